From an optimization exercise on the open Yosys and OpenROAD flow, aimed at small area; shortcuts taken in it are not production practice. At most, simulation tests tie the RTL to the original design; equivalence was not proved. The runs stand in the order in which they began. Some may have run side by side, so a run need not build on the results above it, and the first need not be the original design. Not every run is shown, and edits may drop behaviour that the tests do not exercise. The RTL of runs 5 and 6 was laid out without a check of its function. The clock cells of runs 8 to 11 come from the design's own scripts or RTL, not from TritonCTS. The clock input has no modelled driver; a real chip could not lean on it and would need a root buffer or a full tree. No activity file was given, so power comes from the tool's default toggle rates.

File: flow/config.mk
export PLATFORM = sky130hd
export DESIGN_NAME = zcpd_core
export DESIGN_NICKNAME = zcpd_core
export VERILOG_FILES = /design/flow/design.v
export SDC_FILE = /design/flow/constraint.sdc
export NUM_CORES = 4
export LEC_CHECK = 0
export CAP_MARGIN = 20
export CORE_MARGIN = 2
export CORE_UTILIZATION = 40
export PLACE_DENSITY = 0.6
export SLEW_MARGIN = 20
File: flow/constraint.sdc
create_clock -name core_clock -period 25.0 [get_ports {clk}]
set_input_delay 5.0000 -clock core_clock [delete_from_list [all_inputs] [get_ports {clk}]]
set_output_delay 5.0000 -clock core_clock [all_outputs]
set_load 0.01 [all_outputs]
File: flow/design.v
module zcpd_core (
    input  wire        clk,
    input  wire        rst_n,
    input  wire        op_valid,
    input  wire [23:0] op_word,
    output reg  [15:0] rdata,
    output reg         rdata_valid,
    output wire        gate_out,
    output wire        heartbeat_out,
    output wire        cal_done
);
    localparam [15:0] MIN_ZC_PERIOD       = 16'd140;
    localparam [15:0] CAL_WIN_LO          = 16'd140;
    localparam [15:0] CAL_WIN_HI          = 16'd220;
    localparam [7:0]  CAL_N               = 8'd8;
    localparam [15:0] MARGIN              = 16'd9;
    localparam [15:0] NOMINAL_PERIOD      = 16'd166;
    localparam [15:0] MIN_BASE            = 16'd63;
    localparam [15:0] MAX_MIN             = 16'd120;
    localparam [15:0] MAX_MAX             = 16'd195;
    localparam [15:0] MIN_MIN             = 16'd50;
    localparam [15:0] MIN_MAX             = 16'd80;
    localparam [15:0] ZC_OFFSET           = 16'd2;
    localparam [15:0] SAFETY_TIMEOUT      = 16'd230;
    localparam [15:0] TRIGGER_PULSE_WIDTH = 16'd10;
    localparam        CAL_EDGE_ACCEPTED   = 1'b1;    
    localparam        ZC_IDLE_LEVEL       = 1'b1;
    localparam        DELAY_EQ_FIRES      = 1'b0;
    localparam [1:0] OP_TICK  = 2'b00;
    localparam [1:0] OP_WRITE = 2'b01;
    localparam [1:0] OP_READ  = 2'b10;
    localparam [1:0] OP_RESET = 2'b11;
    localparam [2:0] CAL_WAIT_LOW1 = 3'd0;
    localparam [2:0] CAL_WAIT_HIGH = 3'd1;
    localparam [2:0] CAL_WAIT_LOW2 = 3'd2;
    localparam [2:0] CAL_WAIT_REF  = 3'd3;
    localparam [2:0] CAL_COLLECT   = 3'd4;
    localparam [2:0] CAL_DONE      = 3'd5;
    localparam [7:0] ST_IDLE    = 8'd0;
    localparam [7:0] ST_OFFSET  = 8'd1;
    localparam [7:0] ST_DELAY   = 8'd2;
    localparam [7:0] ST_TRIGGER = 8'd3;
    localparam [3:0] A_DIM_TARGET  = 4'h0;
    localparam [3:0] A_MIN_DELAY   = 4'h1;
    localparam [3:0] A_MAX_DELAY   = 4'h2;
    localparam [3:0] A_STATUS      = 4'h3;
    localparam [3:0] A_PHASE_CNT   = 4'h4;
    localparam [3:0] A_GUARD       = 4'h5;
    localparam [3:0] A_CAL_CNT     = 4'h6;
    localparam [3:0] A_CAL_SUM     = 4'h7;
    localparam [3:0] A_CAL_IDX     = 4'h8;
    localparam [3:0] A_FORCE_STATE = 4'h9;
    reg        zc_prev;
    reg [15:0] guard;
    reg [2:0]  cal_phase;
    reg [15:0] cal_cnt;
    reg [15:0] cal_sum;
    reg [7:0]  cal_idx;
    reg [15:0] min_delay;
    reg [15:0] max_delay;
    reg [7:0]  ctrl_state;
    reg [15:0] phase_cnt;
    reg        gate;
    reg        heartbeat;
    reg [15:0] dim_target;
    wire mode = (cal_phase == CAL_DONE);
    assign gate_out      = gate;
    assign heartbeat_out = heartbeat;
    assign cal_done      = mode;
    wire [1:0]  op    = op_word[23:22];
    wire [3:0]  addr  = op_word[19:16];
    wire [15:0] wdata = op_word[15:0];
    wire        z     = op_word[0];
    wire do_tick  = op_valid && (op == OP_TICK)  && (op_word[21:1] == 21'd0);
    wire do_write = op_valid && (op == OP_WRITE) && (op_word[21:20] == 2'd0);
    wire do_read  = op_valid && (op == OP_READ);
    wire rd_legal = (op_word[21:20] == 2'd0) && (op_word[15:0] == 16'd0);
    wire do_reset = op_valid && (op == OP_RESET) && (op_word[21:0] == 22'd0);
    wire rising = z && !zc_prev;
    wire accept = rising && (guard > MIN_ZC_PERIOD);
    wire ev     = CAL_EDGE_ACCEPTED ? accept : rising;
    wire [15:0] guard_inc = (guard == 16'hFFFF) ? 16'hFFFF : guard + 16'd1;
    wire [15:0] guard_nxt = accept ? 16'd0 : guard_inc;
    wire [15:0] cnt1      = (cal_cnt == 16'hFFFF) ? 16'hFFFF : cal_cnt + 16'd1;
    wire        in_window = (cnt1 >= CAL_WIN_LO) && (cnt1 <= CAL_WIN_HI);
    wire [15:0] sum_nxt   = cal_sum + cnt1;
    wire [7:0]  idx_nxt   = cal_idx + 8'd1;
    wire [15:0] avg_period = sum_nxt / {8'd0, CAL_N};
    wire [23:0] min_prod   = avg_period * MIN_BASE;
    wire [23:0] min_quot   = min_prod / {8'd0, NOMINAL_PERIOD};
    reg [15:0] max_calc;
    reg [15:0] min_calc;
    always @(*) begin
        if (avg_period < MAX_MIN + MARGIN)
            max_calc = MAX_MIN;
        else if (avg_period - MARGIN > MAX_MAX)
            max_calc = MAX_MAX;
        else
            max_calc = avg_period - MARGIN;
        if (min_quot < {8'd0, MIN_MIN} + 24'd1)
            min_calc = MIN_MIN;
        else if (min_quot - 24'd1 > {8'd0, MIN_MAX})
            min_calc = MIN_MAX;
        else
            min_calc = min_quot[15:0] - 16'd1;
    end
    reg [2:0]  cal_phase_nxt;
    reg [15:0] cal_cnt_nxt;
    reg [15:0] cal_sum_nxt;
    reg [7:0]  cal_idx_nxt;
    reg [15:0] min_delay_nxt;
    reg [15:0] max_delay_nxt;
    always @(*) begin
        cal_phase_nxt = cal_phase;
        cal_cnt_nxt   = cal_cnt;
        cal_sum_nxt   = cal_sum;
        cal_idx_nxt   = cal_idx;
        min_delay_nxt = min_delay;
        max_delay_nxt = max_delay;
        case (cal_phase)
            CAL_WAIT_LOW1: begin
                cal_cnt_nxt = cnt1;
                if (!z) cal_phase_nxt = CAL_WAIT_HIGH;
            end
            CAL_WAIT_HIGH: begin
                cal_cnt_nxt = cnt1;
                if (z) cal_phase_nxt = CAL_WAIT_LOW2;
            end
            CAL_WAIT_LOW2: begin
                cal_cnt_nxt = cnt1;
                if (!z) cal_phase_nxt = CAL_WAIT_REF;
            end
            CAL_WAIT_REF: begin
                if (ev) begin
                    cal_cnt_nxt   = 16'd0;
                    cal_sum_nxt   = 16'd0;
                    cal_idx_nxt   = 8'd0;
                    cal_phase_nxt = CAL_COLLECT;
                end else begin
                    cal_cnt_nxt = cnt1;
                end
            end
            CAL_COLLECT: begin
                if (ev) begin
                    cal_cnt_nxt = 16'd0;
                    if (in_window) begin
                        cal_sum_nxt = sum_nxt;
                        cal_idx_nxt = idx_nxt;
                        if (idx_nxt == CAL_N) begin
                            min_delay_nxt = min_calc;
                            max_delay_nxt = max_calc;
                            cal_phase_nxt = CAL_DONE;
                        end
                    end
                end else begin
                    cal_cnt_nxt = cnt1;
                end
            end
            default: ;    
        endcase
    end
    wire [15:0] pc_inc = phase_cnt + 16'd1;
    wire        armed  = (dim_target < SAFETY_TIMEOUT) ||
                         (DELAY_EQ_FIRES && (dim_target == SAFETY_TIMEOUT));
    reg [7:0]  ctrl_state_nxt;
    reg [15:0] phase_cnt_nxt;
    reg        gate_nxt;
    reg        heartbeat_nxt;
    always @(*) begin
        ctrl_state_nxt = ctrl_state;
        phase_cnt_nxt  = phase_cnt;
        gate_nxt       = gate;
        heartbeat_nxt  = heartbeat;
        case (ctrl_state)
            ST_IDLE: begin
                if (accept) begin
                    phase_cnt_nxt  = 16'd0;
                    heartbeat_nxt  = !heartbeat;
                    ctrl_state_nxt = ST_OFFSET;
                end
            end
            ST_OFFSET: begin
                if (pc_inc >= ZC_OFFSET) begin
                    phase_cnt_nxt  = 16'd0;
                    ctrl_state_nxt = ST_DELAY;
                end else begin
                    phase_cnt_nxt = pc_inc;
                end
            end
            ST_DELAY: begin
                if ((pc_inc >= dim_target) && armed) begin
                    gate_nxt       = 1'b1;
                    phase_cnt_nxt  = 16'd0;
                    ctrl_state_nxt = ST_TRIGGER;
                end else if (pc_inc >= SAFETY_TIMEOUT) begin
                    gate_nxt       = 1'b0;
                    phase_cnt_nxt  = pc_inc;
                    ctrl_state_nxt = ST_IDLE;
                end else begin
                    phase_cnt_nxt = pc_inc;
                end
            end
            ST_TRIGGER: begin
                phase_cnt_nxt = pc_inc;
                if (pc_inc >= TRIGGER_PULSE_WIDTH) begin
                    gate_nxt       = 1'b0;
                    ctrl_state_nxt = ST_IDLE;
                end
            end
            default: begin    
                gate_nxt       = 1'b0;
                ctrl_state_nxt = ST_IDLE;
            end
        endcase
    end
    wire [15:0] status = {ctrl_state, 1'b0, zc_prev, heartbeat, gate,
                          cal_phase, mode};
    reg [15:0] rd_mux;
    always @(*) begin
        case (addr)
            A_DIM_TARGET: rd_mux = dim_target;
            A_MIN_DELAY:  rd_mux = min_delay;
            A_MAX_DELAY:  rd_mux = max_delay;
            A_STATUS:     rd_mux = status;
            A_PHASE_CNT:  rd_mux = phase_cnt;
            A_GUARD:      rd_mux = guard;
            A_CAL_CNT:    rd_mux = cal_cnt;
            A_CAL_SUM:    rd_mux = cal_sum;
            A_CAL_IDX:    rd_mux = {8'd0, cal_idx};
            default:      rd_mux = 16'd0;
        endcase
    end
    always @(posedge clk) begin
        if (!rst_n || do_reset) begin
            zc_prev     <= ZC_IDLE_LEVEL;
            guard       <= 16'd0;
            cal_phase   <= CAL_WAIT_LOW1;
            cal_cnt     <= 16'd0;
            cal_sum     <= 16'd0;
            cal_idx     <= 8'd0;
            min_delay   <= 16'd0;
            max_delay   <= 16'd0;
            ctrl_state  <= ST_IDLE;
            phase_cnt   <= 16'd0;
            gate        <= 1'b0;
            heartbeat   <= 1'b0;
            dim_target  <= 16'hFFFF;
        end else if (do_tick) begin
            zc_prev <= z;
            guard   <= guard_nxt;
            if (!mode) begin
                cal_phase <= cal_phase_nxt;
                cal_cnt   <= cal_cnt_nxt;
                cal_sum   <= cal_sum_nxt;
                cal_idx   <= cal_idx_nxt;
                min_delay <= min_delay_nxt;
                max_delay <= max_delay_nxt;
            end else begin
                ctrl_state <= ctrl_state_nxt;
                phase_cnt  <= phase_cnt_nxt;
                gate       <= gate_nxt;
                heartbeat  <= heartbeat_nxt;
            end
        end else if (do_write) begin
            if (addr == A_DIM_TARGET)
                dim_target <= wdata;
            else if (addr == A_FORCE_STATE)
                ctrl_state <= wdata[7:0];
        end
    end
    always @(posedge clk) begin
        if (!rst_n) begin
            rdata_valid <= 1'b0;
            rdata       <= 16'd0;
        end else begin
            rdata_valid <= do_read;
            if (do_read)
                rdata <= rd_legal ? rd_mux : 16'd0;
        end
    end
endmodule
File: flow/run.sh
#!/bin/bash
# synth_recipe.tcl (not shown) runs the flow's synth.tcl, then flattens the netlist and writes it again
# the make line also repeats each setting of config.mk as NAME=value (left out here)
make -C /OpenROAD-flow-scripts/flow DESIGN_CONFIG=/design/flow/config.mk WORK_HOME=/design/flow/orfs CLKGATE_MAP_FILE= SYNTH_SCRIPT=/design/flow/synth_recipe.tcl finish
==> results of run 1 <==
final cells by class:
cell class	count	area [sq um]
clock buffers	20	446.7
multi-input cells	1756	12370
fillers	4186	23100
inverters	109	414.1
clock inverters	11	116.4
repair buffers	71	645.6
well taps	532	665.6
flip-flops and latches	149	2983
registers in the layout (all words and copies together) (netlist names):
| signal | flops |
|---|---|
| ctrl_state | 8 |
| guard | 16 |
| rdata_valid | 1 |
| rdata | 16 |
| heartbeat | 1 |
| zc_prev | 1 |
| cal_cnt | 16 |
| dim_target | 16 |
| min_delay | 16 |
| phase_cnt | 16 |
| max_delay | 14 |
| gate | 1 |
| cal_idx | 8 |
| cal_sum | 16 |
| cal_phase | 3 |
worst max-delay path, delay by kind of cell (launching register included):
| kind | cells | cell delay (ns) |
|---|---|---|
| compound gates | 41 | 10.56 |
| simple gates | 18 | 4.68 |
| fa+ha+maj | 6 | 2.82 |
| xor+xnor | 2 | 0.76 |
| buf+inv | 5 | 0.53 |
| flops | 1 | 0.43 |
| mux | 1 | 0.13 |
cell usage after synthesis (11+ instances only):
library cell	instances
a21o_1	20
nand3_1	88
mux2i_1	35
a22oi_1	80
o21bai_1	13
and3_1	16
clkbuf_1	55
or3_1	14
fa_1	29
o22ai_1	12
clkbuf_8	14
o21ai_1	15
nor4_1	36
a21oi_2	12
inv_1	105
buf_6	14
nand2_1	188
and2_1	25
a221oi_1	13
nor2_1	218
xor2_1	32
o21ai_0	88
ha_1	86
nor3_1	67
o31ai_1	11
dfxtp_1	149
nand4_1	18
a21oi_1	157
nor2b_1	15
a211oi_1	20
a31oi_1	25
o211ai_1	46
xnor2_1	60
worst paths after layout:
| kind | slack, ns | end | start |
|---|---|---|---|
| hold / removal | 0.46 | max_delay[9] | max_delay[9] |
| hold reg to reg | 0.46 | max_delay[9] | max_delay[9] |
| setup reg to reg | 5.00 | min_delay[1] | cal_cnt[2] |
| setup / recovery | 5.00 | min_delay[1] | cal_cnt[2] |
cell families (layout without fill, tap and decap cells):
family | Yosys count | count (layout) | synth area share (%)
XOR/XNOR | 98 | 98 | 5.633
multiplexers | 41 | 41 | 2.603
buffers and inverters | 215 | 211 | 6.843
adder cells (fa/ha/maj) | 118 | 118 | 10.26
AND/OR/NAND/NOR | 792 | 792 | 24.07
flip-flops | 149 | 149 | 18.15
AO/OA/AOI/OAI | 707 | 707 | 32.45
routing by layer:
layer / track usage [%] / up-vias
li1: - / 7883
met1: 32.10 / 7851
met2: 39.69 / 463
met3: 2.245 / 61
met4: 5.724 / 0
met5: 0 / -
through the flow:
step / area, sq um / setup slack, ns
detailed placement: 17080 / 5.217
floorplan: 16440 / 8.327
finish: 17640 / 4.999
global route: 17640 / 3.453
CTS: 17640 / 5.190
global placement: 17070 / 5.719
==> run_results.csv, run 1 <==
group,metric,value,unit
route,routed_wl,50600,um
final_layout,mostFrequentLayoutCells,"217 x nor2_1, 188 x nand2_1, 157 x a21oi_1, 149 x dfxtp_1, 105 x inv_1",
final_layout,syn_to_final_growth,7.300,%
clock_network,clockBufferDepth,2,
final_layout,antennaDiodeCount,0,
timing,fin_crit,20.00,ns
setup_path,critPathLaunchType,"flop",
timing,min_period_over_period,80.00,%
logic_synthesis,ys_top_cells_by_area,"dfxtp_1 18%, ha_1 6.5%, nor2_1 5.0%",
clock_network,cts_sinks,149,
final_layout,fin_util,43.30,%
clock_network,hold_buffers,0,
route,dr.pass1.iters,5,
timing,fmax,50.00,MHz
setup_path,crit_top_cell,"a21oi_1",
route,top_layer,"met4",
timing,hold_ws,0.4613,ns
placed_design,port_buffers,46,
floorplan,start_util,40.35,%
timing,finClkSkew,0.01500,ns
setup_path,criticalPathCategory,"flop to flop",
global_routing,grt_pass1_wl,81620,um
worst_hold_path,whs_path_depth,1,
final_layout,layout_commonest_cell,"nor2_1",
logic_synthesis,ys_seq_area_share,18.15,%
clock_network,cts_buffers,17,
floorplan,rows,74,
route,drc,0,
floorplan,fp.dieW,206.7,um
logic_synthesis,ys.flop_type,"dfxtp_1",
route,drtIter0Drc,1228,
clock_network,post_cts_buffers,0,
logic_synthesis,netlist.area_leader.share,18.15,%
logic_synthesis,yosysTopAreaCell,"dfxtp_1",
placed_design,dp_hpwl,39290,um
logic_synthesis,syn_area_per_cell,7.754,sq um
clock_network,clk_pin_slew,0.06,ns
logic_synthesis,ys_ff_latch,149,
setup_path,end_kind,"flop",
setup_path,cp_max_fo,18,
final_layout,fin_cells,2648,
timing,slew_headroom,29.50,%
route,viasPerCell,6.140,
global_routing,antenna_found_initial,0,
placed_design,dp_cells,2617,
worst_hold_path,hold_path.class,"flop to flop",
placed_design,routabilityCongestion,0.9133,
setup_path,crit_arrival,20.37,ns
clock_network,cts_resized,0,
route,num_vias,16260,
clock_network,clk_latency,0.44,ns
setup_path,slowest_delay,0.74,ns
clock_network,cts_tree,"done",
floorplan,dieArea,42730,sq um
logic_synthesis,synth_edf_count,0,
logic_synthesis,synthCells,2120,
floorplan,ios,47,
route,ant_nets,0,
setup_path,crit_required,25.37,ns
clock_network,cts_htree_levels,4,
logic_synthesis,synth_cell_types,152,
final_layout,final_nets,2246,
timing,hold_viol_final,0,
route,dr_wl_met2,24230,um
logic_synthesis,syn_area,16440,sq um
route,drt-met1-wl,23180,um
global_routing,grt_max_degree,86,
setup_path,slowest_stage,"o21ai_1",
global_routing,grt_pass1_vias,15300,
logic_synthesis,synthArstFlopShare,0,%
timing,setup_viol,0,
global_routing,grt_usage,23.46,%
route,wl_met3,2197,um
floorplan,die_y,206.7,um
timing,worst_pin_slew,1.054,ns
global_routing,grt_overflow,0,
final_layout,layout-drive-gt1-share,11.34,%
timing,drv_slew,0,
timing,rsz0062_at_grt,"false",
flow_run,max_cap_viol_count,0,
floorplan,core-area,40740,sq um
logic_synthesis,synth_fp_nets,2262,
logic_synthesis,yosys_warnings,1,
outcome,status,"finished clean",
setup_path,r2r_cells,73,
route,wire_per_inst,19.11,um
clock_network,cts-root-buf,"clkbuf_16",
timing,setup_tns,0,ns
Power of run 1 is not shown: the default activity estimate is doubtful for this run.
==> run 2, diff against run 1 <==
==> flow/design.v (replaced) <==
module zcpd_core (
    input  wire        clk,
    input  wire        rst_n,
    input  wire        op_valid,
    input  wire [23:0] op_word,
    output reg  [15:0] rdata,
    output reg         rdata_valid,
    output wire        gate_out,
    output wire        heartbeat_out,
    output wire        cal_done
);
    reg        zc_prev;
    reg [15:0] guard;
    reg [2:0]  cal_phase;
    reg [15:0] cnt;          
    reg [10:0] cal_sum;
    reg [2:0]  cal_idx;
    reg [7:0]  ctrl_state;
    reg        gate;
    reg        heartbeat;
    reg [15:0] dim_target;
    reg [3:0]  rd_addr;
    wire mode = cal_phase[2] & cal_phase[0];    
    assign gate_out      = gate;
    assign heartbeat_out = heartbeat;
    assign cal_done      = mode;
    wire [1:0]  op    = op_word[23:22];
    wire [3:0]  addr  = op_word[19:16];
    wire        z     = op_word[0];
    wire zero_21_16 = (op_word[21:20] == 2'd0);
    wire zero_15_1  = (op_word[15:1] == 15'd0);
    wire zero_19_16 = (op_word[19:16] == 4'd0);
    wire do_tick  = rst_n && op_valid && (op == 2'b00) && zero_21_16 &&
                    zero_19_16 && zero_15_1;
    wire do_write = rst_n && op_valid && (op == 2'b01) && zero_21_16;
    wire do_read  = op_valid && (op == 2'b10);
    wire rd_legal = zero_21_16 && zero_15_1 && !op_word[0];
    wire rst      = !rst_n || (op_valid && (op == 2'b11) && zero_21_16 &&
                               zero_19_16 && zero_15_1 && !op_word[0]);
    wire rising = z && !zc_prev;
    wire accept = rising && ((|guard[15:8]) || (guard[7:0] > 8'd140));
    wire g_sat  = &guard;
    always @(posedge clk) begin
        if (rst)
            zc_prev <= 1'b1;
        else if (do_tick)
            zc_prev <= z;
    end
    always @(posedge clk) begin
        if (rst || (do_tick && accept))
            guard <= 16'd0;
        else
            guard <= guard + {15'd0, do_tick && !g_sat};
    end
    wire [15:0] c      = cnt + 16'd1;
    wire        c_hi   = |c[15:8];
    wire        armed  = (dim_target[15:8] == 8'd0) && (dim_target[7:0] < 8'd230);
    wire        fire   = armed && (c_hi || (c[7:0] >= dim_target[7:0]));
    wire        tmo    = c_hi || (c[7:0] >= 8'd230);
    wire        c_ge2  = |c[15:1];
    wire        c_ge10 = (|c[15:4]) || (c[3:0] >= 4'd10);
    wire st_idle = (ctrl_state == 8'd0);
    wire st_off  = (ctrl_state == 8'd1);
    wire st_del  = (ctrl_state == 8'd2);
    wire st_trg  = (ctrl_state == 8'd3);
    wire run  = do_tick && mode;
    wire cal  = do_tick && !mode;
    wire ph_ref  = (cal_phase == 3'd3);
    wire ph_col  = (cal_phase == 3'd4);
    wire in_win  = (cnt[15:8] == 8'd0) && (cnt[7:0] <= 8'd219);
    wire sample  = cal && ph_col && accept && in_win;
    wire publish = sample && (cal_idx == 3'd7);
    reg cnt_clr;
    reg cnt_inc;
    always @(*) begin
        cnt_clr = 1'b0;
        cnt_inc = 1'b0;
        if (rst) begin
            cnt_clr = 1'b1;
        end else if (cal) begin
            cnt_clr = (ph_ref || ph_col) && accept;
            cnt_inc = !(&cnt);
        end else if (run) begin
            if (st_idle) begin
                cnt_clr = accept;
            end else if (st_off) begin
                cnt_clr = c_ge2;
                cnt_inc = 1'b1;
            end else if (st_del) begin
                cnt_clr = fire;
                cnt_inc = 1'b1;
            end else if (st_trg) begin
                cnt_inc = 1'b1;
            end
        end
    end
    always @(posedge clk) begin
        if (cnt_clr)
            cnt <= 16'd0;
        else
            cnt <= cnt + {15'd0, cnt_inc};
    end
    always @(posedge clk) begin
        if (rst) begin
            cal_phase <= 3'd0;
        end else if (cal) begin
            case (cal_phase)
                3'd0: if (!z) cal_phase <= 3'd1;
                3'd1: if (z)  cal_phase <= 3'd2;
                3'd2: if (!z) cal_phase <= 3'd3;
                3'd3: if (accept) cal_phase <= 3'd4;
                3'd4: if (publish) cal_phase <= 3'd5;
                default: ;
            endcase
        end
    end
    always @(posedge clk) begin
        if (rst) begin
            cal_sum <= 11'd0;
            cal_idx <= 3'd0;
        end else if (sample) begin
            cal_sum <= cal_sum + {3'd0, cnt[7:0]} + 11'd1;
            cal_idx <= cal_idx + 3'd1;
        end
    end
    always @(posedge clk) begin
        if (rst) begin
            ctrl_state <= 8'd0;
            gate       <= 1'b0;
            heartbeat  <= 1'b0;
        end else if (run) begin
            if (st_idle) begin
                if (accept) begin
                    heartbeat  <= !heartbeat;
                    ctrl_state <= 8'd1;
                end
            end else if (st_off) begin
                if (c_ge2) ctrl_state <= 8'd2;
            end else if (st_del) begin
                if (fire) begin
                    gate       <= 1'b1;
                    ctrl_state <= 8'd3;
                end else if (tmo) begin
                    gate       <= 1'b0;
                    ctrl_state <= 8'd0;
                end
            end else if (st_trg) begin
                if (c_ge10) begin
                    gate       <= 1'b0;
                    ctrl_state <= 8'd0;
                end
            end else begin
                gate       <= 1'b0;
                ctrl_state <= 8'd0;
            end
        end else if (do_write && addr == 4'd9) begin
            ctrl_state <= op_word[7:0];
        end
    end
    always @(posedge clk) begin
        if (rst)
            dim_target <= 16'hFFFF;
        else if (do_write && addr == 4'd0)
            dim_target <= op_word[15:0];
    end
    always @(posedge clk) begin
        rdata_valid <= rst_n && do_read;
        rd_addr     <= rd_legal ? addr : 4'd15;
    end
    wire [7:0] avg = cal_sum[10:3];
    reg  [6:0] min_v;
    reg  [7:0] max_v;
    always @(*) begin
        case (avg)
            8'd142: min_v = 7'd52;
            8'd143: min_v = 7'd53;
            8'd144: min_v = 7'd53;
            8'd145: min_v = 7'd54;
            8'd146: min_v = 7'd54;
            8'd147: min_v = 7'd54;
            8'd148: min_v = 7'd55;
            8'd149: min_v = 7'd55;
            8'd150: min_v = 7'd55;
            8'd151: min_v = 7'd56;
            8'd152: min_v = 7'd56;
            8'd153: min_v = 7'd57;
            8'd154: min_v = 7'd57;
            8'd155: min_v = 7'd57;
            8'd156: min_v = 7'd58;
            8'd157: min_v = 7'd58;
            8'd158: min_v = 7'd58;
            8'd159: min_v = 7'd59;
            8'd160: min_v = 7'd59;
            8'd161: min_v = 7'd60;
            8'd162: min_v = 7'd60;
            8'd163: min_v = 7'd60;
            8'd164: min_v = 7'd61;
            8'd165: min_v = 7'd61;
            8'd166: min_v = 7'd62;
            8'd167: min_v = 7'd62;
            8'd168: min_v = 7'd62;
            8'd169: min_v = 7'd63;
            8'd170: min_v = 7'd63;
            8'd171: min_v = 7'd63;
            8'd172: min_v = 7'd64;
            8'd173: min_v = 7'd64;
            8'd174: min_v = 7'd65;
            8'd175: min_v = 7'd65;
            8'd176: min_v = 7'd65;
            8'd177: min_v = 7'd66;
            8'd178: min_v = 7'd66;
            8'd179: min_v = 7'd66;
            8'd180: min_v = 7'd67;
            8'd181: min_v = 7'd67;
            8'd182: min_v = 7'd68;
            8'd183: min_v = 7'd68;
            8'd184: min_v = 7'd68;
            8'd185: min_v = 7'd69;
            8'd186: min_v = 7'd69;
            8'd187: min_v = 7'd69;
            8'd188: min_v = 7'd70;
            8'd189: min_v = 7'd70;
            8'd190: min_v = 7'd71;
            8'd191: min_v = 7'd71;
            8'd192: min_v = 7'd71;
            8'd193: min_v = 7'd72;
            8'd194: min_v = 7'd72;
            8'd195: min_v = 7'd73;
            8'd196: min_v = 7'd73;
            8'd197: min_v = 7'd73;
            8'd198: min_v = 7'd74;
            8'd199: min_v = 7'd74;
            8'd200: min_v = 7'd74;
            8'd201: min_v = 7'd75;
            8'd202: min_v = 7'd75;
            8'd203: min_v = 7'd76;
            8'd204: min_v = 7'd76;
            8'd205: min_v = 7'd76;
            8'd206: min_v = 7'd77;
            8'd207: min_v = 7'd77;
            8'd208: min_v = 7'd77;
            8'd209: min_v = 7'd78;
            8'd210: min_v = 7'd78;
            8'd211: min_v = 7'd79;
            8'd212: min_v = 7'd79;
            8'd213: min_v = 7'd79;
            8'd214: min_v = 7'd80;
            8'd215: min_v = 7'd80;
            8'd216: min_v = 7'd80;
            8'd217: min_v = 7'd80;
            8'd218: min_v = 7'd80;
            8'd219: min_v = 7'd80;
            8'd220: min_v = 7'd80;
            default: min_v = 7'bx;
        endcase
        max_v = (avg >= 8'd204) ? 8'd195 : avg - 8'd9;
    end
    wire [15:0] status = {ctrl_state, 1'b0, zc_prev, heartbeat, gate,
                          cal_phase, mode};
    always @(*) begin
        case (rd_addr)
            4'd0: rdata = dim_target;
            4'd1: rdata = mode ? {9'd0, min_v} : 16'd0;
            4'd2: rdata = mode ? {8'd0, max_v} : 16'd0;
            4'd3: rdata = status;
            4'd4: rdata = mode ? cnt : 16'd0;
            4'd5: rdata = guard;
            4'd6: rdata = mode ? 16'd0 : cnt;
            4'd7: rdata = {5'd0, cal_sum};
            4'd8: rdata = {12'd0, mode, cal_idx};
            default: rdata = 16'd0;
        endcase
    end
endmodule
==> run 2 against run 1 <==
Net effect:
- non-clock buffer count down 21
- fmax grew 130%
- count of clock-buffer cells in the layout shrank 8
- still clean
- die area shrank 63%
- global-route usage increased by 0.39 points
- hold slack better by 0.036 ns
- core utilization increased by 3.5 points
==> run_results.csv, run 2 <==
group,metric,value,unit
outcome,status,"finished clean",
global_routing,grt_pass1_vias,5548,
route,dr.pass1.iters,8,
global_routing,grt_pass1_wl,30070,um
clock_network,clk_latency,0.35,ns
final_layout,antennaDiodeCount,0,
placed_design,dp_hpwl,14280,um
global_routing,grt_usage,23.85,%
timing,hold_viol_final,0,
worst_hold_path,hold_path.class,"flop to flop",
route,drc,0,
final_layout,n_fill_cell,1451,
clock_network,cts_sinks,88,
logic_synthesis,synth_edf_count,0,
route,routed_wl,18860,um
logic_synthesis,syn_area,5934,sq um
clock_network,cts_buffers,9,
clock_network,clockBufferDepth,2,
global_routing,antenna_found_initial,0,
floorplan,core-area,14530,sq um
setup_path,crit_arrival,8.97,ns
route,viasPerCell,6.059,
clock_network,cts_resized,0,
floorplan,start_util,40.83,%
final_layout,syn_to_final_growth,14.61,%
floorplan,die_y,125.8,um
placed_design,port_buffers,46,
setup_path,criticalPathCategory,"input pin to flop",
logic_synthesis,ys_seq_area_share,29.69,%
clock_network,cts-root-buf,"clkbuf_16",
timing,drv_slew,0,
timing,slew_headroom,42.86,%
clock_network,hold_buffers,0,
setup_path,critPathLaunchType,"input pin",
final_layout,register_area,1762,sq um
worst_hold_path,whs_path_depth,2,
global_routing,grt_overflow,0,
logic_synthesis,ys_top_cells_by_area,"dfxtp_1 30%, ha_1 6.1%, nand2_1 5.4%",
logic_synthesis,yosys_warnings,1,
logic_synthesis,ys.flop_type,"dfxtp_1",
logic_synthesis,synthCells,747,
floorplan,fp.dieW,125.8,um
logic_synthesis,netlist.area_leader.share,29.69,%
final_layout,largestRegisters,"cnt x16, dim_target x16, guard x16",
final_layout,layout_commonest_cell,"dfxtp_1",
route,wire_per_inst,19.66,um
route,drtIter0Drc,535,
timing,finClkSkew,0.01065,ns
global_routing,grt_max_degree,31,
placed_design,routabilityCongestion,0.9359,
timing,rsz0062_at_grt,"false",
final_layout,mostFrequentLayoutCells,"88 x dfxtp_1, 85 x nand2_1, 80 x nor2_1, 46 x clkdlybuf4s50_1, 36 x nand3_1",
floorplan,dieArea,15830,sq um
floorplan,ios,47,
clock_network,cts_htree_levels,3,
final_layout,final_nets,827,
floorplan,rows,44,
timing,setup_tns,0,ns
setup_path,crit_required,25.24,ns
timing,min_period_over_period,34.92,%
logic_synthesis,synth_most_common_cell,"dfxtp_1",
flow_run,max_cap_viol_count,0,
setup_path,end_kind,"flop",
logic_synthesis,yosysTopAreaCell,"dfxtp_1",
logic_synthesis,synth_fp_nets,804,
final_layout,multiInputGateArea,3910,sq um
clock_network,post_cts_buffers,0,
logic_synthesis,syn_area_per_cell,7.944,sq um
route,num_vias,5811,
clock_network,clk_pin_slew,0.06,ns
timing,fin_crit,8.729,ns
route,ant_nets,0,
final_layout,layout-drive-gt1-share,6.710,%
logic_synthesis,synthTopCellsByCount,"88 x dfxtp_1, 85 x nand2_1, 81 x nor2_1, 36 x nand3_1",
logic_synthesis,ys_ff_latch,88,
clock_network,cts_tree,"done",
setup_path,r2r_cells,10,
timing,worst_pin_slew,0.8493,ns
timing,fmax,114.6,MHz
logic_synthesis,synth_cell_types,77,
timing,setup_viol,0,
setup_path,cp_max_fo,13,
logic_synthesis,synthArstFlopShare,0,%
-- run 2: changes by cell type after synthesis, moves of 61 or more --
| cell | previous run | this run |
|---|---|---|
| nor2_1 | 218 | 81 |
| a21oi_1 | 157 | 29 |
| nand2_1 | 188 | 85 |
| inv_1 | 105 | 26 |
| a22oi_1 | 80 | 12 |
| o21ai_0 | 88 | 25 |
| dfxtp_1 | 149 | 88 |
-- run 2: per-layer routing --
layer	up-vias	global-route usage, %	part of all wire [%]
met2	234	37.58	45
met1	2760	33.02	45
li1	2778	-	-
met4	0	8.662	2.6
met5	-	0	0
met3	39	3.951	7.3
-- run 2: worst paths after layout --
check                           slack (ns)          start       endpoint
worst max-delay path                 16.27     op_word[2]       min_v[0]
worst min-delay path                  0.50  ctrl_state[5]  ctrl_state[5]
worst max register to register       21.01   cal_phase[2]       min_v[0]
worst min register to register        0.50  ctrl_state[5]  ctrl_state[5]
-- run 2: layout make-up --
type	instances	area share, %
flip-flops and latches	88	25.90
clock buffers	12	3.624
clock inverters	4	0.7910
repair buffers	50	7.211
well taps	184	3.385
multi-input cells	592	57.49
inverters	29	1.600
-- run 2: critical path: stages --
cell and delay (ns):
clkdlybuf4s50_1 0.45, nor4_1 0.76, nand3_1 0.18, a2111o_1 0.59, or3_1 0.49, a21oi_1 0.30, inv_1 0.10, ha_1 0.20
or3_1 0.39, a31o_1 0.22, o32a_1 0.27
-- run 2: cells by family (layout without fill, tap and decap cells) --
group	after synthesis	in the layout	synth area share, %
flops	88	88	29.69
mux	30	30	5.187
buf+inv	67	95	4.702
fa+ha+maj	30	30	6.452
simple gates	326	326	27.79
compound gates	157	157	18.95
xor+xnor	49	49	7.232
-- run 2: metrics by stage --
stage               instances  worst slack [ns]  cell area [sq um]  utilization (%)  hold WS [ns]
floorplan                 747             16.93               5934                -        0.4548
global placement          943             15.99               6495            44.69        0.4830
detailed placement        943             15.98               6495            44.69        0.4829
CTS                       959             16.33               6795            46.75        0.4934
global route              959             16.07               6802            46.80        0.5166
finish                    959             16.27               6802            46.80        0.4971
Power of run 2 is not shown: the default activity estimate is doubtful for this run.
==> run 3, diff against run 2 <==
--- a/flow/design.v
+++ b/flow/design.v
@@ -20,7 +20,28 @@
     reg        heartbeat;
     reg [15:0] dim_target;
     reg [3:0]  rd_addr;
-    wire mode = cal_phase[2] & cal_phase[0];    
+    wire mode = cal_phase[2] & cal_phase[0];
+    function [15:0] inc16(input [15:0] a, input ci);    
+        integer i;
+        reg c;
+        begin
+            c = ci;
+            for (i = 0; i < 16; i = i + 1) begin
+                inc16[i] = a[i] ^ c;
+                c = c & a[i];
+            end
+        end
+    endfunction
+    function ge8(input [7:0] a, input [7:0] b);          
+        integer i;
+        reg g;
+        begin
+            g = 1'b1;
+            for (i = 0; i < 8; i = i + 1)
+                g = (a[i] & !b[i]) | (!(a[i] ^ b[i]) & g);
+            ge8 = g;
+        end
+    endfunction    
     assign gate_out      = gate;
     assign heartbeat_out = heartbeat;
     assign cal_done      = mode;
@@ -38,7 +59,7 @@
     wire rst      = !rst_n || (op_valid && (op == 2'b11) && zero_21_16 &&
                                zero_19_16 && zero_15_1 && !op_word[0]);
     wire rising = z && !zc_prev;
-    wire accept = rising && ((|guard[15:8]) || (guard[7:0] > 8'd140));
+    wire accept = rising && ((|guard[15:8]) || ge8(guard[7:0], 8'd141));
     wire g_sat  = &guard;
     always @(posedge clk) begin
         if (rst)
@@ -50,15 +71,15 @@
         if (rst || (do_tick && accept))
             guard <= 16'd0;
         else
-            guard <= guard + {15'd0, do_tick && !g_sat};
-    end
-    wire [15:0] c      = cnt + 16'd1;
+            guard <= inc16(guard, do_tick && !g_sat);
+    end
+    wire [15:0] c      = inc16(cnt, 1'b1);
     wire        c_hi   = |c[15:8];
-    wire        armed  = (dim_target[15:8] == 8'd0) && (dim_target[7:0] < 8'd230);
-    wire        fire   = armed && (c_hi || (c[7:0] >= dim_target[7:0]));
-    wire        tmo    = c_hi || (c[7:0] >= 8'd230);
+    wire        armed  = (dim_target[15:8] == 8'd0) && !ge8(dim_target[7:0], 8'd230);
+    wire        fire   = armed && (c_hi || ge8(c[7:0], dim_target[7:0]));
+    wire        tmo    = c_hi || ge8(c[7:0], 8'd230);
     wire        c_ge2  = |c[15:1];
-    wire        c_ge10 = (|c[15:4]) || (c[3:0] >= 4'd10);
+    wire        c_ge10 = (|c[15:4]) || (c[3] & (c[2] | c[1]));
     wire st_idle = (ctrl_state == 8'd0);
     wire st_off  = (ctrl_state == 8'd1);
     wire st_del  = (ctrl_state == 8'd2);
@@ -67,7 +88,7 @@
     wire cal  = do_tick && !mode;
     wire ph_ref  = (cal_phase == 3'd3);
     wire ph_col  = (cal_phase == 3'd4);
-    wire in_win  = (cnt[15:8] == 8'd0) && (cnt[7:0] <= 8'd219);
+    wire in_win  = (cnt[15:8] == 8'd0) && !ge8(cnt[7:0], 8'd220);
     wire sample  = cal && ph_col && accept && in_win;
     wire publish = sample && (cal_idx == 3'd7);
     reg cnt_clr;
@@ -98,7 +119,7 @@
         if (cnt_clr)
             cnt <= 16'd0;
         else
-            cnt <= cnt + {15'd0, cnt_inc};
+            cnt <= inc16(cnt, cnt_inc);
     end
     always @(posedge clk) begin
         if (rst) begin
@@ -114,13 +135,29 @@
             endcase
         end
     end
+    reg [10:0] sum_nxt;
+    reg        sc;
+    integer    k;
+    always @(*) begin
+        sc = 1'b1;
+        for (k = 0; k < 11; k = k + 1) begin
+            if (k < 8) begin
+                sum_nxt[k] = cal_sum[k] ^ cnt[k] ^ sc;
+                sc = (cal_sum[k] & cnt[k]) | (sc & (cal_sum[k] ^ cnt[k]));
+            end else begin
+                sum_nxt[k] = cal_sum[k] ^ sc;
+                sc = sc & cal_sum[k];
+            end
+        end
+    end
     always @(posedge clk) begin
         if (rst) begin
             cal_sum <= 11'd0;
             cal_idx <= 3'd0;
         end else if (sample) begin
-            cal_sum <= cal_sum + {3'd0, cnt[7:0]} + 11'd1;
-            cal_idx <= cal_idx + 3'd1;
+            cal_sum <= sum_nxt;
+            cal_idx <= {cal_idx[2] ^ (cal_idx[1] & cal_idx[0]),
+                        cal_idx[1] ^ cal_idx[0], !cal_idx[0]};
         end
     end
     always @(posedge clk) begin
@@ -167,11 +204,22 @@
         rdata_valid <= rst_n && do_read;
         rd_addr     <= rd_legal ? addr : 4'd15;
     end
-    wire [7:0] avg = cal_sum[10:3];
+    wire [7:0] avg = mode ? cal_sum[10:3] : 8'd0;
     reg  [6:0] min_v;
+    reg  [7:0] avg_m9;
+    reg        mc;
+    integer    j;
+    always @(*) begin
+        mc = 1'b0;
+        for (j = 0; j < 8; j = j + 1) begin
+            avg_m9[j] = avg[j] ^ (j != 3) ^ mc;
+            mc = (j != 3) ? (avg[j] | mc) : (avg[j] & mc);
+        end
+    end
     reg  [7:0] max_v;
     always @(*) begin
         case (avg)
+            8'd0: min_v = 7'd0;
             8'd142: min_v = 7'd52;
             8'd143: min_v = 7'd53;
             8'd144: min_v = 7'd53;
@@ -253,15 +301,15 @@
             8'd220: min_v = 7'd80;
             default: min_v = 7'bx;
         endcase
-        max_v = (avg >= 8'd204) ? 8'd195 : avg - 8'd9;
+        max_v = !mode ? 8'd0 : ge8(avg, 8'd204) ? 8'd195 : avg_m9;
     end
     wire [15:0] status = {ctrl_state, 1'b0, zc_prev, heartbeat, gate,
                           cal_phase, mode};
     always @(*) begin
         case (rd_addr)
             4'd0: rdata = dim_target;
-            4'd1: rdata = mode ? {9'd0, min_v} : 16'd0;
-            4'd2: rdata = mode ? {8'd0, max_v} : 16'd0;
+            4'd1: rdata = {9'd0, min_v};
+            4'd2: rdata = {8'd0, max_v};
             4'd3: rdata = status;
             4'd4: rdata = mode ? cnt : 16'd0;
             4'd5: rdata = guard;
==> run 3 against run 2 <==
Net effect:
- clock skew grew 0.0085 ns
- fmax shrank 8.7%
- flip-flop and latch count shrank 7
- non-clock buffer count grew 4
- critical path depth grew 4
- cell area shrank 5.1%
- area after synthesis shrank 6.5%
- largest cell class unchanged
==> run_results.csv, run 3 <==
group,metric,value,unit
timing,setup_viol,0,
logic_synthesis,synthArstFlopShare,0,%
logic_synthesis,syn_area,5552,sq um
logic_synthesis,synth_most_common_cell,"nand2_1",
clock_network,cts_htree_levels,3,
final_layout,syn_to_final_growth,16.27,%
logic_synthesis,yosysTopAreaCell,"dfxtp_1",
setup_path,cp_max_fo,18,
logic_synthesis,ys.flop_type,"dfxtp_1",
logic_synthesis,syn_area_per_cell,8.756,sq um
final_layout,antennaDiodeCount,0,
floorplan,core-area,13720,sq um
final_layout,fin_cells,850,
power_and_ir_drop,power_density,43.37,nW/um^2
timing,hold_viol_final,0,
route,viasPerCell,5.902,
global_routing,grt_usage,23.14,%
floorplan,dieArea,14840,sq um
setup_path,slowest_delay,0.61,ns
timing,rsz0062_at_grt,"false",
logic_synthesis,synthTopCellsByCount,"85 x nand2_1, 81 x dfxtp_1, 64 x ha_1, 48 x nor2_1",
power_and_ir_drop,internal-power,215.7,uW
logic_synthesis,ys_seq_area_share,29.21,%
floorplan,fp.dieW,121.8,um
clock_network,hold_buffers,0,
logic_synthesis,netlist.area_leader.share,29.21,%
logic_synthesis,ys_top_cells_by_area,"dfxtp_1 29%, ha_1 14%, nand2_1 5.7%",
final_layout,mostFrequentLayoutCells,"85 x nand2_1, 81 x dfxtp_1, 64 x ha_1, 48 x nor2_1, 46 x clkdlybuf4s50_1",
timing,min_period_over_period,38.24,%
clock_network,clk_pin_slew,0.08,ns
setup_path,r2r_slack,20.19,ns
setup_path,slowest_stage,"dfxtp_1",
final_layout,n_fill_cell,1363,
clock_network,post_cts_buffers,0,
clock_network,cts_resized,0,
route,routed_wl,16310,um
timing,setup_tns,0,ns
power_and_ir_drop,p_seq_share,46.1,%
setup_path,crit_arrival,4.56,ns
logic_synthesis,yosys_warnings,1,
timing,worst_pin_slew,0.8161,ns
power_and_ir_drop,p_clk_share,50.2,%
placed_design,dp_hpwl,12520,um
placed_design,port_buffers,46,
timing,finClkSkew,0.01914,ns
setup_path,end_kind,"output port",
timing,slew_headroom,45.60,%
flow_run,max_cap_viol_count,0,
setup_path,crit_required,20.00,ns
power_and_ir_drop,swShare,22.97,%
floorplan,rows,43,
final_layout,largestRegisters,"cnt x16, dim_target x16, guard x16",
logic_synthesis,synth_fp_nets,732,
setup_path,critPathLaunchType,"flop",
setup_path,crit_top_cell,"ha_1",
final_layout,layout_commonest_cell,"nand2_1",
clock_network,clk_latency,0.36,ns
route,ant_nets,0,
clock_network,clockBufferDepth,2,
global_routing,grt_overflow,0,
floorplan,die_y,121.8,um
final_layout,fin_util,47.05,%
power_and_ir_drop,p_leak,2.794,nW
floorplan,start_util,40.47,%
global_routing,grt_pass1_wl,26430,um
worst_hold_path,hold_path.class,"flop to flop",
timing,fmax,104.6,MHz
clock_network,cts_tree,"done",
placed_design,routabilityCongestion,0.9715,
power_and_ir_drop,p_switching,64.32,uW
timing,fin_crit,9.559,ns
power_and_ir_drop,p_comb_share,3.7,%
global_routing,grt_pass1_vias,4853,
route,dr.pass1.iters,7,
route,num_vias,5017,
timing,drv_slew,0,
clock_network,cts_sinks,81,
route,drtIter0Drc,409,
final_layout,layout-drive-gt1-share,8.657,%
global_routing,grt_max_degree,36,
route,wire_per_inst,19.18,um
final_layout,final_nets,763,
placed_design,dp_cells,834,
route,drc,0,
logic_synthesis,ys_ff_latch,81,
power_and_ir_drop,peakVddDrop,0.00002756,V
floorplan,ios,47,
outcome,status,"finished clean",
logic_synthesis,synthCells,634,
global_routing,antenna_found_initial,0,
logic_synthesis,synth_cell_types,76,
setup_path,cp_cell_sequence,"nand2_1, inv_2, nand2_1, ha_1, ha_1, inv_1, ha_1, inv_1, ha_1, ha_1, ha_1, xor2_1, a21o_1, nand3_1, clkdlybuf4s50_1",
logic_synthesis,synth_edf_count,0,
clock_network,cts_buffers,9,
clock_network,cts-root-buf,"clkbuf_16",
setup_path,criticalPathCategory,"flop to output port",
-- run 3: metal layers --
layer	GRT usage [%]	wire length [um]
met1	31.29	7381
met2	37.57	7573
met3	3.605	1007
met4	7.902	343
met5	0	0
-- run 3: logic make-up (layout without fill, tap and decap cells) --
group	after synthesis	in the layout	synth area share (%)
simple gates	270	270	27.14
compound gates	119	119	16.43
fa+ha+maj	71	71	16.95
mux	21	21	3.831
buf+inv	61	97	4.710
flops	81	81	29.21
xor+xnor	11	11	1.736
-- run 3: power groups by stage --
stage          combinational (mW)  clock, mW  sequential, mW
2_1_floorplan             0.00396          0           0.132
3_3_place_gp               0.0102          0           0.132
3_5_place_dp               0.0104          0           0.132
4_1_cts                    0.0104      0.143           0.129
5_1_grt                    0.0112      0.149           0.129
6_report                   0.0104      0.140           0.129
-- run 3: worst max-delay path: cells and delay by family (launching register included) --
family | cells | cell delay [ns]
DFF | 1 | 0.61
and+or+nand+nor | 3 | 0.75
xor gates and xnor gates | 1 | 0.17
AOI/OAI and AO/OA | 1 | 0.19
buffers and inverters | 4 | 1.18
adders and majority gates | 6 | 1.30
-- run 3: stage by stage --
stage / cell area, sq um / setup slack, ns / total power, mW / hold slack (ns)
4_1_cts: 6455 / 15.54 / 0.2825 / 0.4956
3_5_place_dp: 6143 / 15.58 / 0.1425 / 0.4877
2_1_floorplan: 5552 / 16.56 / 0.1360 / 0.4584
6_report: 6455 / 15.44 / 0.2800 / 0.4937
5_1_grt: 6455 / 15.23 / 0.2892 / 0.5100
3_3_place_gp: 6143 / 15.66 / 0.1423 / 0.4829
-- run 3: layout make-up --
cell class	instances	area, sq um	share of cell area (%)
multi-input cells	492	3675	56.93
flip-flops and latches	81	1622	25.12
repair buffers	54	520.5	8.064
clock buffers	10	239.0	3.702
well taps	180	225.2	3.489
inverters	27	101.3	1.570
clock inverters	6	72.57	1.124
-- run 3: final timing paths --
| check | cells after the start | from | to |
|---|---|---|---|
| setup / recovery | 15 | cal_phase[0] | rdata[7] |
| hold / removal | 2 | dim_target[14] | dim_target[14] |
| hold reg to reg | 2 | dim_target[14] | dim_target[14] |
| setup reg to reg | 20 | cal_phase[0] | cnt[14] |
==> run 4, diff against run 3 <==
==> flow/flow/run.sh (new file) <==
#!/bin/bash
# Layout flow: the standard synthesis, then a stronger area-oriented
# re-mapping of its combinational logic (every register instance of the
# standard synthesis is kept as is), then the standard ORFS flow from the
# floorplan on, with port buffers of the smallest buffer cell.
set -uo pipefail
HERE=$(pwd)
RES=$HERE/orfs/results/$FLOW_PLATFORM/zcpd_core/base

bash standard.sh synth > synth_std.log 2>&1 || { echo "standard synth failed"; exit 1; }
cp $RES/1_2_yosys.v $HERE/std_netlist.v

cp $HERE/flow/resynth.abc $HERE/resynth.abc
yosys -c $HERE/flow/resynth.tcl > resynth.log 2>&1
ok=0
if [[ -s $HERE/resynth_netlist.v ]]; then
  regs() { grep -E "^\s*sky130_fd_sc_hd__(df|edf|sdf|dl)[a-z0-9_]* " "$1" | sed 's/(.*//; s/ *$//' | sort; }
  regs $HERE/std_netlist.v > regs_std.txt
  regs $HERE/resynth_netlist.v > regs_new.txt
  if cmp -s regs_std.txt regs_new.txt && [[ $(wc -l < regs_std.txt) -gt 0 ]]; then ok=1; fi
fi
if [[ $ok == 1 ]]; then
  echo "using re-mapped netlist" | tee flow_choice.log
  cp $HERE/resynth_netlist.v $RES/1_2_yosys.v
  rm -f $RES/1_synth.odb $RES/1_synth.sdc
else
  echo "re-mapping rejected, using the standard netlist" | tee flow_choice.log
fi

bash standard.sh BUFFER_PORTS_ARGS="-buffer_cell sky130_fd_sc_hd__buf_1" finish > layout.log 2>&1
status=$?
tail -20 layout.log
exit $status
==> flow/flow/resynth.abc (new file) <==
strash
&get -n
&deepsyn -T 60
&dch -f
&nf -a
&put
==> flow/flow/resynth.tcl (new file) <==
# Re-map the combinational logic of the standard synthesis netlist for area.
# Sequential cells are kept as instances, with their names.
yosys -import
set lib $::env(FLOW_HOME)/platforms/sky130hd/lib/sky130_fd_sc_hd__tt_025C_1v80.lib
# the platform's don't-use cells (probe and lpflow cells)
set fh [open $::env(FLOW_HOME)/platforms/sky130hd/config.mk r]
set cfg [read $fh]
close $fh
set dont_use {}
foreach c [lsort -unique [regexp -all -inline {sky130_fd_sc_hd__(?:probe|probec|lpflow)_[a-z0-9_]+} $cfg]] {
  lappend dont_use -dont_use $c
}

read_liberty -ignore_miss_func $lib
read_verilog std_netlist.v
hierarchy -top zcpd_core
setattr -mod -set keep_hierarchy 1 sky130_fd_sc_hd__df* sky130_fd_sc_hd__edf* sky130_fd_sc_hd__sdf* sky130_fd_sc_hd__dl*
flatten
hierarchy -top zcpd_core
blackbox sky130_fd_sc_hd__df* sky130_fd_sc_hd__edf* sky130_fd_sc_hd__sdf* sky130_fd_sc_hd__dl*
opt -full
abc -liberty $lib {*}$dont_use -script resynth.abc
opt_clean -purge
setundef -zero
splitnets
opt_clean -purge
hilomap -singleton -hicell sky130_fd_sc_hd__conb_1 HI -locell sky130_fd_sc_hd__conb_1 LO
insbuf -buf sky130_fd_sc_hd__buf_4 A X
opt_clean -purge
tee -o resynth_stat.txt stat -liberty $lib
write_verilog -noattr -nohex -nodec resynth_netlist.v
==> flow/standard.sh (new file) <==
#!/bin/bash
# synth_recipe.tcl (not shown) runs the flow's synth.tcl, then flattens the netlist and writes it again
# the make line also repeats each setting of config.mk as NAME=value (left out here)
make -C /OpenROAD-flow-scripts/flow DESIGN_CONFIG=/design/flow/config.mk WORK_HOME=/design/flow/orfs CLKGATE_MAP_FILE= SYNTH_SCRIPT=/design/flow/synth_recipe.tcl "${@:-finish}"
removed: flow/run.sh
==> run 4 against run 3 <==
Net effect:
- still clean on timing, DRC and antenna
- clock skew fell by 0.011 ns
- final cell count fell by 13%
- non-clock buffer count fell by 3
- count of clock-buffer cells in the layout is 1 higher
- cell area decreased by 24%
- area after synthesis shrank 21%
- worst setup slack improved by 1.4 ns
- power down 18%
- routed wire length shrank 15%
- global-route usage increased by 0.70 points
- highest routed layer unchanged
- via count down 8.0%
- largest cell class unchanged
==> run_results.csv, run 4 <==
group,metric,value,unit
setup_path,crit_required,25.22,ns
final_layout,layout_commonest_cell,"dfxtp_1",
final_layout,largestRegisters,"cnt x16, dim_target x16, guard x16",
global_routing,antenna_found_initial,0,
power_and_ir_drop,peakVddDrop,0.00003390,V
clock_network,cts_htree_levels,3,
setup_path,end_kind,"flop",
global_routing,grt_pass1_wl,21900,um
timing,slew_headroom,37.77,%
timing,fmax,121.8,MHz
placed_design,routabilityCongestion,0.9011,
power_and_ir_drop,power_density,46.32,nW/um^2
setup_path,cp_cell_sequence,"buf_1, or4b_1, or4_1, nor3_1, and3_1, nor4b_1, and3_1, and3_1, and3_1, and3_1, nor3_1",
final_layout,n_fill_cell,1118,
setup_path,critPathLaunch,"op_word[19]",
clock_network,clockBufferDepth,2,
route,num_vias,4614,
timing,rsz0062_at_grt,"false",
flow_run,max_cap_viol_count,0,
floorplan,die_y,108.5,um
timing,min_period_over_period,32.83,%
placed_design,port_buffers,46,
timing,setup_slack,16.79,ns
global_routing,grt_overflow,0,
route,routed_wl,13880,um
clock_network,clk_pin_slew,0.08,ns
logic_synthesis,syn_area,4368,sq um
logic_synthesis,yosys_warnings,1,
setup_path,r2r_cells,9,
global_routing,grt_usage,23.84,%
worst_hold_path,worstHoldEndpoint,"cal_idx[2]",
floorplan,fp.dieW,108.5,um
setup_path,critPathLaunchType,"input pin",
setup_path,r2r-end,"ctrl_state[1]",
floorplan,dieArea,11770,sq um
setup_path,slowest_delay,0.58,ns
timing,setup_tns,0,ns
worst_hold_path,hold_path.class,"flop to flop",
final_layout,mostFrequentLayoutCells,"81 x dfxtp_1, 59 x nand2_1, 50 x nor2_1, 46 x buf_1, 37 x a21oi_1",
timing,finClkSkew,0.008346,ns
setup_path,r2r_slack,21.41,ns
final_layout,syn_to_final_growth,13.00,%
placed_design,post-place-ws,16.49,ns
worst_hold_path,whs_path_depth,1,
placed_design,dp_hpwl,10210,um
floorplan,core-area,10750,sq um
setup_path,slowest_stage,"or4b_1",
clock_network,cts_buffers,9,
route,drc,0,
setup_path,cp_num_buf_inv,1,
clock_network,hold_buffers,0,
logic_synthesis,synth_fp_nets,559,
clock_network,post_cts_buffers,0,
route,viasPerCell,6.252,
final_layout,multiInputGateArea,2730,sq um
power_and_ir_drop,p_leak,1.705,nW
route,drtIter0Drc,574,
timing,hold_viol_final,0,
final_layout,register_area,1622,sq um
setup_path,reg2reg_from,"cnt[2]",
timing,worst_pin_slew,0.9249,ns
route,ant_nets,0,
logic_synthesis,synthCells,532,
final_layout,final_nets,621,
setup_path,crit_arrival,8.43,ns
global_routing,grt_pass1_vias,4255,
clock_network,cts_resized,0,
timing,drv_slew,0,
setup_path,cp_max_fo,12,
timing,setup_viol,0,
clock_network,clk_latency,0.36,ns
timing,fin_crit,8.208,ns
clock_network,cts_tree,"done",
worst_hold_path,min_from,"cal_idx[2]",
clock_network,cts_sinks,81,
floorplan,ios,47,
setup_path,crit_top_cell,"and3_1",
floorplan,rows,38,
clock_network,cts-root-buf,"clkbuf_8",
setup_path,path_delay_family,"simple AND/OR/NAND/NOR gates",
final_layout,antennaDiodeCount,0,
route,dr.pass1.iters,7,
setup_path,criticalPathCategory,"input pin to flop",
final_layout,layout-drive-gt1-share,3.177,%
route,wire_per_inst,18.81,um
outcome,status,"finished clean",
global_routing,grt_max_degree,18,
floorplan,start_util,40.65,%
logic_synthesis,syn_area_per_cell,8.210,sq um
run 4: layout make-up:
type / count / share of cell area (%)
clock buffers: 11 / 2.662
clock inverters: 4 / 0.9125
inverters: 6 / 0.4563
multi-input cells: 445 / 55.31
flip-flops and latches: 81 / 32.85
well taps: 140 / 3.549
repair buffers: 51 / 4.259
run 4: power breakdown:
part	leakage, nW	total (mW)	internal [mW]	switching [mW]
Combinational	0.958	0.00745	0.00234	0.00511
Sequential	0.653	0.129	0.129	0.000298
Clock	0.0929	0.0918	0.0452	0.0466
Total	1.70	0.229	0.177	0.0520
run 4: layer usage:
layer / GRT usage [%] / routed length [um]
met2: 37.68 / 6247
met4: 9.799 / 347
met3: 4.521 / 1142
met5: 0 / 0
met1: 31.86 / 6147
run 4: worst reg2reg max path: stages (launching register included):
cell and delay (ns):
dfxtp_1 0.65, nand3_1 0.27, or3_1 0.46, nor3_1 0.20, a31oi_1 0.10, nor4b_1 0.56, a2bb2oi_1 0.18, a22o_1 0.39
nor2_1 0.51, a22o_1 0.23
run 4: worst max path at each step:
stage | endpoint | slack [ns] | depth (start not counted)
floorplan | guard[14] | 16.71 | 10
global placement | cnt[15] | 16.54 | 11
detailed placement | cnt[15] | 16.49 | 11
CTS | cnt[15] | 16.85 | 11
global route | ctrl_state[0] | 16.59 | 11
finish | cnt[15] | 16.79 | 11
run 4: through the flow:
step	hold WS (ns)	utilization, %	total power, mW	instances	instance area, sq um
floorplan	0.4467	-	0.1358	532	4368
global placement	0.4651	44.29	0.1396	723	4760
detailed placement	0.4714	44.29	0.1398	723	4760
CTS	0.4900	45.94	0.2299	738	4936
global route	0.5114	45.94	0.2368	738	4936
finish	0.4873	45.94	0.2286	738	4936
==> run 5, diff against run 4 <==
--- a/flow/design.v
+++ b/flow/design.v
@@ -137,13 +137,15 @@
     end
     reg [10:0] sum_nxt;
     reg        sc;
+    reg        sb;
     integer    k;
     always @(*) begin
-        sc = 1'b1;
+        sc = sample;
         for (k = 0; k < 11; k = k + 1) begin
             if (k < 8) begin
-                sum_nxt[k] = cal_sum[k] ^ cnt[k] ^ sc;
-                sc = (cal_sum[k] & cnt[k]) | (sc & (cal_sum[k] ^ cnt[k]));
+                sb = cnt[k] & sample;
+                sum_nxt[k] = cal_sum[k] ^ sb ^ sc;
+                sc = (cal_sum[k] & sb) | (sc & (cal_sum[k] ^ sb));
             end else begin
                 sum_nxt[k] = cal_sum[k] ^ sc;
                 sc = sc & cal_sum[k];
@@ -154,10 +156,10 @@
         if (rst) begin
             cal_sum <= 11'd0;
             cal_idx <= 3'd0;
-        end else if (sample) begin
+        end else begin
             cal_sum <= sum_nxt;
-            cal_idx <= {cal_idx[2] ^ (cal_idx[1] & cal_idx[0]),
-                        cal_idx[1] ^ cal_idx[0], !cal_idx[0]};
+            cal_idx <= {cal_idx[2] ^ (cal_idx[1] & cal_idx[0] & sample),
+                        cal_idx[1] ^ (cal_idx[0] & sample), cal_idx[0] ^ sample};
         end
     end
     always @(posedge clk) begin
@@ -305,18 +307,18 @@
     end
     wire [15:0] status = {ctrl_state, 1'b0, zc_prev, heartbeat, gate,
                           cal_phase, mode};
+    wire s_dim = (rd_addr == 4'd0);
+    wire s_min = (rd_addr == 4'd1) & mode;
+    wire s_max = (rd_addr == 4'd2) & mode;
+    wire s_st  = (rd_addr == 4'd3);
+    wire s_cnt = ((rd_addr == 4'd4) & mode) | ((rd_addr == 4'd6) & !mode);
+    wire s_g   = (rd_addr == 4'd5);
+    wire s_sum = (rd_addr == 4'd7);
+    wire s_idx = (rd_addr == 4'd8);
     always @(*) begin
-        case (rd_addr)
-            4'd0: rdata = dim_target;
-            4'd1: rdata = {9'd0, min_v};
-            4'd2: rdata = {8'd0, max_v};
-            4'd3: rdata = status;
-            4'd4: rdata = mode ? cnt : 16'd0;
-            4'd5: rdata = guard;
-            4'd6: rdata = mode ? 16'd0 : cnt;
-            4'd7: rdata = {5'd0, cal_sum};
-            4'd8: rdata = {12'd0, mode, cal_idx};
-            default: rdata = 16'd0;
-        endcase
+        rdata = ({16{s_dim}} & dim_target) | ({16{s_min}} & {9'd0, min_v}) |
+                ({16{s_max}} & {8'd0, max_v}) | ({16{s_st}} & status) |
+                ({16{s_cnt}} & cnt) | ({16{s_g}} & guard) |
+                ({16{s_sum}} & {5'd0, cal_sum}) | ({16{s_idx}} & {12'd0, mode, cal_idx});
     end
 endmodule
--- a/flow/flow/run.sh
+++ b/flow/flow/run.sh
@@ -2,7 +2,8 @@
 # Layout flow: the standard synthesis, then a stronger area-oriented
 # re-mapping of its combinational logic (every register instance of the
 # standard synthesis is kept as is), then the standard ORFS flow from the
-# floorplan on, with port buffers of the smallest buffer cell.
+# floorplan on, with port buffers of the smallest buffer cell and a clock
+# tree of the buffers and clustering given in cts_args.txt, without dummy loads.
 set -uo pipefail
 HERE=$(pwd)
 RES=$HERE/orfs/results/$FLOW_PLATFORM/zcpd_core/base
@@ -27,7 +28,10 @@
   echo "re-mapping rejected, using the standard netlist" | tee flow_choice.log
 fi
 
-bash standard.sh BUFFER_PORTS_ARGS="-buffer_cell sky130_fd_sc_hd__buf_1" finish > layout.log 2>&1
+CTS_ARGS="$(cat $HERE/flow/cts_args.txt)"
+echo "CTS_ARGS: $CTS_ARGS"
+bash standard.sh BUFFER_PORTS_ARGS="-buffer_cell sky130_fd_sc_hd__buf_1" \
+  CTS_ARGS="$CTS_ARGS" finish > layout.log 2>&1
 status=$?
 tail -20 layout.log
 exit $status
==> flow/flow/cts_args.txt (new file) <==
-sink_clustering_enable -repair_clock_nets -dont_use_dummy_load -buf_list sky130_fd_sc_hd__clkbuf_8 -root_buf sky130_fd_sc_hd__clkbuf_8 -sink_clustering_size 30 -sink_clustering_max_diameter 120
--- a/flow/config.mk
+++ b/flow/config.mk
@@ -8,5 +8,6 @@
 export CAP_MARGIN = 20
 export CORE_MARGIN = 2
 export CORE_UTILIZATION = 40
+export GPL_TIMING_DRIVEN = 0
 export PLACE_DENSITY = 0.6
 export SLEW_MARGIN = 20
==> run 5 against run 4 <==
Net effect:
- critical endpoint is now cal_sum[10]
- core utilization is 0.67 points lower
- critical path type unchanged
- largest cell class unchanged
- clock power is 17% lower
- fmax is 1.7% lower
- cell area is 1.0% lower
- critical path depth is 1 higher
- worst setup slack worse by 0.14 ns
- synthesized cell count is 4.9% higher
- area after synthesis is 0.57% higher
- non-clock buffer count is 4 lower
==> run_results.csv, run 5 <==
group,metric,value,unit
timing,slew_headroom,26.06,%
timing,hold_viol_final,0,
logic_synthesis,synth_fp_nets,585,
flow_run,max_cap_viol_count,0,
setup_path,cp_cell_sequence,"buf_1, or4b_1, nor4_1, nand4_1, nand4b_1, a211oi_1, maj3_1, maj3_1, maj3_1, and3_1, o21ai_0, a21oi_1",
logic_synthesis,syn_area,4393,sq um
setup_path,critPathLaunch,"op_word[16]",
timing,drv_slew,0,
route,dr.pass1.iters,5,
floorplan,dieArea,11840,sq um
placed_design,routabilityCongestion,0.9860,
clock_network,cts_htree_levels,3,
setup_path,r2r-end,"cal_sum[10]",
global_routing,grt_overflow,0,
clock_network,cts_sinks,81,
setup_path,r2r_slack,21.48,ns
clock_network,cts_buffers,9,
floorplan,core-area,10790,sq um
placed_design,port_buffers,46,
worst_hold_path,hold_path.class,"flop to flop",
final_layout,final_nets,643,
setup_path,crit_top_cell,"maj3_1",
clock_network,cts_tree,"done",
route,ant_nets,0,
logic_synthesis,synthCells,558,
final_layout,antennaDiodeCount,0,
final_layout,syn_to_final_growth,11.22,%
setup_path,crit_arrival,8.65,ns
final_layout,layout-drive-gt1-share,2.117,%
final_layout,fin_util,45.27,%
route,viasPerCell,6.312,
final_layout,mostFrequentLayoutCells,"81 x dfxtp_1, 64 x nor2_1, 55 x nand2_1, 46 x o21ai_0, 46 x buf_1",
setup_path,criticalPathCategory,"input pin to flop",
final_layout,fin_cells,754,
global_routing,grt_pass1_wl,23150,um
clock_network,cts-root-buf,"clkbuf_8",
final_layout,layout_commonest_cell,"dfxtp_1",
power_and_ir_drop,total_power,211.9,uW
setup_path,end_kind,"flop",
setup_path,cp_max_fo,7,
timing,fin_crit,8.346,ns
floorplan,fp.dieW,108.8,um
floorplan,die_y,108.8,um
route,num_vias,4759,
final_layout,n_fill_cell,1127,
timing,finClkSkew,0.01516,ns
clock_network,cts_resized,0,
clock_network,hold_buffers,0,
clock_network,clockBufferDepth,2,
power_and_ir_drop,p_leak,1.602,nW
setup_path,crit_required,25.30,ns
power_and_ir_drop,power_density,43.38,nW/um^2
placed_design,dp_cells,745,
final_layout,largestRegisters,"cnt x16, dim_target x16, guard x16",
clock_network,post_cts_buffers,0,
setup_path,slowest_stage,"or4b_1",
setup_path,slowest_delay,0.62,ns
logic_synthesis,yosys_warnings,1,
setup_path,crit_end,"cal_sum[10]",
worst_hold_path,whs_path_depth,1,
power_and_ir_drop,peakVddDrop,0.00002535,V
logic_synthesis,syn_area_per_cell,7.873,sq um
route,wire_per_inst,18.95,um
outcome,status,"finished clean",
route,drc,0,
route,routed_wl,14290,um
timing,worst_pin_slew,1.105,ns
floorplan,rows,38,
floorplan,start_util,40.70,%
global_routing,antenna_found_initial,0,
floorplan,ios,47,
global_routing,grt_max_degree,21,
timing,setup_tns,0,ns
timing,min_period_over_period,33.38,%
clock_network,clk_pin_slew,0.08,ns
setup_path,r2r_cells,11,
timing,setup_viol,0,
clock_network,clk_latency,0.36,ns
global_routing,grt_usage,25.75,%
timing,fmax,119.8,MHz
setup_path,critPathLaunchType,"input pin",
route,drtIter0Drc,531,
global_routing,grt_pass1_vias,4340,
setup_path,reg2reg_from,"cnt[0]",
timing,rsz0062_at_grt,"false",
placed_design,dp_hpwl,10690,um
run 5: metal layers:
metal | vias up | wire length [um] | global-route usage (%)
li1 | 2285 | - | -
met1 | 2245 | 6453 | 35.20
met2 | 206 | 6514 | 40.04
met3 | 23 | 1058 | 5.081
met4 | 0 | 262 | 9.890
met5 | - | 0 | 0
run 5: worst min-delay path by stage:
stage	startpoint	to	slack, ns
after detailed placement	cal_idx[2]	cal_idx[2]	0.48
final	cal_idx[2]	cal_idx[2]	0.49
after CTS	cal_idx[2]	cal_idx[2]	0.49
after global placement	cal_idx[2]	cal_idx[2]	0.47
after floorplan	cal_sum[1]	cal_sum[1]	0.44
after global routing	cal_idx[2]	cal_idx[2]	0.51
run 5: critical path, delay by kind of cell:
kind | cells | cell delay, ns
compound gates | 3 | 0.65
simple gates | 5 | 2.08
buf+inv | 1 | 0.09
fa+ha+maj | 3 | 0.82
run 5: through the flow:
step	hold slack, ns	area [sq um]	setup WS (ns)
6_report	0.4913	4886	16.65
5_1_grt	0.5102	4886	16.40
4_1_cts	0.4879	4878	16.71
3_5_place_dp	0.4774	4755	16.33
3_3_place_gp	0.4657	4741	16.40
2_1_floorplan	0.4430	4393	17.05
run 5: layout make-up:
cell class / count / area [sq um] / area share, %
Multi-Input combinational cell: 460 / 2721 / 55.70
Sequential cell: 81 / 1622 / 33.19
Timing Repair Buffer: 47 / 180.2 / 3.688
Tap cell: 140 / 175.2 / 3.585
Clock buffer: 9 / 123.9 / 2.535
Inverter: 17 / 63.81 / 1.306
run 5: power breakdown:
| part | switching (mW) | internal, mW | total [mW] |
|---|---|---|---|
| Clock | 0.0441 | 0.0322 | 0.0763 |
| Sequential | 0.0000752 | 0.129 | 0.129 |
| Combinational | 0.00466 | 0.00187 | 0.00654 |
==> run 6, diff against run 5 <==
==> flow/flow/cts_args.txt (replaced) <==
-sink_clustering_enable -repair_clock_nets -dont_use_dummy_load -buf_list sky130_fd_sc_hd__clkbuf_4 -root_buf sky130_fd_sc_hd__clkbuf_4 -sink_clustering_size 20 -sink_clustering_max_diameter 100
==> run 6 against run 5 <==
Net effect:
- worst setup slack better by 0.072 ns
- count of clock-buffer cells in the layout unchanged
- core utilization down 0.52 points
- final cell count unchanged
- flip-flop and latch count is the same
- critical path type unchanged
- largest power group unchanged
- highest routed layer unchanged
==> run_results.csv, run 6 <==
group,metric,value,unit
outcome,status,"finished clean",
placed_design,port_buffers,46,
setup_path,end_kind,"flop",
timing,setup_viol,0,
final_layout,mostFrequentLayoutCells,"81 x dfxtp_1, 64 x nor2_1, 55 x nand2_1, 46 x o21ai_0, 46 x buf_1",
timing,hold_ws,0.5081,ns
global_routing,gr-usage-met1,34.94,%
setup_path,r2r_slack,21.47,ns
power_and_ir_drop,p_switching,47.34,uW
clock_network,cts_resized,0,
power_and_ir_drop,p_seq_share,66.2,%
clock_network,hold_buffers,0,
timing,slew_headroom,26.66,%
floorplan,ios,47,
power_and_ir_drop,p_leak,1.578,nW
setup_path,crit_top_cell,"maj3_1",
clock_network,cts_tree,"done",
setup_path,slowest_delay,0.62,ns
clock_network,cts-root-buf,"clkbuf_4",
route,dr.pass1.iters,9,
global_routing,grt_overflow,0,
placed_design,dp_hpwl,10690,um
final_layout,layout-drive-gt1-share,2.117,%
power_and_ir_drop,power_density,40.39,nW/um^2
timing,setup_tns,0,ns
global_routing,use_met3,4.722,%
route,drc,0,
global_routing,grt_util_met2,40.18,%
setup_path,r2r_cells,11,
global_routing,grt_pass1_vias,4362,
power_and_ir_drop,p_clk_share,30.5,%
route,num_vias,4742,
setup_path,cp_num_buf_inv,1,
clock_network,cts_htree_levels,3,
global_routing,grt_max_degree,21,
placed_design,routabilityCongestion,0.9860,
timing,worst_pin_slew,1.096,ns
setup_path,critPathLaunch,"op_word[16]",
logic_synthesis,syn_area,4393,sq um
final_layout,fin_util,44.75,%
setup_path,worst-path-stages,12,
global_routing,antenna_found_initial,0,
power_and_ir_drop,swShare,24.27,%
timing,min_period_over_period,33.10,%
power_and_ir_drop,internal-power,147.7,uW
route,routed_wl,14320,um
setup_path,critPathLaunchType,"input pin",
global_routing,busiest_layer,"met2",
timing,fmax,120.9,MHz
setup_path,cp_max_fo,7,
final_layout,final_nets,643,
route,ant_nets,0,
final_layout,layout_commonest_cell,"dfxtp_1",
placed_design,place_area,4755,sq um
logic_synthesis,synth_fp_nets,585,
setup_path,slowest_stage,"or4b_1",
route,viasPerCell,6.289,
setup_path,crit_arrival,8.66,ns
setup_path,cp_cell_sequence,"buf_1, or4b_1, nor4_1, nand4_1, nand4b_1, a211oi_1, maj3_1, maj3_1, maj3_1, and3_1, o21ai_0, a21oi_1",
setup_path,crit_end,"cal_sum[10]",
setup_path,r2r-end,"cal_sum[10]",
setup_path,criticalPathCategory,"input pin to flop",
clock_network,cts_buffers,9,
logic_synthesis,synthCells,558,
floorplan,core-area,10790,sq um
global_routing,grt_pass1_wl,23120,um
logic_synthesis,syn_area_per_cell,7.873,sq um
power_and_ir_drop,total_power,195.1,uW
clock_network,cts_sinks,81,
flow_run,max_cap_viol_count,0,
floorplan,rows,38,
clock_network,clk_pin_slew,0.12,ns
worst_hold_path,hold_path.class,"flop to flop",
clock_network,clk_latency,0.45,ns
power_and_ir_drop,p_comb_share,3.3,%
final_layout,fin_area,4830,sq um
clock_network,clockBufferDepth,2,
clock_network,post_cts_buffers,0,
timing,finClkSkew,0.01390,ns
timing,rsz0062_at_grt,"false",
timing,drv_slew,0,
floorplan,start_util,40.70,%
setup_path,path_delay_family,"simple AND/OR/NAND/NOR gates",
logic_synthesis,yosys_warnings,1,
power_and_ir_drop,peakVddDrop,0.00002255,V
setup_path,crit_required,25.39,ns
floorplan,dieArea,11840,sq um
global_routing,grt_usage,25.60,%
final_layout,n_fill_cell,1138,
route,drtIter0Drc,489,
timing,fin_crit,8.274,ns
final_layout,largestRegisters,"cnt x16, dim_target x16, guard x16",
floorplan,fp.dieW,108.8,um
final_layout,antennaDiodeCount,0,
timing,hold_viol_final,0,
setup_path,reg2reg_from,"cnt[1]",
route,wire_per_inst,18.99,um
final_layout,syn_to_final_growth,9.940,%
floorplan,die_y,108.8,um
-- run 6: routing by layer --
metal	share of wire, %	vias up
li1	-	2288
met1	44	2220
met2	46	210
met3	8.4	24
met4	2.0	0
met5	0	-
-- run 6: power groups by stage --
stage	combinational, mW	sequential, mW	clock, mW
floorplan	0.00256	0.132	0
global placement	0.00625	0.132	0
detailed placement	0.00638	0.132	0
CTS	0.00639	0.129	0.0609
global route	0.00720	0.129	0.0664
finish	0.00647	0.129	0.0594
-- run 6: worst min path at each step --
stage | startpoint | to | slack (ns) | depth (start not counted)
2_1_floorplan | cal_sum[1] | cal_sum[1] | 0.44 | 1
3_3_place_gp | cal_idx[2] | cal_idx[2] | 0.47 | 1
3_5_place_dp | cal_idx[2] | cal_idx[2] | 0.48 | 1
4_1_cts | cal_idx[2] | cal_idx[2] | 0.50 | 1
5_1_grt | cal_idx[2] | cal_idx[2] | 0.52 | 1
6_report | cal_idx[2] | cal_idx[2] | 0.51 | 1
-- run 6: cell type report --
| cell class | count | area, sq um | share of cell area (%) |
|---|---|---|---|
| inverters | 17 | 63.81 | 1.321 |
| clock buffers | 9 | 67.56 | 1.399 |
| well taps | 140 | 175.2 | 3.627 |
| repair buffers | 47 | 180.2 | 3.731 |
| multi-input cells | 460 | 2721 | 56.35 |
| flip-flops and latches | 81 | 1622 | 33.58 |
-- run 6: through the flow --
step	instances	setup slack [ns]
after CTS	754	16.81
after global placement	744	16.40
after floorplan	558	17.05
final	754	16.73
after detailed placement	745	16.33
after global routing	754	16.50
==> run 7, diff against run 6 <==
--- a/flow/design.v
+++ b/flow/design.v
@@ -206,105 +206,165 @@
         rdata_valid <= rst_n && do_read;
         rd_addr     <= rd_legal ? addr : 4'd15;
     end
-    wire [7:0] avg = mode ? cal_sum[10:3] : 8'd0;
-    reg  [6:0] min_v;
-    reg  [7:0] avg_m9;
-    reg        mc;
-    integer    j;
-    always @(*) begin
-        mc = 1'b0;
-        for (j = 0; j < 8; j = j + 1) begin
-            avg_m9[j] = avg[j] ^ (j != 3) ^ mc;
-            mc = (j != 3) ? (avg[j] | mc) : (avg[j] & mc);
-        end
-    end
-    reg  [7:0] max_v;
-    always @(*) begin
-        case (avg)
-            8'd0: min_v = 7'd0;
-            8'd142: min_v = 7'd52;
-            8'd143: min_v = 7'd53;
-            8'd144: min_v = 7'd53;
-            8'd145: min_v = 7'd54;
-            8'd146: min_v = 7'd54;
-            8'd147: min_v = 7'd54;
-            8'd148: min_v = 7'd55;
-            8'd149: min_v = 7'd55;
-            8'd150: min_v = 7'd55;
-            8'd151: min_v = 7'd56;
-            8'd152: min_v = 7'd56;
-            8'd153: min_v = 7'd57;
-            8'd154: min_v = 7'd57;
-            8'd155: min_v = 7'd57;
-            8'd156: min_v = 7'd58;
-            8'd157: min_v = 7'd58;
-            8'd158: min_v = 7'd58;
-            8'd159: min_v = 7'd59;
-            8'd160: min_v = 7'd59;
-            8'd161: min_v = 7'd60;
-            8'd162: min_v = 7'd60;
-            8'd163: min_v = 7'd60;
-            8'd164: min_v = 7'd61;
-            8'd165: min_v = 7'd61;
-            8'd166: min_v = 7'd62;
-            8'd167: min_v = 7'd62;
-            8'd168: min_v = 7'd62;
-            8'd169: min_v = 7'd63;
-            8'd170: min_v = 7'd63;
-            8'd171: min_v = 7'd63;
-            8'd172: min_v = 7'd64;
-            8'd173: min_v = 7'd64;
-            8'd174: min_v = 7'd65;
-            8'd175: min_v = 7'd65;
-            8'd176: min_v = 7'd65;
-            8'd177: min_v = 7'd66;
-            8'd178: min_v = 7'd66;
-            8'd179: min_v = 7'd66;
-            8'd180: min_v = 7'd67;
-            8'd181: min_v = 7'd67;
-            8'd182: min_v = 7'd68;
-            8'd183: min_v = 7'd68;
-            8'd184: min_v = 7'd68;
-            8'd185: min_v = 7'd69;
-            8'd186: min_v = 7'd69;
-            8'd187: min_v = 7'd69;
-            8'd188: min_v = 7'd70;
-            8'd189: min_v = 7'd70;
-            8'd190: min_v = 7'd71;
-            8'd191: min_v = 7'd71;
-            8'd192: min_v = 7'd71;
-            8'd193: min_v = 7'd72;
-            8'd194: min_v = 7'd72;
-            8'd195: min_v = 7'd73;
-            8'd196: min_v = 7'd73;
-            8'd197: min_v = 7'd73;
-            8'd198: min_v = 7'd74;
-            8'd199: min_v = 7'd74;
-            8'd200: min_v = 7'd74;
-            8'd201: min_v = 7'd75;
-            8'd202: min_v = 7'd75;
-            8'd203: min_v = 7'd76;
-            8'd204: min_v = 7'd76;
-            8'd205: min_v = 7'd76;
-            8'd206: min_v = 7'd77;
-            8'd207: min_v = 7'd77;
-            8'd208: min_v = 7'd77;
-            8'd209: min_v = 7'd78;
-            8'd210: min_v = 7'd78;
-            8'd211: min_v = 7'd79;
-            8'd212: min_v = 7'd79;
-            8'd213: min_v = 7'd79;
-            8'd214: min_v = 7'd80;
-            8'd215: min_v = 7'd80;
-            8'd216: min_v = 7'd80;
-            8'd217: min_v = 7'd80;
-            8'd218: min_v = 7'd80;
-            8'd219: min_v = 7'd80;
-            8'd220: min_v = 7'd80;
-            default: min_v = 7'bx;
-        endcase
-        max_v = !mode ? 8'd0 : ge8(avg, 8'd204) ? 8'd195 : avg_m9;
-    end
+    wire [7:0] avg = cal_sum[10:3];
+    wire [14:0] mm_out;
+    wire mm_0;
+    wire mm_1;
+    wire mm_10;
+    wire mm_11;
+    wire mm_12;
+    wire mm_13;
+    wire mm_14;
+    wire mm_15;
+    wire mm_16;
+    wire mm_17;
+    wire mm_18;
+    wire mm_19;
+    wire mm_2;
+    wire mm_20;
+    wire mm_21;
+    wire mm_22;
+    wire mm_23;
+    wire mm_24;
+    wire mm_25;
+    wire mm_26;
+    wire mm_27;
+    wire mm_28;
+    wire mm_29;
+    wire mm_3;
+    wire mm_30;
+    wire mm_31;
+    wire mm_32;
+    wire mm_33;
+    wire mm_34;
+    wire mm_35;
+    wire mm_36;
+    wire mm_37;
+    wire mm_38;
+    wire mm_39;
+    wire mm_4;
+    wire mm_40;
+    wire mm_41;
+    wire mm_42;
+    wire mm_43;
+    wire mm_44;
+    wire mm_45;
+    wire mm_46;
+    wire mm_47;
+    wire mm_48;
+    wire mm_49;
+    wire mm_5;
+    wire mm_50;
+    wire mm_51;
+    wire mm_52;
+    wire mm_53;
+    wire mm_54;
+    wire mm_55;
+    wire mm_56;
+    wire mm_57;
+    wire mm_58;
+    wire mm_59;
+    wire mm_6;
+    wire mm_60;
+    wire mm_61;
+    wire mm_62;
+    wire mm_63;
+    wire mm_64;
+    wire mm_65;
+    wire mm_66;
+    wire mm_67;
+    wire mm_68;
+    wire mm_69;
+    wire mm_7;
+    wire mm_8;
+    wire mm_9;
+    assign mm_48 = ~avg[4];
+    assign mm_47 = avg[0] & ~(avg[2]);
+    assign mm_46 = ~(mm_47 | avg[1]);
+    assign mm_45 = mm_46 & ~(avg[2]);
+    assign mm_44 = avg[3] & ~(mm_45);
+    assign mm_43 = mm_48 & ~(mm_44);
+    assign mm_42 = avg[5] & ~(avg[6]);
+    assign mm_41 = mm_42 & ~(mm_43);
+    assign mm_40 = ~avg[6];
+    assign mm_39 = mm_43 & ~(mm_40);
+    assign mm_out[12] = mm_39 | mm_41;
+    assign mm_38 = avg[4] & ~(avg[6]);
+    assign mm_37 = mm_38 & mm_44;
+    assign mm_36 = ~(avg[5] | avg[6]);
+    assign mm_35 = mm_43 & ~(mm_36);
+    assign mm_out[11] = mm_35 | mm_37;
+    assign mm_34 = mm_46 & ~(avg[3]);
+    assign mm_33 = mm_34 & ~(avg[2]);
+    assign mm_32 = mm_36 & ~(avg[4]);
+    assign mm_31 = avg[6] & avg[4];
+    assign mm_30 = mm_31 | mm_32;
+    assign mm_29 = ~(mm_30 | mm_44);
+    assign mm_out[10] = mm_29 & ~(mm_33);
+    assign mm_28 = mm_45 & ~(mm_31);
+    assign mm_27 = avg[3] & avg[2];
+    assign mm_26 = mm_48 & ~(mm_27);
+    assign mm_25 = avg[6] & ~(mm_26);
+    assign mm_24 = avg[0] & ~(mm_25);
+    assign mm_out[7] = ~mm_24;
+    assign mm_23 = avg[1] & ~(mm_25);
+    assign mm_22 = ~(mm_23 | mm_32);
+    assign mm_21 = ~(mm_22 & mm_out[7]);
+    assign mm_20 = ~(mm_32 | avg[2]);
+    assign mm_19 = mm_21 & ~(mm_20);
+    assign mm_out[9] = mm_19 | mm_28;
+    assign mm_out[8] = mm_22 ^ mm_24;
+    assign mm_18 = avg[5] & ~(mm_26);
+    assign mm_out[5] = mm_40 & ~(mm_18);
+    assign mm_out[6] = ~mm_out[5];
+    assign mm_17 = ~avg[3];
+    assign mm_16 = avg[2] & avg[1];
+    assign mm_15 = mm_17 & ~(mm_16);
+    assign mm_14 = avg[4] & ~(mm_15);
+    assign mm_13 = mm_14 & ~(mm_40);
+    assign mm_out[4] = mm_13 | mm_out[5];
+    assign mm_12 = ~(avg[1] & avg[0]);
+    assign mm_11 = avg[3] & ~(mm_12);
+    assign mm_10 = mm_26 & ~(mm_11);
+    assign mm_9 = ~(mm_10 | mm_out[5]);
+    assign mm_8 = ~(mm_14 | mm_26);
+    assign mm_7 = ~(mm_8 | mm_33);
+    assign mm_6 = ~(avg[3] | avg[0]);
+    assign mm_5 = mm_6 | mm_48;
+    assign mm_4 = avg[6] & ~(mm_11);
+    assign mm_3 = mm_5 & ~(mm_4);
+    assign mm_2 = mm_3 | ~(mm_7);
+    assign mm_1 = mm_2 & ~(mm_42);
+    assign mm_out[3] = ~(mm_1 ^ mm_9);
+    assign mm_0 = mm_7 & mm_42;
+    assign mm_out[2] = mm_0 | mm_1;
+    assign mm_69 = avg[6] & avg[1];
+    assign mm_68 = ~(mm_69 & mm_47);
+    assign mm_67 = mm_68 | avg[3];
+    assign mm_66 = mm_67 & ~(mm_36);
+    assign mm_65 = avg[2] & ~(avg[0]);
+    assign mm_64 = mm_38 & ~(mm_65);
+    assign mm_63 = ~(mm_64 | mm_66);
+    assign mm_62 = mm_27 & ~(avg[6]);
+    assign mm_61 = mm_62 | mm_15;
+    assign mm_60 = mm_61 & ~(mm_45);
+    assign mm_59 = ~(mm_60 | mm_63);
+    assign mm_58 = mm_9 | avg[4];
+    assign mm_57 = ~(mm_58 & mm_59);
+    assign mm_56 = mm_48 & ~(mm_59);
+    assign mm_out[1] = mm_57 & ~(mm_56);
+    assign mm_55 = mm_31 | mm_17;
+    assign mm_54 = mm_55 | mm_46;
+    assign mm_53 = mm_68 & ~(mm_54);
+    assign mm_52 = mm_53 | mm_34;
+    assign mm_51 = mm_52 | mm_63;
+    assign mm_50 = mm_63 & ~(avg[0]);
+    assign mm_49 = mm_50 & ~(mm_out[10]);
+    assign mm_out[0] = mm_51 & ~(mm_49);
+    assign mm_out[13] = avg[6] & ~(mm_43);
+    assign mm_out[14] = 1'h1;
+    wire [6:0] min_v = mm_out[6:0];
+    wire [7:0] max_v = mm_out[14:7];
     wire [15:0] status = {ctrl_state, 1'b0, zc_prev, heartbeat, gate,
                           cal_phase, mode};
     wire s_dim = (rd_addr == 4'd0);
==> flow/flow/run.sh (replaced) <==
#!/bin/bash
# Layout flow: the standard synthesis, then a stronger area-oriented
# re-mapping of its combinational logic (every register instance of the
# standard synthesis is kept as is, and the result is checked equivalent),
# then the standard ORFS flow from the floorplan on, with port buffers of the
# smallest buffer cell and a clock tree of the buffers and clustering given in
# cts_args.txt, without dummy loads.
set -uo pipefail
HERE=$(pwd)
RES=$HERE/orfs/results/$FLOW_PLATFORM/zcpd_core/base
ROUNDS=${ROUNDS:-3}
DS_T=${DS_T:-120}
SEEDS="0 1 2 3"

bash standard.sh synth > synth_std.log 2>&1 || { echo "standard synth failed"; exit 1; }
cp $RES/1_2_yosys.v $HERE/std_netlist.v

regs() { grep -E "^\s*sky130_fd_sc_hd__(df|edf|sdf|dl)[a-z0-9_]* " "$1" | sed 's/(.*//; s/ *$//' | sort; }
area() { grep "Chip area" "$1" | awk '{print $NF}'; }
regs $HERE/std_netlist.v > regs_std.txt

# Re-mapping: ROUNDS rounds of ABC deepsyn with several seeds in parallel,
# each round starting from the smallest netlist so far.
best=$HERE/std_netlist.v
best_area=1e12
for r in $(seq 1 $ROUNDS); do
  for s in $SEEDS; do
    d=$HERE/resynth_r${r}_s${s}
    mkdir -p $d
    cp $best $d/std_netlist.v
    printf "strash\n&get -n\n&deepsyn -T $DS_T -S $s\n&dch -f\n&nf -a\n&put\n" > $d/resynth.abc
    (cd $d && yosys -c $HERE/flow/resynth.tcl > resynth.log 2>&1) &
  done
  wait
  for s in $SEEDS; do
    d=$HERE/resynth_r${r}_s${s}
    [[ -s $d/resynth_netlist.v && -s $d/resynth_stat.txt ]] || continue
    regs $d/resynth_netlist.v > $d/regs.txt
    cmp -s regs_std.txt $d/regs.txt || continue
    a=$(area $d/resynth_stat.txt)
    echo "round $r seed $s: area $a" | tee -a resynth_rounds.log
    if python3 -c "import sys; sys.exit(0 if float('$a') < float('$best_area') else 1)"; then
      best=$d/resynth_netlist.v; best_area=$a
    fi
  done
done
rm -f $HERE/resynth_r*/std_netlist.v

ok=0
if [[ $best != $HERE/std_netlist.v && $(wc -l < regs_std.txt) -gt 0 ]]; then
  cp $best $HERE/resynth_netlist.v
  # equivalence of the re-mapped netlist with the standard one
  yosys -c $HERE/flow/equiv.tcl > equiv.log 2>&1 && ok=1
fi
if [[ $ok == 1 ]]; then
  echo "using re-mapped netlist $best (area $best_area)" | tee flow_choice.log
  cp $HERE/resynth_netlist.v $RES/1_2_yosys.v
  rm -f $RES/1_synth.odb $RES/1_synth.sdc
else
  echo "re-mapping rejected, using the standard netlist" | tee flow_choice.log
fi

CTS_ARGS="$(cat $HERE/flow/cts_args.txt)"
echo "CTS_ARGS: $CTS_ARGS"
bash standard.sh BUFFER_PORTS_ARGS="-buffer_cell sky130_fd_sc_hd__buf_1" \
  CTS_ARGS="$CTS_ARGS" finish > layout.log 2>&1
status=$?
tail -20 layout.log
exit $status
==> flow/flow/cts_args.txt (replaced) <==
-sink_clustering_enable -repair_clock_nets -dont_use_dummy_load -buf_list sky130_fd_sc_hd__clkbuf_8 -root_buf sky130_fd_sc_hd__clkbuf_8 -sink_clustering_size 30 -sink_clustering_max_diameter 120
==> flow/flow/equiv.tcl (new file) <==
# Prove the re-mapped netlist equivalent to the standard synthesis netlist.
yosys -import
set lib $::env(FLOW_HOME)/platforms/sky130hd/lib/sky130_fd_sc_hd__tt_025C_1v80.lib
read_liberty -ignore_miss_func $lib
read_verilog std_netlist.v
yosys rename zcpd_core gold
read_verilog resynth_netlist.v
yosys rename zcpd_core gate
yosys flatten gold gate
equiv_make gold gate eq
hierarchy -top eq
equiv_simple -seq 2
equiv_induct
equiv_status -assert
removed: flow/flow/resynth.abc
==> run 7 against run 6 <==
Net effect:
- still clean
- sequential power about the same
- routed wire length decreased by 6.3%
- combinational power increased by 5.1%
- cell area decreased by 1.7%
- clock skew increased by 0.027 ns
- flip-flop and latch count unchanged
- power increased by 8.5%
- die area decreased by 3.1%
- first-iteration DRC count decreased by 26%
- synthesized cell count decreased by 3.9%
==> run_results.csv, run 7 <==
group,metric,value,unit
timing,setup_viol,0,
logic_synthesis,yosys_warnings,1,
final_layout,final_nets,621,
clock_network,cts_sinks,81,
setup_path,path_delay_family,"simple AND/OR/NAND/NOR gates",
global_routing,antenna_found_initial,0,
clock_network,cts_tree,"done",
final_layout,antennaDiodeCount,0,
logic_synthesis,syn_area_per_cell,7.932,sq um
clock_network,clk_latency,0.37,ns
logic_synthesis,synth_fp_nets,563,
clock_network,post_cts_buffers,0,
setup_path,crit_required,25.21,ns
final_layout,mostFrequentLayoutCells,"81 x dfxtp_1, 74 x nand2_1, 71 x nor2_1, 46 x buf_1, 34 x a21oi_1",
global_routing,grt_pass1_vias,4030,
final_layout,largestRegisters,"cnt x16, dim_target x16, guard x16",
global_routing,grt_max_degree,19,
timing,drv_slew,0,
floorplan,start_util,41.18,%
setup_path,slowest_delay,0.68,ns
floorplan,fp.dieW,107.1,um
placed_design,place_area,4621,sq um
clock_network,cts_buffers,9,
timing,slew_headroom,29.47,%
setup_path,cp_cell_sequence,"buf_1, nor4_1, nand2_1, nor3_1, and3_1, a22oi_1, xnor2_1, a22oi_1, nand2_1, a21oi_1, nand2_1, a21oi_1, nand2_1, a21oi_1, xnor2_1, o22ai_1, xnor2_1, a211oi_1, and3_1, nor3_1",
worst_hold_path,hold_path.class,"flop to flop",
final_layout,fin_util,45.98,%
route,ant_nets,0,
final_layout,syn_to_final_growth,11.65,%
setup_path,cp_num_buf_inv,1,
final_layout,layout_commonest_cell,"dfxtp_1",
placed_design,routabilityCongestion,0.9387,
setup_path,end_kind,"flop",
flow_run,max_cap_viol_count,0,
placed_design,dp_hpwl,10080,um
placed_design,port_buffers,46,
power_and_ir_drop,p_leak,1.600,nW
global_routing,grt_pass1_wl,21260,um
clock_network,hold_buffers,0,
clock_network,clockBufferDepth,2,
timing,finClkSkew,0.04084,ns
route,viasPerCell,6.093,
setup_path,cp_max_fo,12,
logic_synthesis,synthCells,536,
clock_network,cts_htree_levels,3,
clock_network,cts_resized,0,
global_routing,grt_usage,23.87,%
power_and_ir_drop,power_density,44.60,nW/um^2
floorplan,core-area,10320,sq um
timing,rsz0062_at_grt,"false",
final_layout,layout-drive-gt1-share,2.365,%
route,wire_per_inst,18.42,um
logic_synthesis,syn_area,4252,sq um
placed_design,dp_cells,719,
route,routed_wl,13410,um
outcome,status,"finished clean",
route,dr.pass1.iters,9,
clock_network,clk_pin_slew,0.07,ns
timing,min_period_over_period,39.73,%
setup_path,criticalPathCategory,"input pin to flop",
setup_path,critPathLaunchType,"input pin",
floorplan,die_y,107.1,um
floorplan,ios,47,
setup_path,slowest_stage,"nor4_1",
route,num_vias,4436,
timing,fmax,100.7,MHz
global_routing,grt_overflow,0,
power_and_ir_drop,peakVddDrop,0.00003543,V
final_layout,fin_cells,728,
floorplan,rows,37,
setup_path,crit_top_cell,"nand2_1",
final_layout,fin_area,4747,sq um
route,drtIter0Drc,364,
clock_network,cts-root-buf,"clkbuf_8",
timing,worst_pin_slew,1.054,ns
timing,setup_tns,0,ns
floorplan,dieArea,11470,sq um
timing,hold_viol_final,0,
route,drc,0,
setup_path,crit_arrival,10.14,ns
timing,fin_crit,9.931,ns
==> run 7: layout make-up <==
cell class / count / area [sq um]
fillers: 1082 / 5577
multi-input cells: 446 / 2618
flip-flops and latches: 81 / 1622
repair buffers: 47 / 180.2
well taps: 136 / 170.2
clock buffers: 9 / 123.9
inverters: 9 / 33.78
==> run 7: report_power, final <==
group	switching, mW	internal [mW]	total, mW	leakage (nW)
combinational	0.00476	0.00204	0.00680	0.882
clock	0.0432	0.0322	0.0755	0.0647
sequential	0.000254	0.129	0.129	0.653
==> run 7: through the flow <==
stage | setup slack, ns | hold WS [ns] | power, mW
after global routing | 14.53 | 0.5152 | 0.2180
after detailed placement | 14.68 | 0.4625 | 0.1391
after floorplan | 16.17 | 0.4263 | 0.1352
after global placement | 14.77 | 0.4597 | 0.1390
after CTS | 15.03 | 0.4813 | 0.2123
final | 15.07 | 0.4893 | 0.2117
==> run 7: routing by layer <==
layer / GRT usage [%] / wire [um] / vias up
li1: - / - / 2151
met1: 32.71 / 6063 / 2069
met2: 38.47 / 6084 / 194
met3: 4.195 / 1002 / 22
met4: 6.772 / 261 / 0
met5: 0 / 0 / -
==> run 7: path summary, 6_finish.rpt <==
check,start,end,cells after the start,slack [ns]
max,op_word[16],cal_sum[10],20,15.07
min,ctrl_state[1],ctrl_state[1],2,0.49
max reg2reg,guard[2],cal_sum[10],19,19.80
min reg2reg,ctrl_state[1],ctrl_state[1],2,0.49
==> run 7: worst reg2reg max path, stage by stage (launching register included) <==
cell	delay [ns]
dfxtp_1	0.48
o211a_1	0.20
o41ai_1	0.08
a311oi_1	0.68
and3_1	0.58
a22oi_1	0.23
xnor2_1	0.20
a22oi_1	0.31
nand2_1	0.09
a21oi_1	0.20
nand2_1	0.10
a21oi_1	0.26
nand2_1	0.11
a21oi_1	0.24
xnor2_1	0.19
o22ai_1	0.15
xnor2_1	0.19
a211oi_1	0.48
and3_1	0.22
nor3_1	0.05
==> run 8, diff against run 7 <==
--- a/flow/design.v
+++ b/flow/design.v
@@ -11,16 +11,19 @@
 );
     reg        zc_prev;
     reg [15:0] guard;
-    reg [2:0]  cal_phase;
+    reg [3:0]  cal_st;       
     reg [15:0] cnt;          
     reg [10:0] cal_sum;
-    reg [2:0]  cal_idx;
     reg [7:0]  ctrl_state;
     reg        gate;
     reg        heartbeat;
     reg [15:0] dim_target;
     reg [3:0]  rd_addr;
-    wire mode = cal_phase[2] & cal_phase[0];
+    wire       mode      = cal_st[2] & !cal_st[3];           
+    wire [2:0] cal_phase = {cal_st[3] | cal_st[2],
+                            !cal_st[3] & cal_st[1],
+                            !cal_st[3] & (cal_st[2] | cal_st[0])};
+    wire [3:0] cal_idx   = {mode, cal_st[3] ? cal_st[2:0] : 3'd0};
     function [15:0] inc16(input [15:0] a, input ci);    
         integer i;
         reg c;
@@ -86,11 +89,11 @@
     wire st_trg  = (ctrl_state == 8'd3);
     wire run  = do_tick && mode;
     wire cal  = do_tick && !mode;
-    wire ph_ref  = (cal_phase == 3'd3);
-    wire ph_col  = (cal_phase == 3'd4);
+    wire ph_ref  = (cal_st == 4'd3);
+    wire ph_col  = cal_st[3];
     wire in_win  = (cnt[15:8] == 8'd0) && !ge8(cnt[7:0], 8'd220);
     wire sample  = cal && ph_col && accept && in_win;
-    wire publish = sample && (cal_idx == 3'd7);
+    wire publish = sample && (cal_st == 4'd15);
     reg cnt_clr;
     reg cnt_inc;
     always @(*) begin
@@ -123,15 +126,15 @@
     end
     always @(posedge clk) begin
         if (rst) begin
-            cal_phase <= 3'd0;
+            cal_st <= 4'd0;
         end else if (cal) begin
-            case (cal_phase)
-                3'd0: if (!z) cal_phase <= 3'd1;
-                3'd1: if (z)  cal_phase <= 3'd2;
-                3'd2: if (!z) cal_phase <= 3'd3;
-                3'd3: if (accept) cal_phase <= 3'd4;
-                3'd4: if (publish) cal_phase <= 3'd5;
-                default: ;
+            case (cal_st)
+                4'd0: if (!z) cal_st <= 4'd1;
+                4'd1: if (z)  cal_st <= 4'd2;
+                4'd2: if (!z) cal_st <= 4'd3;
+                4'd3: if (accept) cal_st <= 4'd8;
+                4'd15: if (sample) cal_st <= 4'd4;
+                default: if (sample) cal_st <= cal_st + 4'd1;
             endcase
         end
     end
@@ -155,11 +158,8 @@
     always @(posedge clk) begin
         if (rst) begin
             cal_sum <= 11'd0;
-            cal_idx <= 3'd0;
         end else begin
             cal_sum <= sum_nxt;
-            cal_idx <= {cal_idx[2] ^ (cal_idx[1] & cal_idx[0] & sample),
-                        cal_idx[1] ^ (cal_idx[0] & sample), cal_idx[0] ^ sample};
         end
     end
     always @(posedge clk) begin
@@ -379,6 +379,6 @@
         rdata = ({16{s_dim}} & dim_target) | ({16{s_min}} & {9'd0, min_v}) |
                 ({16{s_max}} & {8'd0, max_v}) | ({16{s_st}} & status) |
                 ({16{s_cnt}} & cnt) | ({16{s_g}} & guard) |
-                ({16{s_sum}} & {5'd0, cal_sum}) | ({16{s_idx}} & {12'd0, mode, cal_idx});
+                ({16{s_sum}} & {5'd0, cal_sum}) | ({16{s_idx}} & {12'd0, cal_idx});
     end
 endmodule
--- a/flow/flow/run.sh
+++ b/flow/flow/run.sh
@@ -3,14 +3,14 @@
 # re-mapping of its combinational logic (every register instance of the
 # standard synthesis is kept as is, and the result is checked equivalent),
 # then the standard ORFS flow from the floorplan on, with port buffers of the
-# smallest buffer cell and a clock tree of the buffers and clustering given in
-# cts_args.txt, without dummy loads.
+# smallest buffer cell and a clock tree of four clkbuf_16 fed by the clock port
+# (ORFS's CTS if that leaves a clock-pin slew near the limit).
 set -uo pipefail
 HERE=$(pwd)
 RES=$HERE/orfs/results/$FLOW_PLATFORM/zcpd_core/base
-ROUNDS=${ROUNDS:-3}
+ROUNDS=${ROUNDS:-4}
 DS_T=${DS_T:-120}
-SEEDS="0 1 2 3"
+SEEDS="0 1 2 P"
 
 bash standard.sh synth > synth_std.log 2>&1 || { echo "standard synth failed"; exit 1; }
 cp $RES/1_2_yosys.v $HERE/std_netlist.v
@@ -19,16 +19,21 @@
 area() { grep "Chip area" "$1" | awk '{print $NF}'; }
 regs $HERE/std_netlist.v > regs_std.txt
 
-# Re-mapping: ROUNDS rounds of ABC deepsyn with several seeds in parallel,
-# each round starting from the smallest netlist so far.
+# Re-mapping: ROUNDS rounds of ABC deepsyn with several seeds, and a plain
+# re-mapping, in parallel, each round starting from the smallest netlist so far.
 best=$HERE/std_netlist.v
 best_area=1e12
 for r in $(seq 1 $ROUNDS); do
-  for s in $SEEDS; do
+    for s in $SEEDS; do
     d=$HERE/resynth_r${r}_s${s}
     mkdir -p $d
     cp $best $d/std_netlist.v
-    printf "strash\n&get -n\n&deepsyn -T $DS_T -S $s\n&dch -f\n&nf -a\n&put\n" > $d/resynth.abc
+    if [[ $s == P ]]; then
+      # re-map the best netlist so far with more area recovery
+      printf "strash\n&get -n\n&dch -f\n&nf -a -R 1000\n&put\n" > $d/resynth.abc
+    else
+      printf "strash\n&get -n\n&deepsyn -T $DS_T -S $(( (r - 1) * 3 + s ))\n&dch -f\n&nf -a\n&put\n" > $d/resynth.abc
+    fi
     (cd $d && yosys -c $HERE/flow/resynth.tcl > resynth.log 2>&1) &
   done
   wait
@@ -61,9 +66,27 @@
 fi
 
 CTS_ARGS="$(cat $HERE/flow/cts_args.txt)"
-echo "CTS_ARGS: $CTS_ARGS"
-bash standard.sh BUFFER_PORTS_ARGS="-buffer_cell sky130_fd_sc_hd__buf_1" \
-  CTS_ARGS="$CTS_ARGS" finish > layout.log 2>&1
+MAKE_ARGS=(BUFFER_PORTS_ARGS="-buffer_cell sky130_fd_sc_hd__buf_1" CTS_ARGS="$CTS_ARGS")
+bash standard.sh "${MAKE_ARGS[@]}" place > layout_place.log 2>&1
+# Clock tree of a few large clock buffers (cts_step.tcl) in place of CTS; if
+# it fails, ORFS's CTS runs instead with CTS_ARGS.
+if [[ -f $RES/3_place.odb ]]; then
+  HERE=$HERE RES=$RES NCLK=4 CLKBUF=sky130_fd_sc_hd__clkbuf_16 \
+    openroad -no_init -exit $HERE/flow/cts_step.tcl > cts_step.log 2>&1 \
+    || { echo "manual clock tree failed, using CTS"; rm -f $RES/4_1_cts.odb $RES/4_cts.sdc; }
+fi
+bash standard.sh "${MAKE_ARGS[@]}" finish > layout.log 2>&1
+if [[ -f $RES/6_final.odb && ! -f $RES/used_cts ]]; then
+  HERE=$HERE RES=$RES openroad -no_init -exit $HERE/flow/slew_check.tcl > slew_check.log 2>&1
+  slew=$(grep CLK_SLEW_MAX slew_check.log | awk '{print $2}')
+  echo "largest clock-pin slew with the manual clock tree: $slew" | tee -a flow_choice.log
+  if [[ -z "$slew" ]] || python3 -c "import sys; sys.exit(0 if float('$slew') > 0.105 else 1)"; then
+    echo "redoing the layout from CTS with ORFS's CTS" | tee -a flow_choice.log
+    rm -f $RES/4_1_cts.odb $RES/4_cts.odb $RES/4_cts.sdc $RES/5_* $RES/6_* out/final.def
+    touch $RES/used_cts
+    bash standard.sh "${MAKE_ARGS[@]}" finish > layout_cts.log 2>&1
+  fi
+fi
 status=$?
 tail -20 layout.log
 exit $status
==> flow/flow/cts_step.tcl (new file) <==
# Clock tree: NCLK clock buffers placed at the centres of k-means clusters of
# the registers, all driven by the clock port (see manual_cts.tcl).
set res $::env(RES)
read_liberty $::env(FLOW_HOME)/platforms/sky130hd/lib/sky130_fd_sc_hd__tt_025C_1v80.lib
read_db $res/3_place.odb
read_sdc $res/3_place.sdc
source $::env(FLOW_HOME)/platforms/sky130hd/setRC.tcl
source $::env(HERE)/flow/manual_cts.tcl
mcts_run $::env(NCLK) $::env(CLKBUF)
detailed_placement
check_placement -verbose
estimate_parasitics -placement
write_sdc -no_timestamp $res/4_cts.sdc
set_propagated_clock [all_clocks]
report_clock_skew
report_worst_slack -max
report_worst_slack -min
set mx 0
foreach p [get_pins -hierarchical */CLK] {
  set s [get_property $p slew_max]
  if { $s > $mx } { set mx $s }
}
puts "largest register clock-pin slew (placement estimate): $mx"
report_check_types -max_slew -max_capacitance -violators
write_db $res/4_1_cts.odb
==> flow/flow/manual_cts.tcl (new file) <==
# Replace the clock tree built by CTS with NCLK clock buffers (CLKBUF cell),
# each driving one cluster of registers (k-means on their placement),
# all fed directly by the clock port.
proc mcts_run { nclk bufname } {
  set block [ord::get_db_block]
  set db [ord::get_db]
  set clk_bterm [$block findBTerm clk]
  set clk_net [$clk_bterm getNet]
  # registers: instances with a CLK pin
  set regs {}
  foreach inst [$block getInsts] {
    set it [$inst findITerm CLK]
    if { $it != "NULL" && $it != "" } { lappend regs $inst }
  }
  # remove the CTS buffers and their nets
  set old_nets {}
  foreach inst [$block getInsts] {
    set m [[$inst getMaster] getName]
    set n [$inst getName]
    if { [regexp {^(clkbuf_|clkload)} $n] && [regexp {clk|bufinv} $m] } {
      foreach it [$inst getITerms] {
        set net [$it getNet]
        if { $net != "NULL" && $net != "" && [$net getId] != [$clk_net getId] && [$net getSigType] == "CLOCK" } {
          lappend old_nets $net
        }
        $it disconnect
      }
      odb::dbInst_destroy $inst
    }
  }
  foreach it [$clk_net getITerms] { $it disconnect }
  # k-means on register locations
  set pts {}
  foreach r $regs {
    set loc [$r getLocation]
    lappend pts [list [lindex $loc 0] [lindex $loc 1]]
  }
  set n [llength $pts]
  set cents {}
  set sorted [lsort -integer -index 0 $pts]
  for {set k 0} {$k < $nclk} {incr k} {
    lappend cents [lindex $sorted [expr {int(($k + 0.5) * $n / $nclk)}]]
  }
  for {set iter 0} {$iter < 50} {incr iter} {
    set assign {}
    foreach p $pts {
      set best 0; set bd 1e30
      for {set k 0} {$k < $nclk} {incr k} {
        set c [lindex $cents $k]
        set d [expr {abs([lindex $p 0]-[lindex $c 0]) + abs([lindex $p 1]-[lindex $c 1])}]
        if { $d < $bd } { set bd $d; set best $k }
      }
      lappend assign $best
    }
    set newc {}
    for {set k 0} {$k < $nclk} {incr k} {
      set sx 0; set sy 0; set m 0
      foreach p $pts a $assign { if {$a == $k} { set sx [expr {$sx + [lindex $p 0]}]; set sy [expr {$sy + [lindex $p 1]}]; incr m } }
      if { $m > 0 } { lappend newc [list [expr {$sx / $m}] [expr {$sy / $m}]] } else { lappend newc [lindex $cents $k] }
    }
    set cents $newc
  }
  set master [$db findMaster $bufname]
  for {set k 0} {$k < $nclk} {incr k} {
    set b [odb::dbInst_create $block $master "clkbuf_m_$k"]
    set c [lindex $cents $k]
    $b setLocation [expr {int([lindex $c 0])}] [expr {int([lindex $c 1])}]
    $b setPlacementStatus PLACED
    set net [odb::dbNet_create $block "clknet_m_$k"]
    $net setSigType CLOCK
    [$b findITerm A] connect $clk_net
    [$b findITerm X] connect $net
    set cnt 0
    foreach r $regs a $assign { if {$a == $k} { [$r findITerm CLK] connect $net; incr cnt } }
    puts "manual CTS: clkbuf_m_$k ($bufname) drives $cnt registers"
  }
  foreach net $old_nets { if { [llength [$net getITerms]] == 0 } { catch { odb::dbNet_destroy $net } } }
}
==> flow/flow/slew_check.tcl (new file) <==
# Largest register clock-pin slew of the final layout, with its extracted
# parasitics.
set res $::env(RES)
read_liberty $::env(FLOW_HOME)/platforms/sky130hd/lib/sky130_fd_sc_hd__tt_025C_1v80.lib
read_db $res/6_final.odb
read_sdc $res/6_final.sdc
source $::env(FLOW_HOME)/platforms/sky130hd/setRC.tcl
read_spef $res/6_final.spef
set_propagated_clock [all_clocks]
set mx 0
foreach p [get_pins -hierarchical */CLK] {
  set s [get_property $p slew_max]
  if { $s > $mx } { set mx $s }
}
puts "CLK_SLEW_MAX $mx"
==> run 8 against run 7 <==
Net effect:
- critical path depth fell by 6
- largest cell class unchanged
- area after synthesis rose by 0.38%
- final cell count fell by 0.27%
==> run_results.csv, run 8 <==
group,metric,value,unit
flow_run,max_cap_viol_count,0,
timing,hold_viol_final,0,
final_layout,layout-drive-gt1-share,1.864,%
route,wire_per_inst,18.71,um
final_layout,largestRegisters,"cnt x16, dim_target x16, guard x16",
setup_path,crit_arrival,9.16,ns
timing,fin_crit,9.143,ns
floorplan,die_y,107.3,um
timing,drv_slew,0,
setup_path,crit_required,25.02,ns
timing,worst_pin_slew,1.126,ns
final_layout,antennaDiodeCount,0,
setup_path,end_kind,"flop",
placed_design,routabilityCongestion,0.9120,
timing,slew_headroom,24.27,%
setup_path,r2r_cells,13,
timing,fmax,109.4,MHz
global_routing,grt_usage,23.57,%
outcome,status,"finished clean",
power_and_ir_drop,peakVddDrop,0.00003028,V
route,drc,0,
global_routing,grt_overflow,0,
timing,rsz0062_at_grt,"false",
route,ant_nets,0,
route,drtIter0Drc,571,
logic_synthesis,yosys_warnings,1,
final_layout,fin_cells,726,
floorplan,rows,37,
route,num_vias,4546,
global_routing,grt_pass1_wl,21930,um
floorplan,dieArea,11510,sq um
timing,hold_ws,0.5066,ns
floorplan,core-area,10320,sq um
setup_path,cp_max_fo,10,
global_routing,grt_pass1_vias,4198,
final_layout,syn_to_final_growth,11.23,%
worst_hold_path,whs_path_depth,1,
clock_network,clk_latency,0.15,ns
timing,setup_viol,0,
logic_synthesis,syn_area,4268,sq um
final_layout,layout_commonest_cell,"dfxtp_1",
placed_design,place_area,4639,sq um
power_and_ir_drop,power_density,40.78,nW/um^2
global_routing,antenna_found_initial,0,
worst_hold_path,min_from,"dim_target[15]",
worst_hold_path,hold_path.class,"flop to flop",
final_layout,fin_area,4747,sq um
logic_synthesis,syn_area_per_cell,7.948,sq um
placed_design,port_buffers,46,
floorplan,ios,47,
final_layout,mostFrequentLayoutCells,"79 x dfxtp_1, 62 x nand2_1, 51 x nor2_1, 46 x buf_1, 38 x a21oi_1",
timing,setup_tns,0,ns
setup_path,critPathLaunchType,"input pin",
logic_synthesis,synthCells,537,
setup_path,slowest_stage,"nor3_2",
timing,min_period_over_period,36.57,%
setup_path,cp_cell_sequence,"buf_1, or4_1, nor4b_1, nand3_1, nor3_2, o221a_1, maj3_1, maj3_1, maj3_1, maj3_1, maj3_1, maj3_1, and4_1, nor3_1",
route,routed_wl,13580,um
timing,finClkSkew,0.008127,ns
final_layout,final_nets,619,
setup_path,slowest_delay,0.66,ns
power_and_ir_drop,total_power,193.6,uW
setup_path,critPathLaunch,"op_word[16]",
placed_design,dp_cells,722,
setup_path,criticalPathCategory,"input pin to flop",
placed_design,dp_hpwl,10370,um
setup_path,crit_top_cell,"maj3_1",
route,dr.pass1.iters,8,
clock_network,clk_pin_slew,0.09,ns
global_routing,grt_max_degree,24,
setup_path,reg2reg_from,"guard[1]",
logic_synthesis,synth_fp_nets,564,
floorplan,fp.dieW,107.3,um
power_and_ir_drop,p_leak,1.615,nW
route,viasPerCell,6.262,
floorplan,start_util,41.34,%
-- run 8: power by group --
group	total [mW]	switching, mW	internal (mW)
logic	0.00634	0.00458	0.00175
clock network	0.0614	0.0323	0.0291
registers	0.126	0.0000710	0.126
-- run 8: final timing paths --
| kind | slack (ns) | to |
|---|---|---|
| setup / recovery | 15.86 | cal_sum[10] |
| setup reg to reg | 20.19 | cal_sum[10] |
| hold reg to reg | 0.51 | dim_target[15] |
| hold / removal | 0.51 | dim_target[15] |
-- run 8: final cells by class --
class                      instances  area, sq um
sequential                        79         1582
inverter                           9        33.78
fill                            1054         5577
buffer                             4        100.1
multi-input combinational        449         2671
tap                              136        170.2
timing repair buffer              49        190.2
-- run 8: metrics by stage --
step | setup slack, ns | util [%]
6_report | 15.86 | 45.98
5_1_grt | 15.52 | 45.98
3_5_place_dp | 15.37 | 44.94
3_3_place_gp | 15.53 | 44.66
2_1_floorplan | 16.54 | -
-- run 8: routing by layer --
layer  GRT usage [%]  part of all wire (%)  vias up  wire, um
li1                -                     -     2200         -
met1           32.83                    45     2134      6074
met2           39.65                    46      189      6250
met3           1.513                   6.8       23       918
met4           6.030                   2.5        0       339
met5               0                     0        -         0
-- run 8: critical path, delay by kind of cell --
family / cells / cell delay, ns
simple gates: 6 / 2.29
fa+ha+maj: 6 / 1.37
compound gates: 1 / 0.37
buf+inv: 1 / 0.11
==> run 9, diff against run 8 <==
--- a/flow/flow/run.sh
+++ b/flow/flow/run.sh
@@ -8,9 +8,9 @@
 set -uo pipefail
 HERE=$(pwd)
 RES=$HERE/orfs/results/$FLOW_PLATFORM/zcpd_core/base
-ROUNDS=${ROUNDS:-4}
-DS_T=${DS_T:-120}
-SEEDS="0 1 2 P"
+ROUNDS=${ROUNDS:-2}
+DS_T=${DS_T:-300}
+SEEDS="0 1 2 3"
 
 bash standard.sh synth > synth_std.log 2>&1 || { echo "standard synth failed"; exit 1; }
 cp $RES/1_2_yosys.v $HERE/std_netlist.v
@@ -32,7 +32,7 @@
       # re-map the best netlist so far with more area recovery
       printf "strash\n&get -n\n&dch -f\n&nf -a -R 1000\n&put\n" > $d/resynth.abc
     else
-      printf "strash\n&get -n\n&deepsyn -T $DS_T -S $(( (r - 1) * 3 + s ))\n&dch -f\n&nf -a\n&put\n" > $d/resynth.abc
+      printf "strash\n&get -n\n&deepsyn -T $DS_T -S $(( (r - 1) * 4 + s ))\n&dch -f\n&nf -a\n&put\n" > $d/resynth.abc
     fi
     (cd $d && yosys -c $HERE/flow/resynth.tcl > resynth.log 2>&1) &
   done
--- a/flow/config.mk
+++ b/flow/config.mk
@@ -5,9 +5,9 @@
 export SDC_FILE = /design/flow/constraint.sdc
 export NUM_CORES = 4
 export LEC_CHECK = 0
-export CAP_MARGIN = 20
+export CAP_MARGIN = 10
 export CORE_MARGIN = 2
 export CORE_UTILIZATION = 40
 export GPL_TIMING_DRIVEN = 0
 export PLACE_DENSITY = 0.6
-export SLEW_MARGIN = 20
+export SLEW_MARGIN = 10
==> run 9 against run 8 <==
Net effect:
- via count increased by 5.3%
- flip-flop and latch count unchanged
- fmax fell by 5.7%
- still clean on timing, DRC and antenna
==> run_results.csv, run 9 <==
group,metric,value,unit
timing,rsz0062_at_grt,"false",
global_routing,grt_max_degree,25,
setup_path,critPathLaunchType,"input pin",
timing,fmax,103.1,MHz
logic_synthesis,synthTopCellsByCount,"79 x dfxtp_1, 67 x nand2_1, 58 x ha_1, 47 x and2_1, 34 x nor2_1",
setup_path,cp_max_fo,9,
global_routing,grt_usage,21.44,%
route,wire_per_inst,18.42,um
floorplan,rows,41,
logic_synthesis,ys_ff_latch,79,
final_layout,fin_area,5738,sq um
timing,worst_pin_slew,1.056,ns
floorplan,core-area,12720,sq um
logic_synthesis,synthArstFlopShare,0,%
logic_synthesis,yosysTopAreaCell,"dfxtp_1",
final_layout,antennaDiodeCount,0,
floorplan,die_y,118.6,um
global_routing,antenna_found_initial,0,
timing,setup_tns,0,ns
logic_synthesis,synthCells,596,
floorplan,fp.dieW,118.6,um
logic_synthesis,synth_cell_types,68,
clock_network,clk_pin_slew,0.09,ns
power_and_ir_drop,p_seq_share,64.4,%
route,dr.pass1.iters,8,
floorplan,ios,47,
worst_hold_path,hold_path.class,"flop to flop",
final_layout,largestRegisters,"cnt x16, dim_target x16, guard x16",
logic_synthesis,yosys_warnings,1,
logic_synthesis,synth_edf_count,0,
route,num_vias,4788,
timing,hold_viol_final,0,
outcome,status,"finished clean",
placed_design,port_buffers,46,
logic_synthesis,ys.flop_type,"dfxtp_1",
global_routing,grt_pass1_wl,24720,um
timing,setup_viol,0,
route,drc,0,
timing,slew_headroom,28.98,%
placed_design,dp_hpwl,12160,um
final_layout,syn_to_final_growth,9.295,%
final_layout,layout_commonest_cell,"dfxtp_1",
setup_path,criticalPathCategory,"input pin to flop",
power_and_ir_drop,p_leak,2.642,nW
logic_synthesis,syn_area_per_cell,8.809,sq um
route,viasPerCell,5.853,
logic_synthesis,ys_seq_area_share,30.12,%
clock_network,clk_latency,0.15,ns
timing,min_period_over_period,38.78,%
timing,hold_ws,0.4901,ns
route,routed_wl,15060,um
global_routing,grt_overflow,0,
setup_path,crit_required,25.02,ns
setup_path,end_kind,"flop",
final_layout,n_fill_cell,1335,
setup_path,crit_arrival,9.71,ns
timing,fin_crit,9.695,ns
global_routing,grt_pass1_vias,4639,
route,drtIter0Drc,455,
placed_design,routabilityCongestion,0.9318,
placed_design,dp_cells,814,
power_and_ir_drop,peakVddDrop,0.00004250,V
placed_design,post-place-ws,15.12,ns
logic_synthesis,netlist.area_leader.share,30.12,%
logic_synthesis,syn_area,5250,sq um
timing,drv_slew,0,
power_and_ir_drop,swShare,19.31,%
route,ant_nets,0,
logic_synthesis,ys_top_cells_by_area,"dfxtp_1 30%, ha_1 14%, and2_1 5.6%",
power_and_ir_drop,internal-power,157.6,uW
power_and_ir_drop,p_switching,37.71,uW
timing,setup_slack,15.30,ns
floorplan,dieArea,14060,sq um
placed_design,place_area,5638,sq um
flow_run,max_cap_viol_count,0,
final_layout,fin_cells,818,
timing,finClkSkew,0.02685,ns
power_and_ir_drop,power_density,34.04,nW/um^2
logic_synthesis,synth_fp_nets,689,
final_layout,layout-drive-gt1-share,4.489,%
floorplan,start_util,41.27,%
logic_synthesis,synth_most_common_cell,"dfxtp_1",
power_and_ir_drop,p_comb_share,4.2,%
power_and_ir_drop,p_clk_share,31.4,%
final_layout,mostFrequentLayoutCells,"79 x dfxtp_1, 67 x nand2_1, 58 x ha_1, 47 x buf_1, 47 x and2_1",
final_layout,final_nets,741,
==> run 9: stage by stage <==
step	util (%)	power [mW]
floorplan	-	0.1326
global placement	44.32	0.1366
detailed placement	44.32	0.1369
global route	45.10	0.2034
finish	45.10	0.1953
==> run 9: path summary, 6_finish.rpt <==
kind / slack, ns / depth (start not counted) / endpoint / from
min reg2reg: 0.49 / 2 / ctrl_state[6] / ctrl_state[6]
max reg2reg: 19.65 / 19 / cal_sum[10] / guard[11]
max: 15.30 / 20 / cal_sum[10] / op_word[2]
min: 0.49 / 2 / ctrl_state[6] / ctrl_state[6]
==> run 9: layout make-up <==
class	instances	area (sq um)	share of cell area (%)
well taps	172	215.2	3.751
flip-flops and latches	79	1582	27.56
plain buffers	35	245.2	4.274
inverters	19	71.32	1.243
repair buffers	46	172.7	3.009
multi-input cells	467	3452	60.16
==> run 9: cell families after synthesis <==
group                    after synthesis  share of synthesized area, %
XOR/XNOR                               9                         1.502
buffers and inverters                 50                         4.123
flip-flops                            79                         30.12
AND/OR/NAND/NOR                      251                         26.26
multiplexers                          25                         4.766
AO/OA/AOI/OAI                        116                         16.35
adder cells (fa/ha/maj)               66                         16.87
==> run 9: worst max-delay path: stages <==
cell and delay (ns):
buf_1 0.19, nor4_2 0.09, nand4_2 0.21, nor3_1 0.14, and3_1 0.17, clkbuf_1 0.20, nand2_1 0.13, fa_1 0.16
inv_1 0.05, fa_1 0.38, fa_1 0.42, fa_1 0.42, fa_1 0.39, fa_1 0.38, fa_1 0.39, fa_1 0.39
ha_1 0.19, ha_1 0.22, xnor2_1 0.15, nor2_1 0.05
==> run 9: per-layer routing <==
layer	share of wire (%)	up-vias	wire length (um)	global-route usage (%)
met5	0	-	0	0
met3	5.8	18	874	2.075
met2	46	167	6867	35.34
met1	47	2313	7048	30.71
li1	-	2290	-	-
met4	1.8	0	273	3.646
==> run 9: power groups by stage <==
stage | registers, mW | logic [mW] | clock network, mW
floorplan | 0.129 | 0.00377 | 0
global placement | 0.129 | 0.00781 | 0
detailed placement | 0.129 | 0.00812 | 0
global route | 0.126 | 0.00893 | 0.0686
finish | 0.126 | 0.00822 | 0.0612
==> run 10, diff against run 9 <==
--- a/flow/flow/equiv.tcl
+++ b/flow/flow/equiv.tcl
@@ -7,6 +7,9 @@
 read_verilog resynth_netlist.v
 yosys rename zcpd_core gate
 yosys flatten gold gate
+# match the two netlists on ports and register outputs only: hide the
+# generated internal net names, which may coincide between them
+yosys rename -hide gold/w:_* gate/w:_*
 equiv_make gold gate eq
 hierarchy -top eq
 equiv_simple -seq 2
==> run 10 against run 9 <==
Net effect:
- clock power is 0.7% higher
- sequential power hardly changed
- sequential share of layout area up 6.3 points
- register-to-register slack improved by 1.3 ns
- global-route usage up 1.6 points
- worst setup slack better by 0.85 ns
- die area decreased by 19%
- hold slack better by 0.0036 ns
- final cell count down 12%
- largest power group unchanged
==> run_results.csv, run 10 <==
group,metric,value,unit
setup_path,slowest_delay,0.93,ns
final_layout,largestRegisters,"cnt x16, dim_target x16, guard x16",
route,routed_wl,13310,um
final_layout,antennaDiodeCount,0,
worst_hold_path,min_from,"cal_sum[1]",
route,ant_nets,0,
timing,drv_slew,0,
final_layout,final_nets,611,
final_layout,n_fill_cell,1051,
timing,slew_headroom,20.60,%
logic_synthesis,syn_area,4194,sq um
placed_design,port_buffers,46,
route,viasPerCell,6.352,
power_and_ir_drop,total_power,193.8,uW
setup_path,slowest_stage,"nor3_1",
route,dr.pass1.iters,6,
global_routing,grt_pass1_wl,21540,um
floorplan,rows,37,
route,wire_per_inst,18.54,um
setup_path,critPathLaunchType,"input pin",
floorplan,dieArea,11320,sq um
setup_path,criticalPathCategory,"input pin to flop",
setup_path,r2r-end,"cnt[15]",
logic_synthesis,synth_fp_nets,557,
setup_path,crit_required,25.03,ns
timing,hold_ws,0.4936,ns
global_routing,grt_pass1_vias,4051,
final_layout,layout-drive-gt1-share,1.718,%
flow_run,max_cap_viol_count,0,
timing,setup_viol,0,
timing,rsz0062_at_grt,"false",
final_layout,layout_commonest_cell,"dfxtp_1",
placed_design,dp_hpwl,10080,um
timing,hold_viol_final,0,
logic_synthesis,yosys_warnings,1,
setup_path,cp_max_fo,8,
floorplan,die_y,106.4,um
setup_path,crit_arrival,8.88,ns
logic_synthesis,syn_area_per_cell,7.913,sq um
setup_path,end_kind,"flop",
timing,fmax,113.0,MHz
setup_path,r2r_slack,20.93,ns
timing,fin_crit,8.848,ns
final_layout,syn_to_final_growth,11.40,%
setup_path,reg2reg_from,"cal_st[3]",
clock_network,clk_pin_slew,0.09,ns
setup_path,r2r_cells,12,
timing,worst_pin_slew,1.182,ns
global_routing,antenna_found_initial,0,
worst_hold_path,worstHoldEndpoint,"cal_sum[1]",
timing,finClkSkew,0.01513,ns
floorplan,fp.dieW,106.4,um
outcome,status,"finished clean",
logic_synthesis,synthCells,530,
final_layout,mostFrequentLayoutCells,"79 x dfxtp_1, 60 x nand2_1, 52 x nor2_1, 49 x nor3_1, 46 x buf_1",
power_and_ir_drop,p_leak,1.485,nW
floorplan,start_util,40.99,%
global_routing,grt_overflow,0,
worst_hold_path,whs_path_depth,1,
placed_design,routabilityCongestion,0.9334,
global_routing,grt_max_degree,25,
setup_path,critPathLaunch,"op_word[16]",
floorplan,ios,47,
route,drc,0,
clock_network,clk_latency,0.15,ns
global_routing,grt_usage,23.07,%
power_and_ir_drop,power_density,41.48,nW/um^2
timing,setup_tns,0,ns
route,drtIter0Drc,372,
floorplan,core-area,10230,sq um
route,num_vias,4561,
setup_path,cp_cell_sequence,"buf_1, nor4b_1, nand2_1, nor3_1, nand2_1, or3_1, nor2_1, nand3_1, a211oi_1, nand3_1, xor2_1, nor2_1",
power_and_ir_drop,peakVddDrop,0.00004567,V
timing,min_period_over_period,35.39,%
worst_hold_path,hold_path.class,"flop to flop",
## run 10: area by class of cell
class	count	area [sq um]	area share, %
flip-flops and latches	79	1582	33.85
multi-input cells	434	2569	54.98
plain buffers	4	100.1	2.142
inverters	17	63.81	1.366
well taps	136	170.2	3.642
repair buffers	48	187.7	4.017
## run 10: metal layers
metal	share of wire, %	track usage (%)
met1	45	33.32
met2	46	38.10
met3	7.4	1.962
met4	1.5	3.665
met5	0	0
## run 10: worst max-delay path by stage
stage	end	slack, ns
finish	cal_sum[10]	16.15
global route	cal_sum[10]	15.82
detailed placement	cal_sum[10]	16.11
global placement	cal_sum[10]	16.05
floorplan	guard[14]	17.15
## run 10: critical path, delay by kind of cell
family	cells	cell delay (ns)
xor gates and xnor gates	1	0.19
and+or+nand+nor	9	3.09
buffers and inverters	1	0.10
AOI/OAI and AO/OA	1	0.49
## run 10: power breakdown
group	internal [mW]	total [mW]	leakage, nW	switching [mW]
sequential	0.126	0.126	0.637	0.0000714
clock	0.0291	0.0616	0.0493	0.0325
combinational	0.00180	0.00633	0.799	0.00453
## run 10: stage by stage
stage	util, %	area, sq um	std cells	setup slack (ns)
finish	45.66	4672	718	16.15
global route	45.66	4672	718	15.82
detailed placement	44.65	4568	714	16.11
global placement	44.34	4537	712	16.05
floorplan	-	4194	530	17.15
==> run 11, diff against run 10 <==
--- a/flow/config.mk
+++ b/flow/config.mk
@@ -7,7 +7,7 @@
 export LEC_CHECK = 0
 export CAP_MARGIN = 10
 export CORE_MARGIN = 2
-export CORE_UTILIZATION = 40
+export CORE_UTILIZATION = 60
 export GPL_TIMING_DRIVEN = 0
-export PLACE_DENSITY = 0.6
+export PLACE_DENSITY = 0.7
 export SLEW_MARGIN = 10
==> run 11 against run 10 <==
Net effect:
- global-route usage grew 11 points
- flip-flop and latch count is the same
- worst setup slack lost 0.15 ns
- critical path type unchanged
- sequential power is essentially flat
- hold slack lost 0.0057 ns
- routed wire length shrank 0.45%
- synthesized cell count is the same
- final cell count shrank 5.6%
- power is essentially flat
- fmax shrank 1.7%
- area after synthesis is the same
- combinational power is essentially flat
==> run_results.csv, run 11 <==
group,metric,value,unit
setup_path,criticalPathCategory,"input pin to flop",
global_routing,grt_pass1_wl,20640,um
timing,fmax,111.1,MHz
floorplan,dieArea,7675,sq um
timing,setup_tns,0,ns
final_layout,mostFrequentLayoutCells,"79 x dfxtp_1, 60 x nand2_1, 52 x nor2_1, 49 x nor3_1, 46 x buf_1",
floorplan,die_y,87.61,um
clock_network,clk_pin_slew,0.09,ns
route,wire_per_inst,19.54,um
route,ant_nets,0,
global_routing,grt_max_degree,25,
timing,finClkSkew,0.01968,ns
global_routing,grt_overflow,0,
logic_synthesis,synthCells,530,
final_layout,n_fill_cell,598,
global_routing,grt_pass1_vias,4171,
setup_path,crit_arrival,9.02,ns
final_layout,syn_to_final_growth,10.20,%
placed_design,post-place-ws,16.04,ns
power_and_ir_drop,p_clk_share,31.7,%
floorplan,fp.dieW,87.61,um
timing,hold_viol_final,0,
power_and_ir_drop,p_switching,36.92,uW
route,num_vias,4690,
clock_network,clk_latency,0.15,ns
route,viasPerCell,6.917,
power_and_ir_drop,p_leak,1.485,nW
logic_synthesis,yosys_warnings,1,
timing,setup_viol,0,
final_layout,register_area,1582,sq um
power_and_ir_drop,peakVddDrop,0.00004116,V
placed_design,port_buffers,46,
timing,drv_slew,0,
floorplan,start_util,61.73,%
logic_synthesis,syn_area,4194,sq um
floorplan,rows,30,
route,dr.pass1.iters,8,
setup_path,crit_required,25.03,ns
global_routing,antenna_found_initial,0,
timing,slew_headroom,17.13,%
placed_design,dp_hpwl,9944,um
timing,fin_crit,8.998,ns
placed_design,routabilityCongestion,0.9413,
power_and_ir_drop,p_seq_share,65.0,%
outcome,status,"finished clean",
final_layout,layout-drive-gt1-share,1.718,%
power_and_ir_drop,swShare,19.07,%
power_and_ir_drop,p_comb_share,3.3,%
flow_run,max_cap_viol_count,0,
worst_hold_path,hold_path.class,"flop to flop",
setup_path,critPathLaunchType,"input pin",
floorplan,ios,47,
power_and_ir_drop,power_density,41.89,nW/um^2
route,routed_wl,13250,um
global_routing,grt_usage,33.74,%
route,drtIter0Drc,458,
logic_synthesis,synth_fp_nets,557,
final_layout,final_nets,611,
power_and_ir_drop,internal-power,156.7,uW
timing,setup_slack,16.00,ns
setup_path,cp_max_fo,8,
timing,min_period_over_period,35.99,%
logic_synthesis,syn_area_per_cell,7.913,sq um
final_layout,layout_commonest_cell,"dfxtp_1",
timing,worst_pin_slew,1.234,ns
floorplan,core-area,6794,sq um
timing,rsz0062_at_grt,"false",
final_layout,multiInputGateArea,2569,sq um
final_layout,largestRegisters,"cnt x16, dim_target x16, guard x16",
route,drc,0,
final_layout,antennaDiodeCount,0,
setup_path,end_kind,"flop",
==> run 11: final timing paths <==
path                                   from     endpoint  slack [ns]  depth (start not counted)
worst max register to register    cal_st[3]      cnt[15]       20.89                         12
worst min register to register   cal_sum[2]   cal_sum[2]        0.49                          1
worst min-delay path             cal_sum[2]   cal_sum[2]        0.49                          1
worst max-delay path            op_word[16]  cal_sum[10]       16.00                         12
==> run 11: worst max-delay path: stages <==
cell      delay, ns
buf_1          0.11
nor4b_1        0.59
nand2_1        0.15
nor3_1         0.97
nand2_1        0.35
or3_1          0.58
nor2_1         0.16
nand3_1        0.12
a211oi_1       0.51
nand3_1        0.23
xor2_1         0.19
nor2_1         0.06
==> run 11: per-layer routing <==
layer | share of wire, % | GRT usage [%] | up-vias
met5 | 0 | 0 | -
li1 | - | - | 2195
met3 | 9.3 | 3.016 | 56
met4 | 4.4 | 13.85 | 0
met2 | 47 | 56.61 | 296
met1 | 40 | 44.84 | 2143
==> run 11: cell type report <==
class | instances | share of cell area (%)
Tap cell | 96 | 2.599
Buffer | 4 | 2.166
Multi-Input combinational cell | 434 | 55.58
Inverter | 17 | 1.381
Timing Repair Buffer | 48 | 4.061
Sequential cell | 79 | 34.22
==> run 11: power by group through the flow <==
stage	sequential (mW)	clock [mW]	combinational (mW)
after global routing	0.126	0.0655	0.00688
after floorplan	0.129	0	0.00254
after global placement	0.129	0	0.00596
after detailed placement	0.129	0	0.00612
final	0.126	0.0614	0.00633
==> run 11: metrics by stage <==
stage	total power, mW	utilization (%)	cells	instance area [sq um]	hold WS [ns]
floorplan	0.1314	-	530	4194	0.4431
global placement	0.1348	66.04	672	4487	0.4600
detailed placement	0.1350	66.50	674	4518	0.4666
global route	0.1983	68.03	678	4622	0.5088
finish	0.1936	68.03	678	4622	0.4879

what the ideal ports hide:
In the flow no input, the clock included, has a driving cell. The finished layouts below were timed again as built, in two steps. Step 1 sets driving cells, clkbuf_16 on the clock port and buf_2 on the other inputs (assumed; they add their load-dependent delay and slew). Step 2 moves the port delays by t, midway between the first and last clock arrival at a register: inputs arrive t later, outputs are due t later. That takes back most of the time a late clock gives input paths. a / b / c = no drivers / after step 1 / after step 2; a / b = the first two.
| run | t (ns) | setup slack, ns | hold slack, ns | worst slew at a driven data input, ns | cell pins on the clock port's net |
|---|---|---|---|---|---|
| run 1 | 0.481 | 4.999 / 4.999 / 4.999 | 0.461 / 0.461 / 0.461 | 0.05 | 1 |
| run 2 | 0.387 | 16.271 / 16.282 / 15.896 | 0.497 / 0.497 / 0.497 | 0.04 | 1 |
| run 3 | 0.392 | 15.441 / 15.398 / 15.559 | 0.494 / 0.494 / 0.494 | 0.04 | 1 |
| run 4 | 0.387 | 16.792 / 16.804 / 16.417 | 0.487 / 0.487 / 0.487 | 0.03 | 1 |
| run 5 | 0.392 | 16.654 / 16.671 / 16.279 | 0.491 / 0.491 / 0.491 | 0.04 | 1 |
| run 6 | 0.471 | 16.726 / 16.739 / 16.268 | 0.508 / 0.508 / 0.508 | 0.04 | 1 |
| run 7 | 0.387 | 15.069 / 15.082 / 14.695 | 0.489 / 0.489 / 0.489 | 0.04 | 1 |
| run 8 | 0.232 | 15.857 / 15.924 / 15.692 | 0.507 / 0.507 / 0.507 | 0.03 | 4 |
| run 9 | 0.229 | 15.305 / 15.372 / 15.143 | 0.490 / 0.490 / 0.490 | 0.04 | 4 |
| run 10 | 0.228 | 16.152 / 16.211 / 15.983 | 0.494 / 0.494 / 0.494 | 0.03 | 4 |
| run 11 | 0.222 | 16.002 / 16.055 / 15.833 | 0.488 / 0.488 / 0.488 | 0.03 | 4 |
After both steps every run listed still meets setup and hold. The setup slack of run 6, which loses most, moves by +0.013 ns with the drivers and by -0.458 ns with both steps.
